What follows belongs to an exercise in optimizing a design on an open flow for small area; a production flow would make more cautious choices. The RTL was checked by simulation tests, not by an equivalence proof against the original design. Order is by start time. A run may have started before the one above it ended, and the first run may already hold edits. The series may have gaps, and a smaller design here may also do less where the tests do not look.

==> design/flow/design.v <==
module trinket_core (
    input  wire        clk,
    input  wire        rst,           
    input  wire        cmd_valid,
    input  wire [2:0]  cmd_op,
    input  wire [15:0] cmd_arg,
    output wire        cmd_ready,
    output wire [15:0] imem_addr,
    input  wire [15:0] imem_rdata,
    output wire [15:0] dmem_addr,
    output wire        dmem_we,
    output wire [15:0] dmem_wdata,
    input  wire [15:0] dmem_rdata,
    input  wire [2:0]  dbg_sel,
    output wire [15:0] dbg_data,
    output wire [15:0] pc_out,
    output wire        bp_hit
);
    localparam CMD_STEP   = 3'd0;
    localparam CMD_RUN    = 3'd1;
    localparam CMD_SETPC  = 3'd2;
    localparam CMD_ADDBP  = 3'd3;
    localparam CMD_DELBP  = 3'd4;
    localparam CMD_CLRREG = 3'd5;
    localparam OP_ADD  = 3'd0;
    localparam OP_ADDI = 3'd1;
    localparam OP_NAND = 3'd2;
    localparam OP_LUI  = 3'd3;
    localparam OP_SW   = 3'd4;
    localparam OP_LW   = 3'd5;
    localparam OP_BEQ  = 3'd6;
    localparam OP_JALR = 3'd7;
    localparam S_IDLE  = 2'd0;
    localparam S_FETCH = 2'd1;
    localparam S_EXEC  = 2'd2;
    localparam S_LOAD  = 2'd3;
    localparam NBP = 4;
    reg  [1:0]  state;
    reg  [15:0] pc;
    reg  [15:0] regs [1:7];
    reg  [15:0] ticks_left;
    reg         use_bp;
    reg         hit;
    reg  [2:0]  ld_rd;
    reg  [15:0] bp_addr  [0:NBP-1];
    reg         bp_valid [0:NBP-1];
    integer i;
    wire [15:0] instr = imem_rdata;
    wire [2:0]  opcode = instr[15:13];
    wire [2:0]  ra     = instr[12:10];
    wire [2:0]  rb     = instr[9:7];
    wire [2:0]  rc     = instr[2:0];
    wire [15:0] imm7   = {9'd0, instr[6:0]};
    wire [15:0] imm10s = {instr[9:0], 6'd0};
    wire [15:0] xa = (ra == 3'd0) ? 16'd0 : regs[ra];
    wire [15:0] xb = (rb == 3'd0) ? 16'd0 : regs[rb];
    wire [15:0] xc = (rc == 3'd0) ? 16'd0 : regs[rc];
    wire [15:0] pc_plus1 = pc + 16'd1;
    wire [15:0] ea       = xb + imm7;
    reg         wr_en;
    reg  [15:0] wr_data;
    reg  [15:0] next_pc;
    always @(*) begin
        wr_en   = 1'b0;
        wr_data = 16'd0;
        next_pc = pc_plus1;
        case (opcode)
            OP_ADD:  begin wr_en = 1'b1; wr_data = xb + xc; end
            OP_ADDI: begin wr_en = 1'b1; wr_data = xb + imm7; end
            OP_NAND: begin wr_en = 1'b1; wr_data = ~(xb & xc); end
            OP_LUI:  begin wr_en = 1'b1; wr_data = imm10s; end
            OP_SW:   ;
            OP_LW:   ;   
            OP_BEQ:  if (xa == xb) next_pc = pc_plus1 + imm7;
            OP_JALR: begin
                wr_en   = 1'b1;
                wr_data = pc_plus1;
                next_pc = (ra == rb && ra != 3'd0) ? pc_plus1 : xb;
            end
        endcase
    end
    function automatic bp_match(input [15:0] a);
        integer k;
        begin
            bp_match = 1'b0;
            for (k = 0; k < NBP; k = k + 1)
                if (bp_valid[k] && bp_addr[k] == a) bp_match = 1'b1;
        end
    endfunction
    wire [15:0] tick_pc  = (state == S_LOAD) ? pc_plus1 : next_pc;
    wire        tick_end = (state == S_LOAD) || (state == S_EXEC && opcode != OP_LW);
    wire        tick_bp  = use_bp && bp_match(tick_pc);
    wire        last     = (ticks_left == 16'd1);
    reg         bp_present;
    reg         bp_free_found;
    reg  [1:0]  bp_free_idx;
    always @(*) begin
        bp_present    = 1'b0;
        bp_free_found = 1'b0;
        bp_free_idx   = 2'd0;
        for (i = 0; i < NBP; i = i + 1) begin
            if (bp_valid[i] && bp_addr[i] == cmd_arg) bp_present = 1'b1;
            if (!bp_valid[i] && !bp_free_found) begin
                bp_free_found = 1'b1;
                bp_free_idx   = i[1:0];
            end
        end
    end
    always @(posedge clk) begin
        if (rst) begin
            state      <= S_IDLE;
            pc         <= 16'd0;
            ticks_left <= 16'd0;
            use_bp     <= 1'b0;
            hit        <= 1'b0;
            ld_rd      <= 3'd0;
            for (i = 1; i < 8; i = i + 1) regs[i] <= 16'd0;
            for (i = 0; i < NBP; i = i + 1) begin
                bp_addr[i]  <= 16'd0;
                bp_valid[i] <= 1'b0;
            end
        end else begin
            case (state)
                S_IDLE: if (cmd_valid) begin
                    case (cmd_op)
                        CMD_STEP, CMD_RUN: begin
                            hit        <= 1'b0;
                            use_bp     <= (cmd_op == CMD_RUN);
                            ticks_left <= cmd_arg;
                            if (cmd_arg != 16'd0) state <= S_FETCH;
                        end
                        CMD_SETPC: pc <= cmd_arg;
                        CMD_ADDBP: if (!bp_present && bp_free_found) begin
                            bp_addr[bp_free_idx]  <= cmd_arg;
                            bp_valid[bp_free_idx] <= 1'b1;
                        end
                        CMD_DELBP: for (i = 0; i < NBP; i = i + 1)
                            if (bp_addr[i] == cmd_arg) bp_valid[i] <= 1'b0;
                        CMD_CLRREG: begin
                            pc <= 16'd0;
                            for (i = 1; i < 8; i = i + 1) regs[i] <= 16'd0;
                        end
                        default: ;
                    endcase
                end
                S_FETCH: state <= S_EXEC;
                S_EXEC: begin
                    if (wr_en && ra != 3'd0) regs[ra] <= wr_data;
                    if (opcode == OP_LW) begin
                        ld_rd <= ra;
                        state <= S_LOAD;
                    end
                end
                S_LOAD: begin
                    if (ld_rd != 3'd0) regs[ld_rd] <= dmem_rdata;
                end
            endcase
            if (tick_end) begin
                pc         <= tick_pc;
                ticks_left <= ticks_left - 16'd1;
                if (tick_bp) begin
                    hit   <= 1'b1;
                    state <= S_IDLE;
                end else if (last) begin
                    state <= S_IDLE;
                end else begin
                    state <= S_FETCH;
                end
            end
        end
    end
    assign cmd_ready  = (state == S_IDLE);
    assign imem_addr  = pc;
    assign dmem_addr  = ea;
    assign dmem_we    = (state == S_EXEC) && (opcode == OP_SW) && (ea[15:13] != 3'b000);
    assign dmem_wdata = xa;
    assign dbg_data   = (dbg_sel == 3'd0) ? 16'd0 : regs[dbg_sel];
    assign pc_out     = pc;
    assign bp_hit     = hit;
endmodule
==> design/flow/run.sh <==
#!/bin/bash
# synth_recipe.tcl (not shown) runs the flow's synth.tcl, then flattens the netlist and writes it again
# the make line also repeats each setting of config.mk as NAME=value (left out here)
make -C /OpenROAD-flow-scripts/flow DESIGN_CONFIG=/design/flow/config.mk WORK_HOME=/design/flow/orfs CLKGATE_MAP_FILE= SYNTH_SCRIPT=/design/flow/synth_recipe.tcl finish
==> design/flow/config.mk <==
export PLATFORM = sky130hd
export DESIGN_NAME = trinket_core
export DESIGN_NICKNAME = trinket_core
export VERILOG_FILES = /design/flow/design.v
export SDC_FILE = /design/flow/constraint.sdc
export NUM_CORES = 4
export LEC_CHECK = 0
export CAP_MARGIN = 20
export CORE_MARGIN = 2
export CORE_UTILIZATION = 40
export PLACE_DENSITY = 0.6
export SLEW_MARGIN = 20
==> design/flow/constraint.sdc <==
create_clock -name core_clock -period 10.0 [get_ports {clk}]
set_input_delay 2.0000 -clock core_clock [delete_from_list [all_inputs] [get_ports {clk}]]
set_output_delay 2.0000 -clock core_clock [all_outputs]
set_load 0.01 [all_outputs]
==> results of run 1 <==
layout make-up:
| class | count | area share [%] |
|---|---|---|
| Clock buffer | 31 | 3.354 |
| Clock inverter | 19 | 0.5408 |
| Inverter | 53 | 0.9662 |
| Multi-Input combinational cell | 1538 | 53.50 |
| Sequential cell | 219 | 29.85 |
| Tap cell | 592 | 3.597 |
| Timing Repair Buffer | 180 | 8.191 |
flip-flops by register name, indices dropped and copies added (netlist names):
register	cells
ld_rd	3
ticks_left	16
use_bp	1
pc	16
bp_valid	4
regs	112
hit	1
state	2
bp_addr	64
metal layers:
layer | part of all wire (%) | routed length [um] | track usage (%)
met3 | 10 | 6914 | 5.446
met1 | 43 | 29620 | 40.70
met4 | 3.7 | 2525 | 9.977
met2 | 43 | 29780 | 43.33
met5 | 0 | 0 | 0
tightest hold or removal path, stage by stage (launching register included):
cell and delay, ns:
dfxtp_1 0.31, nand2_1 0.05, a21oi_1 0.05
per-stage QoR:
step	worst slack (ns)	std cells	hold slack [ns]	instance area (sq um)
6_report	0.7628	2632	0.4586	20590
5_1_grt	0.5027	2632	0.4931	20590
4_1_cts	0.8922	2632	0.4585	20590
3_5_place_dp	0.9133	2582	0.4504	19790
3_3_place_gp	1.074	2581	0.4492	19780
2_1_floorplan	2.491	1971	0.4363	18070
cells in the final DEF, fill, tap and decap left out, drive strengths merged, types with 10 or more instances in the layout:
master / count
nor2: 251
edfxtp: 176
clkdlybuf4s50: 134
nand2: 126
xnor2: 117
mux2i: 97
and2: 93
o21ai: 85
a21oi: 73
nor3: 54
inv: 54
mux2: 52
buf: 46
xor2: 45
nand3: 45
a221oi: 44
dfxtp: 43
nand4: 41
ha: 38
mux4: 37
clkbuf: 31
nor4: 25
a31oi: 24
o211ai: 23
a22oi: 21
a211oi: 20
and3: 16
clkinv: 16
a221o: 13
a22o: 13
a222oi: 12
nand2b: 11
or3: 11
o22ai: 11
nor2b: 10
logic make-up after synthesis:
family	count (synthesis)	share of synthesized area [%]
mux	186	13.23
fa+ha+maj	41	2.964
flops	219	34.01
buf+inv	214	5.290
compound gates	420	16.58
simple gates	729	20.07
xor+xnor	162	7.853
worst min path at each step:
stage            from      to  slack, ns  cells after the start
2_1_floorplan  use_bp  use_bp       0.44                      2
3_3_place_gp   use_bp  use_bp       0.45                      2
3_5_place_dp   use_bp  use_bp       0.45                      2
4_1_cts        use_bp  use_bp       0.46                      2
5_1_grt        use_bp  use_bp       0.49                      2
6_report       use_bp  use_bp       0.46                      2
==> summary.txt, run 1 <==
Run status
  – Status: no timing/DRC/antenna violations

Setup path
  – Cell count along the critical path: 18
  – Crit-path max FO: 29
  – Slowest CP cell: a221oi_1
  – FF-to-FF Start: pc[0]
  – Critical path data required time: 8.00 ns
  – Critical Path Start: imem_rdata[8]
  – Arr. time, crit path: between 7 and 8 ns
  – Critical path class: input port to primary output
  – Crit path top cell by count: o21a_1
  – Worst R2R Path Depth: 18
  – Setup slack, reg-to-reg: 4.16 ns
  – Startpoint Class: input port
  – Crit-path cells: buf_2 -> and2b_1 -> a221oi_1 -> a221oi_1 -> inv_1 -> fa_1 -> nor2b_1 -> o21ai_0 -> a21boi_0 -> o21a_1 -> o21a_1 -> o21a_1 -> and2_1 -> and3_1 -> xor2_1 -> nor3_1 -> nor4_1 -> clkdlybuf4s50_1
  – Setup crit end: dmem_we
  – CP top delay family: compound AO/OA/AOI/OAI gates
  – Max incr delay on CP: slightly above 0.6 ns
  – CP Capture Type: primary output
  – Worst flop-to-flop path endpoint: state[0]
  – Buf/Inv on CP: 3

Route
  – DRC Markers: 0
  – Routed vias/inst: about 6.3
  – WL final: ~70000 um
  – Drt initial violations: 1961
  – Routed Antenna Nets: 0
  – DR WL/cell: approximately 26 um
  – Via Count: about 17000
  – 1st-pass router iterations: 7

Final layout
  – Layout Nets: 2117
  – N_diodes: 0
  – Layout filler cell count: around 4200
  – Area Overhead vs Synth: 13.96%
  – Area occupied by multi-input gates: 11020 sq um
  – Share of cells above drive strength 1: 9.314%
  – Fin util: 46.36%
  – Sequential Area: 6146 sq um

STA
  – Worst-Margin Slew: 1.150 ns
  – Final min period: slightly above 9 ns
  – Period utilisation layout: ~90%
  – Fin Setup TNS: 0 ns
  – Final setup fails: 0
  – Unrepaired setup endpoints after global routing: false
  – Final Hold Vio Count: 0
  – Max-slew violation count: 0
  – Max frequency: 0.1083 GHz
  – Setup Skew: 0.02303 ns
  – Slew margin rel.: 23.15%

Floorplan
  – Core ar.: 44410 sq um
  – Die area: 46890 sq um
  – Std-Cell Rows: 77
  – Top Ports: 140
  – Starting Density: just over 40%
  – Die width: 216.5 um
  – Die H: between 200 and 250 um

Yosys
  – Synthesized flop and latch total: 219
  – Top cell type by total area after synthesis: edfxtp_1
  – Syn Area/Cell: 9.167 sq um
  – Most frequent cell after synthesis: nor2_1
  – Post-Synthesis Cells: 1971
  – Synth async-reset ratio: 0%
  – Post-synthesis sequential area ratio: 34.01%
  – Number of synthesized flops with an enable pin: roughly 180
  – Prevailing post-synth register cell: edfxtp_1
  – Post-synth cell types: 88
  – Top cell type's share of synthesized area: 29.25%
  – Top post-synthesis cells by count: nor2_1 (251), edfxtp_1 (176), nand2_1 (126), xnor2_1 (117), clkbuf_1 (111)
  – Netlist Area Pre-Place: 18070 sq um
  – Ys Warns: 1
  – Syn_nets: 2069
  – Area contributors post-synth: edfxtp_1 (29%), xnor2_1 (5.7%), mux2i_1 (5.4%), nor2_1 (5.2%), dfxtp_1 (4.8%)

GRT
  – Global-route wire length before repair: 102100 um
  – Vias in the first global route: 15750
  – Largest net degree at the start of global routing: 48
  – Global route overflow: 0
  – Gr usage total: 28.60%
  – Antenna violations before repair: 0

Clock network
  – Clock buffer depth: 3
  – Clk slew on worst S/H paths: 0.06 ns
  – CTS buffer count: 27
  – Setup bufs post-CTS: 0
  – CTS tree: built
  – Root Buffer: clkbuf_16
  – H-tree depth: 1
  – Post-CTS Hold Buffers: 0
  – Clock Latency Late Sink: approximately 0.57 ns
  – TritonCTS Sinks: 219
  – Post-CTS sizing: 0

Flow run
  – Max-cap violations: 0

Placed design
  – Dpl hpwl: ~50000 um
  – Number of I/O port buffers: between 100 and 150
  – GPL Wtd Cong: 0.9368

Hold path
  – Hold Path Class: register to register
Power of run 1 is not shown: the default activity estimate is doubtful for this run.
==> inputs of run 2 (changes only) <==
==> design/flow/design.v (replaced) <==
module trinket_core (
    input  wire        clk,
    input  wire        rst,           
    input  wire        cmd_valid,
    input  wire [2:0]  cmd_op,
    input  wire [15:0] cmd_arg,
    output wire        cmd_ready,
    output wire [15:0] imem_addr,
    input  wire [15:0] imem_rdata,
    output wire [15:0] dmem_addr,
    output wire        dmem_we,
    output wire [15:0] dmem_wdata,
    input  wire [15:0] dmem_rdata,
    input  wire [2:0]  dbg_sel,
    output wire [15:0] dbg_data,
    output wire [15:0] pc_out,
    output wire        bp_hit
);
    localparam CMD_STEP   = 3'd0;
    localparam CMD_RUN    = 3'd1;
    localparam CMD_SETPC  = 3'd2;
    localparam CMD_ADDBP  = 3'd3;
    localparam CMD_DELBP  = 3'd4;
    localparam CMD_CLRREG = 3'd5;
    localparam OP_ADD  = 3'd0;
    localparam OP_ADDI = 3'd1;
    localparam OP_NAND = 3'd2;
    localparam OP_LUI  = 3'd3;
    localparam OP_SW   = 3'd4;
    localparam OP_LW   = 3'd5;
    localparam OP_BEQ  = 3'd6;
    localparam OP_JALR = 3'd7;
    localparam S_IDLE = 4'd0;    
    localparam S_CLR  = 4'd1;    
    localparam S_LDT  = 4'd2;    
    localparam S_ADD1 = 4'd3;    
    localparam S_ADD2 = 4'd4;    
    localparam S_DEL  = 4'd5;    
    localparam S_DEC  = 4'd6;    
    localparam S_EX1  = 4'd7;    
    localparam S_JAL2 = 4'd8;    
    localparam S_MEM  = 4'd9;    
    localparam S_LWWR = 4'd10;   
    localparam S_PC   = 4'd11;   
    localparam S_PL   = 4'd12;   
    localparam S_BPC  = 4'd13;   
    reg  [5:0]   ph;
    reg  [3:0]   st;
    reg          arm;        
    reg          c;          
    reg          f;          
    reg          g;          
    reg          tk;         
    reg          rb;         
    reg          hit;
    reg  [3:0]   bpv;
    reg  [111:0] xs;         
    reg  [63:0]  bp;         
    reg  [15:0]  pc;
    reg  [15:0]  A;
    reg  [15:0]  T;
    wire [3:0] p    = ph[3:0];
    wire       p0   = (p == 4'd0);
    wire       p15  = (p == 4'd15);
    wire       ph63 = (ph == 6'd63);
    wire [1:0] slot = ph[5:4];
    wire       idle = (st == S_IDLE);
    wire [15:0] instr  = imem_rdata;
    wire [2:0]  opcode = instr[15:13];
    wire [2:0]  ra     = instr[12:10];
    wire [2:0]  rb_    = instr[9:7];
    wire [2:0]  rc     = instr[2:0];
    wire [15:0] xr [0:7];
    genvar gi;
    generate
        assign xr[0] = 16'd0;
        for (gi = 1; gi < 8; gi = gi + 1) begin : g_xr
            assign xr[gi] = xs[16*gi-1 -: 16];
        end
    endgenerate
    wire [2:0]  sel1 = idle ? dbg_sel : (opcode[2] ? ra : rc);
    wire [15:0] m    = xr[sel1];
    wire [31:0] mm   = {m, m} << p;
    wire        x1s  = m[0];
    wire [15:0] mb   = xr[rb_];
    wire        x2s  = mb[0];
    wire        is_lui = (opcode == OP_LUI);
    wire [3:0]  iidx   = p + (is_lui ? 4'd10 : 4'd0);
    wire        iin    = is_lui ? (p >= 4'd6) : (p < 4'd7);
    wire        imm_s  = iin & instr[iidx];
    wire        pc_s   = pc[p];
    wire        rd_s   = dmem_rdata[p];
    reg  oa, ob, cin0;
    reg  xwe, xclr, wbit;
    reg  aen, ain;
    reg  tin;
    reg  bpin;
    reg  d;               
    wire ci = p0 ? cin0 : c;
    wire s  = oa ^ ob ^ ci;
    wire co = (oa & ob) | (ci & (oa ^ ob));
    wire match = ~(f | d);           
    wire bpv_j = bpv[slot];
    wire add_wr = ~g & ~bpv_j;       
    always @(*) begin
        oa = 1'b0; ob = 1'b0; cin0 = 1'b0;
        xwe = 1'b0; xclr = 1'b0; wbit = 1'b0;
        aen = 1'b0; ain = A[0];
        tin = T[0];
        bpin = bp[0];
        d = 1'b0;
        case (st)
            S_CLR: if (arm) begin
                xclr = 1'b1;
                aen  = 1'b1;
                ain  = 1'b0;
            end
            S_LDT: if (arm) begin
                aen = 1'b1;
                tin = A[0];
            end
            S_ADD1, S_DEL: if (arm) begin
                aen = 1'b1;
                d   = A[0] ^ bp[0];
            end
            S_ADD2: begin
                aen = 1'b1;
                if (add_wr) bpin = A[0];
            end
            S_DEC: begin
                oa = T[0]; ob = 1'b1;
                tin = s;
            end
            S_EX1: case (opcode)
                OP_ADD:  begin oa = x2s; ob = x1s; xwe = 1'b1; wbit = s; end
                OP_ADDI: begin oa = x2s; ob = imm_s; xwe = 1'b1; wbit = s; end
                OP_NAND: begin xwe = 1'b1; wbit = ~(x2s & x1s); end
                OP_LUI:  begin xwe = 1'b1; wbit = imm_s; end
                OP_SW, OP_LW: begin oa = x2s; ob = imm_s; aen = 1'b1; ain = s; end
                OP_BEQ:  d = x1s ^ x2s;
                OP_JALR: begin oa = pc_s; cin0 = 1'b1; xwe = 1'b1; wbit = s; end
            endcase
            S_JAL2: begin aen = 1'b1; ain = x2s; end
            S_LWWR: begin xwe = 1'b1; wbit = rd_s; end
            S_PC: begin
                oa = pc_s; ob = g & imm_s; cin0 = 1'b1;
                aen = 1'b1; ain = s;
            end
            S_BPC: d = pc_s ^ bp[0];
            default: ;
        endcase
    end
    integer r;
    always @(posedge clk) begin
        for (r = 1; r < 8; r = r + 1)
            xs[16*r-1 -: 16] <= {(xclr ? 1'b0 : (xwe && ra == r) ? wbit : xs[16*r-16]),
                                 xs[16*r-1 -: 15]};
        bp <= {bpin, bp[63:1]};
        T  <= {tin, T[15:1]};
        c  <= co;
        f  <= p15 ? 1'b0 : (f | d);
        if (idle)      A <= cmd_arg;
        else if (aen)  A <= {ain, A[15:1]};
        if (st == S_PL) pc <= A;
        if (rst) begin
            ph  <= 6'd0;
            st  <= S_CLR;
            arm <= 1'b0;
            tk  <= 1'b0;
            hit <= 1'b0;
            bpv <= 4'd0;
        end else begin
            ph  <= ph + 6'd1;
            if (idle)
                arm <= 1'b0;
            else if (p15 && (ph63 || !(st == S_ADD1 || st == S_DEL)))
                arm <= 1'b1;
            case (st)
                S_IDLE: if (cmd_valid) begin
                    tk <= (cmd_op == CMD_STEP) || (cmd_op == CMD_RUN);
                    rb <= (cmd_op == CMD_RUN);
                    g  <= 1'b0;
                    case (cmd_op)
                        CMD_STEP, CMD_RUN: begin hit <= 1'b0; st <= S_LDT; end
                        CMD_SETPC:  st <= S_PL;
                        CMD_ADDBP:  st <= S_ADD1;
                        CMD_DELBP:  st <= S_DEL;
                        CMD_CLRREG: st <= S_CLR;
                        default: ;
                    endcase
                end
                S_CLR:  if (arm && p15) st <= S_PL;
                S_LDT:  if (arm && p15) st <= S_DEC;
                S_ADD1: begin
                    if (arm && p15 && bpv_j && match) g <= 1'b1;
                    if (arm && ph63) st <= S_ADD2;
                end
                S_ADD2: begin
                    if (p15 && add_wr) begin
                        bpv[slot] <= 1'b1;
                        g <= 1'b1;
                    end
                    if (ph63) st <= S_IDLE;
                end
                S_DEL: begin
                    if (arm && p15 && match) bpv[slot] <= 1'b0;
                    if (arm && ph63) st <= S_IDLE;
                end
                S_DEC:  if (p15) st <= co ? S_EX1 : S_IDLE;
                S_EX1:  if (p15) begin
                    g <= (opcode == OP_BEQ) ? match : (opcode == OP_LW);
                    case (opcode)
                        OP_JALR:      st <= S_JAL2;
                        OP_SW, OP_LW: st <= S_MEM;
                        default:      st <= S_PC;
                    endcase
                end
                S_JAL2: if (p15) st <= S_PL;
                S_MEM:  if (p15) st <= g ? S_LWWR : S_PC;
                S_LWWR: if (p15) begin g <= 1'b0; st <= S_PC; end
                S_PC:   if (p15) st <= S_PL;
                S_PL: begin
                    if (!tk)                  st <= S_IDLE;
                    else if (!rb && p15)      st <= S_DEC;
                    else if (rb && ph63)      st <= S_BPC;
                end
                S_BPC: begin
                    if (p15 && bpv_j && match) hit <= 1'b1;
                    if (ph63) st <= (hit || (bpv_j && match)) ? S_IDLE : S_DEC;
                end
                default: st <= S_IDLE;
            endcase
        end
    end
    assign cmd_ready  = idle;
    assign imem_addr  = pc;
    assign pc_out     = pc;
    assign dmem_addr  = A;
    assign dmem_we    = (st == S_MEM) && p0 && !g && (A[15:13] != 3'b000);
    assign dbg_data   = mm[31:16];
    assign dmem_wdata = mm[31:16];
    assign bp_hit     = hit;
endmodule
==> summary.txt, run 2 <==
Setup path
  – Critical path class: input port to primary output (unchanged)
  – Critical path data required time: 8.00 ns (about the same)
  – Worst flop-to-flop path endpoint: xs[111] (was state[0])
  – Slowest CP cell: clkdlybuf4s50_1 (was a221oi_1)
  – CP Capture Type: primary output (unchanged)
  – Crit-path cells: clkdlybuf4s50_1 -> mux2_2 -> mux2i_4 -> buf_4 -> mux2i_1 -> o22ai_1 -> or2_2 -> mux2_2 -> mux4_2 -> a221o_1 -> clkdlybuf4s50_1 (was buf_2 -> and2b_1 -> a221oi_1 -> a221oi_1 -> inv_1 -> fa_1 -> nor2b_1 -> o21ai_0 -> a21boi_0 -> o21a_1 -> o21a_1 -> o21a_1 -> and2_1 -> and3_1 -> xor2_1 -> nor3_1 -> nor4_1 -> clkdlybuf4s50_1)
  – Arr. time, crit path: 6.61 ns (was 7.24 ns)
  – Crit-path max FO: 26 (was 29)
  – FF-to-FF Start: st[0] (was pc[0])
  – Worst R2R Path Depth: 15 (was 18)
  – Startpoint Class: input port (unchanged)
  – Max incr delay on CP: 0.97 ns (was 0.62 ns)
  – Critical Path Start: imem_rdata[15] (was imem_rdata[8])
  – Setup slack, reg-to-reg: 4.75 ns (was 4.16 ns)

Clock network
  – CTS tree: built (unchanged)
  – Root Buffer: clkbuf_16 (unchanged)
  – TritonCTS Sinks: 245 (was 219)
  – H-tree depth: 1 (unchanged)
  – Clock buffer depth: 3 (unchanged)
  – Setup bufs post-CTS: 0 (unchanged)
  – Clk slew on worst S/H paths: 0.06 ns (about the same)
  – Clock Latency Late Sink: 0.54 ns (was 0.57 ns)
  – Post-CTS sizing: 0 (unchanged)
  – CTS buffer count: 25 (was 27)
  – Post-CTS Hold Buffers: 0 (unchanged)

Floorplan
  – Starting Density: 40.61% (was 40.68%)
  – Core ar.: 24180 sq um (was 44410 sq um)
  – Die width: 160.7 um (was 216.5 um)
  – Top Ports: 140 (unchanged)
  – Die area: 25820 sq um (was 46890 sq um)
  – Die H: 160.7 um (was 216.5 um)
  – Std-Cell Rows: 57 (was 77)

GRT
  – Global-route wire length before repair: 39970 um (was 102100 um)
  – Gr usage total: 19.52% (was 28.60%)
  – Largest net degree at the start of global routing: 43 (was 48)
  – Vias in the first global route: 6951 (was 15750)
  – Global route overflow: 0 (unchanged)
  – Antenna violations before repair: 1 (was 0)

Yosys
  – Top post-synthesis cells by count: dfxtp_1 (211), nand2_1 (99), nor2_1 (62), clkbuf_1 (40), mux2i_1 (37) (was nor2_1 (251), edfxtp_1 (176), nand2_1 (126), xnor2_1 (117), clkbuf_1 (111))
  – Top cell type's share of synthesized area: 43.02% (was 29.25%)
  – Post-synthesis sequential area ratio: 53.41% (was 34.01%)
  – Area contributors post-synth: dfxtp_1 (43%), edfxtp_1 (10%), mux4_2 (7.6%), nand2_1 (3.8%), mux2i_1 (3.8%) (was edfxtp_1 (29%), xnor2_1 (5.7%), mux2i_1 (5.4%), nor2_1 (5.2%), dfxtp_1 (4.8%))
  – Most frequent cell after synthesis: dfxtp_1 (was nor2_1)
  – Ys Warns: 1 (unchanged)
  – Post-synth cell types: 72 (was 88)
  – Synthesized flop and latch total: 245 (was 219)
  – Syn_nets: 972 (was 2069)
  – Synth async-reset ratio: 0% (unchanged)
  – Syn Area/Cell: 10.85 sq um (was 9.167 sq um)
  – Number of synthesized flops with an enable pin: 34 (was 176)
  – Prevailing post-synth register cell: dfxtp_1 (was edfxtp_1)
  – Netlist Area Pre-Place: 9819 sq um (was 18070 sq um)
  – Top cell type by total area after synthesis: dfxtp_1 (was edfxtp_1)
  – Post-Synthesis Cells: 905 (was 1971)

STA
  – Final Hold Vio Count: 0 (unchanged)
  – Max frequency: 0.1161 GHz (was 0.1083 GHz)
  – Period utilisation layout: 86.11% (was 92.37%)
  – Slew margin rel.: 44.04% (was 23.15%)
  – Final worst-path setup slack: 1.389 ns (was 0.7628 ns)
  – Unrepaired setup endpoints after global routing: false (unchanged)
  – Max-slew violation count: 0 (unchanged)
  – Setup Skew: 0.02890 ns (was 0.02303 ns)
  – Final min period: 8.611 ns (was 9.237 ns)
  – Worst-Margin Slew: 0.8219 ns (was 1.150 ns)
  – Final setup fails: 0 (unchanged)
  – Fin Setup TNS: 0 ns (unchanged)

Final layout
  – Register bank with the most flops: xs (was regs)
  – Top flop regs: xs: 112 flops, bp: 64 flops (was regs: 112 flops, bp_addr: 64 flops)
  – Commonest non-fill, non-tap cell in the layout: dfxtp_1 (was nor2_1)
  – Cell Count, Final, Fillers Out: 1338 (was 2632)
  – Layout Nets: 1065 (was 2117)
  – Share of cells above drive strength 1: 11.25% (was 9.314%)
  – Largest register FFs: 112 (unchanged)
  – Most frequent cells in the layout: dfxtp_1 (210), clkdlybuf4s50_1 (139), nand2_1 (99) (was nor2_1 (251), edfxtp_1 (176), clkdlybuf4s50_1 (134))
  – Area Overhead vs Synth: 22.54% (was 13.96%)

Placed design
  – Dpl hpwl: 18530 um (was 49080 um)
  – GPL Wtd Cong: 0.8968 (was 0.9368)
  – Number of I/O port buffers: 139 (unchanged)
  – Dpl cells: 1295 (was 2582)
  – Setup Slack @ Placement: 1.452 ns (was 0.9133 ns)

Route
  – Routed Antenna Nets: 0 (unchanged)
  – DRC Markers: 0 (unchanged)
  – Via Count: 7306 (was 16650)
  – 1st-pass router iterations: 5 (was 7)
  – DR WL/cell: 19.08 um (was 26.15 um)
  – Routed vias/inst: 5.460 (was 6.325)
  – WL final: 25540 um (was 68840 um)
  – Drt initial violations: 629 (was 1961)

Run status
  – Status: no timing/DRC/antenna violations (unchanged)

Hold path
  – Hold Path Depth: 0 (was 2)
  – Hold Path Class: register to register (unchanged)
  – Hold Startpoint: bp[18] (was use_bp)
  – Hold EP: bp[17] (was use_bp)

Flow run
  – Max-cap violations: 0 (unchanged)
## run 2: critical path: cells and delay by family
kind,cells,cell delay (ns)
muxes,5,1.86
buffers and inverters,3,1.91
and+or+nand+nor,1,0.35
AOI/OAI and AO/OA,2,0.47
## run 2: layout make-up
cell class / instances / area [sq um]
Antenna cell: 1 / 2.502
Timing Repair Buffer: 153 / 1496
Inverter: 16 / 60.06
Tap cell: 324 / 405.4
Clock buffer: 31 / 699.4
Clock inverter: 11 / 82.58
Fill cell: 2131 / 12140
Multi-Input combinational cell: 557 / 4040
Sequential cell: 245 / 5246
## run 2: how the worst max path moves through the flow
stage | to | slack (ns)
2_1_floorplan | dmem_wdata[13] | 3.05
3_3_place_gp | dmem_wdata[12] | 1.47
3_5_place_dp | dmem_wdata[12] | 1.45
4_1_cts | dmem_wdata[12] | 1.45
5_1_grt | dmem_wdata[13] | 1.21
6_report | dbg_data[13] | 1.39
## run 2: logic make-up (layout without fill, tap and decap cells)
family                     after synthesis  count (layout)  share of synthesized area (%)
other                                    0               1                              0
DFF                                    245             245                          53.41
adders and majority gates               10              10                          1.351
muxes                                   83              83                          13.01
xor gates and xnor gates                10              10                         0.8920
and+or+nand+nor                        286             286                          13.58
buffers and inverters                  103             211                          5.619
AOI/OAI and AO/OA                      168             168                          12.13
## run 2: per-layer routing
layer  routed length, um  track usage, %  share of wire, %
met2               11360           29.68                44
met1               12150           28.98                48
met5                   0               0                 0
met3                1523           3.357               6.0
met4                 504           4.709               2.0
## run 2: stage by stage
stage	utilization [%]	instance area, sq um	hold WS, ns
3_3_place_gp	46.52	11250	0.3107
4_1_cts	49.76	12030	0.3111
6_report	49.77	12030	0.3118
2_1_floorplan	-	9819	0.3096
3_5_place_dp	46.52	11250	0.3121
5_1_grt	49.77	12030	0.3187
Power of run 2 is not shown: the default activity estimate is doubtful for this run.
==> inputs of run 3 (changes only) <==
--- a/design/flow/config.mk
+++ b/design/flow/config.mk
@@ -6,4 +6,5 @@
 export NUM_CORES = 4
 export LEC_CHECK = 0
+export ABC_AREA = 1
 export CAP_MARGIN = 20
 export CORE_MARGIN = 2
==> summary.txt, run 3 <==
Clock network
  – Post-CTS sizing: 0 (unchanged)
  – Root Buffer: clkbuf_16 (unchanged)
  – Setup bufs post-CTS: 0 (unchanged)
  – H-tree depth: 1 (unchanged)
  – Clock Latency Late Sink: 0.53 ns (was 0.54 ns)
  – Clock buffer depth: 3 (unchanged)
  – CTS tree: built (unchanged)
  – CTS buffer count: 26 (was 25)
  – Clk slew on worst S/H paths: 0.06 ns (about the same)
  – TritonCTS Sinks: 245 (unchanged)
  – Post-CTS Hold Buffers: 0 (unchanged)

Yosys
  – Syn_nets: 1286 (was 972)
  – Prevailing post-synth register cell: dfxtp_1 (unchanged)
  – Top post-synthesis cells by count: nand2_1 (261), dfxtp_1 (211), nand3_1 (165), nor2_1 (141), inv_1 (101) (was dfxtp_1 (211), nand2_1 (99), nor2_1 (62), clkbuf_1 (40), mux2i_1 (37))
  – Post-synthesis sequential area ratio: 52.87% (was 53.41%)
  – Area contributors post-synth: dfxtp_1 (43%), edfxtp_1 (10%), nand2_1 (9.9%), nand3_1 (8.3%), nand4_1 (5.6%) (was dfxtp_1 (43%), edfxtp_1 (10%), mux4_2 (7.6%), nand2_1 (3.8%), mux2i_1 (3.8%))
  – Number of synthesized flops with an enable pin: 34 (unchanged)
  – Top cell type's share of synthesized area: 42.58% (was 43.02%)
  – Syn Area/Cell: 8.138 sq um (was 10.85 sq um)
  – Synthesized flop and latch total: 245 (unchanged)
  – Netlist Area Pre-Place: 9921 sq um (was 9819 sq um)
  – Most frequent cell after synthesis: nand2_1 (was dfxtp_1)
  – Post-synth cell types: 46 (was 72)
  – Ys Warns: 1 (unchanged)
  – Post-Synthesis Cells: 1219 (was 905)
  – Synth async-reset ratio: 0% (unchanged)
  – Top cell type by total area after synthesis: dfxtp_1 (unchanged)

Route
  – Routed Antenna Nets: 0 (unchanged)
  – Drt initial violations: 577 (was 629)
  – Via Count: 8461 (was 7306)
  – 1st-pass router iterations: 5 (unchanged)
  – DRC Markers: 0 (unchanged)
  – Routed vias/inst: 5.115 (was 5.460)
  – DR WL/cell: 15.85 um (was 19.08 um)
  – WL final: 26220 um (was 25540 um)

Run status
  – Status: no timing/DRC/antenna violations (unchanged)

Final layout
  – Largest register FFs: 112 (unchanged)
  – Most frequent cells in the layout: nand2_1 (261), dfxtp_1 (210), nand3_1 (165) (was dfxtp_1 (210), clkdlybuf4s50_1 (139), nand2_1 (99))
  – Layout Nets: 1376 (was 1065)
  – Area Overhead vs Synth: 23.07% (was 22.54%)
  – Commonest non-fill, non-tap cell in the layout: nand2_1 (was dfxtp_1)
  – Register bank with the most flops: xs (unchanged)
  – Share of cells above drive strength 1: 5.192% (was 11.25%)
  – Top flop regs: xs: 112 flops, bp: 64 flops (unchanged)
  – Fin util: 50.20% (was 49.77%)

STA
  – Final min period: 7.874 ns (was 8.611 ns)
  – Max-slew violation count: 0 (unchanged)
  – Fin Setup TNS: 0 ns (unchanged)
  – Final setup fails: 0 (unchanged)
  – Final Hold Vio Count: 0 (unchanged)
  – Max frequency: 0.1270 GHz (was 0.1161 GHz)
  – Worst-Margin Slew: 0.9536 ns (was 0.8219 ns)
  – Period utilisation layout: 78.74% (was 86.11%)
  – WHS: 0.3246 ns (was 0.3118 ns)
  – Unrepaired setup endpoints after global routing: false (unchanged)
  – Setup Skew: 0.01435 ns (was 0.02890 ns)
  – Slew margin rel.: 36.43% (was 44.04%)

Flow run
  – Max-cap violations: 0 (unchanged)

Setup path
  – Crit path top cell by count: nand2_1
  – Slowest CP cell: nand2_2 (was clkdlybuf4s50_1)
  – CP Capture Type: primary output (unchanged)
  – Max incr delay on CP: 0.69 ns (was 0.97 ns)
  – Worst flop-to-flop path endpoint: xs[31] (was xs[111])
  – Crit-path max FO: 45 (was 26)
  – Worst R2R Path Depth: 20 (was 15)
  – Critical path data required time: 8.00 ns (about the same)
  – FF-to-FF Start: st[0] (unchanged)
  – Arr. time, crit path: 5.87 ns (was 6.61 ns)
  – Setup slack, reg-to-reg: 5.62 ns (was 4.75 ns)
  – Critical path class: input port to primary output (unchanged)
  – Startpoint Class: input port (unchanged)
  – Crit-path cells: clkdlybuf4s50_1 -> inv_1 -> nand2_1 -> nand2_1 -> nand2_1 -> nand2_2 -> nand2_1 -> nor2_2 -> nand2_1 -> nand2_1 -> nor2_1 -> nand3_1 -> nand3_1 -> nand3_1 -> nand3_1 -> nand2_1 -> clkdlybuf4s50_1 (was clkdlybuf4s50_1 -> mux2_2 -> mux2i_4 -> buf_4 -> mux2i_1 -> o22ai_1 -> or2_2 -> mux2_2 -> mux4_2 -> a221o_1 -> clkdlybuf4s50_1)

Floorplan
  – Std-Cell Rows: 57 (unchanged)
  – Die H: 161.5 um (was 160.7 um)
  – Die width: 161.5 um (was 160.7 um)
  – Starting Density: 40.79% (was 40.61%)
  – Core ar.: 24320 sq um (was 24180 sq um)
  – Top Ports: 140 (unchanged)
  – Die area: 26080 sq um (was 25820 sq um)

GRT
  – Global route overflow: 0 (unchanged)
  – Largest net degree at the start of global routing: 54 (was 43)
  – Vias in the first global route: 8256 (was 6951)
  – Antenna violations before repair: 0 (was 1)
  – Gr usage total: 20.05% (was 19.52%)
  – Global-route wire length before repair: 42360 um (was 39970 um)

Placed design
  – GPL Wtd Cong: 0.9647 (was 0.8968)
  – Number of I/O port buffers: 139 (unchanged)
  – Dpl hpwl: 18640 um (was 18530 um)

Hold path
  – Hold Path Class: register to register (unchanged)
  – Hold Path Depth: 0 (unchanged)
  – Hold EP: bp[46] (was bp[17])
  – Hold Startpoint: bp[47] (was bp[18])
[run 3: cell type report]
type                    instances  area, sq um
diodes                          1        2.502
clock buffers                  35        765.7
clock inverters                13        186.4
fillers                      2307        12110
inverters                     105        396.6
multi-input cells             786         3770
flip-flops and latches        245         5246
well taps                     324        405.4
repair buffers                145         1436
[run 3: routing by layer]
layer / track usage [%] / routed length [um]
met5: 0 / 0
met4: 4.951 / 579
met3: 4.854 / 1665
met2: 34.27 / 12400
met1: 25.55 / 11580
[run 3: worst max-delay path by stage]
stage / from / to / slack, ns / cells after the start
floorplan: imem_rdata[15] / dmem_wdata[9] / 4.47 / 16
global placement: imem_rdata[15] / dbg_data[2] / 2.22 / 17
global route: imem_rdata[15] / dmem_wdata[2] / 1.70 / 17
detailed placement: imem_rdata[15] / dbg_data[2] / 2.22 / 17
finish: imem_rdata[15] / dbg_data[2] / 2.13 / 17
CTS: imem_rdata[15] / dbg_data[2] / 2.21 / 17
[run 3: through the flow]
stage	setup WS, ns	instances	area, sq um
final	2.126	1654	12210
after global routing	1.702	1653	12210
after CTS	2.213	1653	12210
after detailed placement	2.219	1605	11250
after global placement	2.224	1605	11250
after floorplan	4.472	1219	9921
[run 3: cells by family after synthesis]
kind of cell               after synthesis  share of synthesized area (%)
xor gates and xnor gates                 1                        0.08830
and+or+nand+nor                        686                          31.25
adders and majority gates               10                          1.337
AOI/OAI and AO/OA                       89                          5.322
buffers and inverters                  188                          9.131
DFF                                    245                          52.87
[run 3: worst max-delay path, delay by kind of cell]
kind / cells / cell delay (ns)
buffers and inverters: 3 / 1.45
AND/OR/NAND/NOR: 14 / 2.39
Power of run 3 is not shown: the default activity estimate is doubtful for this run.
==> inputs of run 4 (changes only) <==
==> design/flow/flow/run.sh (new file) <==
#!/bin/bash
# Standard layout, with small port buffers and a lighter clock tree.
set -euo pipefail
bash standard.sh \
  "BUFFER_PORTS_ARGS=-buffer_cell sky130_fd_sc_hd__buf_1" \
  "CTS_ARGS=-sink_clustering_enable -repair_clock_nets -buf_list sky130_fd_sc_hd__clkbuf_8 -sink_clustering_size 12 -sink_clustering_max_diameter 40 -dont_use_dummy_load" \
  finish > make_finish.log 2>&1
==> design/flow/standard.sh (new file) <==
#!/bin/bash
# synth_recipe.tcl (not shown) runs the flow's synth.tcl, then flattens the netlist and writes it again
# the make line also repeats each setting of config.mk as NAME=value (left out here)
make -C /OpenROAD-flow-scripts/flow DESIGN_CONFIG=/design/flow/config.mk WORK_HOME=/design/flow/orfs CLKGATE_MAP_FILE= SYNTH_SCRIPT=/design/flow/synth_recipe.tcl "${@:-finish}"
--- a/design/flow/config.mk
+++ b/design/flow/config.mk
@@ -6,5 +6,4 @@
 export NUM_CORES = 4
 export LEC_CHECK = 0
-export ABC_AREA = 1
 export CAP_MARGIN = 20
 export CORE_MARGIN = 2
removed: design/flow/run.sh
==> summary.txt, run 4 <==
Run status
  – Status: no timing/DRC/antenna violations (unchanged)

Setup path
  – FF-to-FF Start: st[1] (was st[0])
  – CP Capture Type: primary output (unchanged)
  – Crit-path max FO: 20 (was 45)
  – Setup crit end: dbg_data[13] (was dbg_data[2])
  – Worst flop-to-flop path endpoint: xs[111] (was xs[31])
  – Startpoint Class: input port (unchanged)
  – Critical path data required time: 8.00 ns (about the same)
  – Critical path class: input port to primary output (unchanged)
  – Arr. time, crit path: 5.93 ns (was 5.87 ns)
  – Critical Path Start: imem_rdata[15] (unchanged)
  – Setup slack, reg-to-reg: 4.82 ns (was 5.62 ns)
  – Worst R2R Path Depth: 16 (was 20)

Placed design
  – Placed Area: 10360 sq um (was 11250 sq um)
  – Setup Slack @ Placement: 2.144 ns (was 2.219 ns)
  – Dpl hpwl: 17680 um (was 18640 um)
  – Number of I/O port buffers: 139 (unchanged)
  – GPL Wtd Cong: 0.8798 (was 0.9647)

Yosys
  – Post-synthesis sequential area ratio: 53.41% (was 52.87%)
  – Post-Synthesis Cells: 905 (was 1219)
  – Prevailing post-synth register cell: dfxtp_1 (unchanged)
  – Top cell type's share of synthesized area: 43.02% (was 42.58%)
  – Netlist Area Pre-Place: 9819 sq um (was 9921 sq um)
  – Syn_nets: 972 (was 1286)
  – Post-synth cell types: 72 (was 46)
  – Ys Warns: 1 (unchanged)
  – Area contributors post-synth: dfxtp_1 (43%), edfxtp_1 (10%), mux4_2 (7.6%), nand2_1 (3.8%), mux2i_1 (3.8%) (was dfxtp_1 (43%), edfxtp_1 (10%), nand2_1 (9.9%), nand3_1 (8.3%), nand4_1 (5.6%))
  – Top cell type by total area after synthesis: dfxtp_1 (unchanged)
  – Most frequent cell after synthesis: dfxtp_1 (was nand2_1)
  – Number of synthesized flops with an enable pin: 34 (unchanged)
  – Top post-synthesis cells by count: dfxtp_1 (211), nand2_1 (99), nor2_1 (62), clkbuf_1 (40), mux2i_1 (37) (was nand2_1 (261), dfxtp_1 (211), nand3_1 (165), nor2_1 (141), inv_1 (101))
  – Synthesized flop and latch total: 245 (unchanged)
  – Synth async-reset ratio: 0% (unchanged)
  – Syn Area/Cell: 10.85 sq um (was 8.138 sq um)

Route
  – Routed vias/inst: 5.432 (was 5.115)
  – Via Count: 7203 (was 8461)
  – 1st-pass router iterations: 5 (unchanged)
  – Drt initial violations: 717 (was 577)
  – DRC Markers: 0 (unchanged)
  – WL final: 24360 um (was 26220 um)
  – DR WL/cell: 18.37 um (was 15.85 um)
  – Routed Antenna Nets: 0 (unchanged)

STA
  – Period utilisation layout: 79.32% (was 78.74%)
  – Final setup fails: 0 (unchanged)
  – Final Hold Vio Count: 0 (unchanged)
  – Setup Skew: 0.04561 ns (was 0.01435 ns)
  – Final worst-path setup slack: 2.068 ns (was 2.126 ns)
  – Fin Setup TNS: 0 ns (unchanged)
  – Max-slew violation count: 0 (unchanged)
  – Slew margin rel.: 34.85% (was 36.43%)
  – Max frequency: 0.1261 GHz (was 0.1270 GHz)
  – Worst-Margin Slew: 0.9773 ns (was 0.9536 ns)
  – Unrepaired setup endpoints after global routing: false (unchanged)
  – Final min period: 7.932 ns (was 7.874 ns)

Clock network
  – TritonCTS Sinks: 245 (unchanged)
  – H-tree depth: 1 (unchanged)
  – Post-CTS Hold Buffers: 0 (unchanged)
  – Root Buffer: clkbuf_8 (was clkbuf_16)
  – Setup bufs post-CTS: 0 (unchanged)
  – CTS tree: built (unchanged)
  – CTS buffer count: 31 (was 26)
  – Post-CTS sizing: 0 (unchanged)
  – Clock Latency Late Sink: 0.57 ns (was 0.53 ns)
  – Clock buffer depth: 3 (unchanged)
  – Clk slew on worst S/H paths: 0.07 ns (was 0.06 ns)

Floorplan
  – Die H: 160.7 um (was 161.5 um)
  – Die width: 160.7 um (was 161.5 um)
  – Top Ports: 140 (unchanged)
  – Core ar.: 24180 sq um (was 24320 sq um)
  – Starting Density: 40.61% (was 40.79%)
  – Std-Cell Rows: 57 (unchanged)
  – Die area: 25820 sq um (was 26080 sq um)

Final layout
  – Commonest non-fill, non-tap cell in the layout: dfxtp_1 (was nand2_1)
  – Register bank with the most flops: xs (unchanged)
  – Share of cells above drive strength 1: 10.30% (was 5.192%)
  – Most frequent cells in the layout: dfxtp_1 (210), buf_1 (139), nand2_1 (99) (was nand2_1 (261), dfxtp_1 (210), nand3_1 (165))
  – Top flop regs: xs: 112 flops, bp: 64 flops (unchanged)
  – Largest register FFs: 112 (unchanged)
  – Area Overhead vs Synth: 9.939% (was 23.07%)
  – Layout Nets: 1069 (was 1376)
  – Final Cell Area: 10800 sq um (was 12210 sq um)

GRT
  – Global route overflow: 0 (unchanged)
  – Global-route wire length before repair: 38220 um (was 42360 um)
  – Largest net degree at the start of global routing: 43 (was 54)
  – Antenna violations before repair: 3 (was 0)
  – Vias in the first global route: 6776 (was 8256)
  – Gr usage total: 18.62% (was 20.05%)

Hold path
  – Hold Path Class: register to register (unchanged)

Flow run
  – Max-cap violations: 0 (unchanged)
## run 4: logic make-up after synthesis
group / count (synthesis) / synth area share (%)
XOR/XNOR: 10 / 0.8920
adder cells (fa/ha/maj): 10 / 1.351
multiplexers: 83 / 13.01
AND/OR/NAND/NOR: 286 / 13.58
buffers and inverters: 103 / 5.619
flip-flops: 245 / 53.41
AO/OA/AOI/OAI: 168 / 12.13
## run 4: stage by stage
step	cells	hold slack, ns	util, %
after floorplan	905	0.3096	-
after global placement	1293	0.3102	42.87
after detailed placement	1293	0.3121	42.87
after CTS	1324	0.2967	44.63
after global routing	1325	0.2922	44.64
final	1326	0.2947	44.65
## run 4: cell type report
cell class / instances / area (sq um)
Timing Repair Buffer: 151 / 611.8
Fill cell: 2303 / 13380
Tap cell: 324 / 405.4
Sequential cell: 245 / 5246
Multi-Input combinational cell: 557 / 4040
Clock buffer: 31 / 426.7
Antenna cell: 2 / 5.005
Inverter: 16 / 60.06
## run 4: critical path: stages
cell and delay (ns):
buf_1 0.71, mux2_2 0.45, mux2i_4 0.42, buf_4 0.35, mux4_2 0.52, nand2_1 0.08
nand2_1 0.14, mux2_2 0.32, mux4_2 0.44, a221o_1 0.34, buf_1 0.14
## run 4: how the worst min path moves through the flow
stage / end / cells after the start / startpoint / slack (ns)
final: bp[47] / 0 / bp[48] / 0.29
after global routing: bp[47] / 0 / bp[48] / 0.29
after CTS: bp[47] / 0 / bp[48] / 0.30
after detailed placement: bp[39] / 0 / bp[40] / 0.31
after global placement: T[13] / 0 / T[14] / 0.31
after floorplan: T[0] / 0 / T[1] / 0.31
## run 4: routing by layer
metal / global-route usage, % / vias to the layer above / part of all wire (%)
met5: 0 / - / 0.053
met4: 4.668 / 2 / 2.0
met3: 3.951 / 33 / 6.4
met2: 28.08 / 234 / 44
met1: 27.32 / 3470 / 47
li1: - / 3464 / -
Power of run 4 is not shown: the default activity estimate is doubtful for this run.
==> inputs of run 5 (changes only) <==
==> design/flow/flow/run.sh (replaced) <==
#!/bin/bash
# Standard layout, with small port buffers and a lighter clock tree.
set -euo pipefail
bash standard.sh \
  "BUFFER_PORTS_ARGS=-buffer_cell sky130_fd_sc_hd__buf_1" \
  "CTS_ARGS=-sink_clustering_enable -repair_clock_nets -buf_list sky130_fd_sc_hd__clkbuf_4 -sink_clustering_size 10 -sink_clustering_max_diameter 30 -dont_use_dummy_load" \
  finish > make_finish.log 2>&1
--- a/design/flow/config.mk
+++ b/design/flow/config.mk
@@ -8,5 +8,5 @@
 export CAP_MARGIN = 20
 export CORE_MARGIN = 2
-export CORE_UTILIZATION = 40
-export PLACE_DENSITY = 0.6
+export CORE_UTILIZATION = 60
+export PLACE_DENSITY = 0.75
 export SLEW_MARGIN = 20
==> summary.txt, run 5 <==
Run status
  – Status: no timing/DRC/antenna violations (unchanged)

Floorplan
  – Std-Cell Rows: 46 (was 57)
  – Core ar.: 15940 sq um (was 24180 sq um)
  – Die area: 17410 sq um (was 25820 sq um)
  – Starting Density: 61.59% (was 40.61%)
  – Die H: 131.9 um (was 160.7 um)
  – Die width: 131.9 um (was 160.7 um)
  – Top Ports: 140 (unchanged)

GRT
  – Global-route wire length before repair: 36510 um (was 38220 um)
  – Gr usage total: 26.45% (was 18.62%)
  – Antenna violations before repair: 1 (was 3)
  – Largest net degree at the start of global routing: 43 (unchanged)
  – Global route overflow: 0 (unchanged)
  – Vias in the first global route: 6782 (was 6776)

Clock network
  – Setup bufs post-CTS: 0 (unchanged)
  – TritonCTS Sinks: 245 (unchanged)
  – Post-CTS Hold Buffers: 0 (unchanged)
  – Clk slew on worst S/H paths: 0.09 ns (was 0.07 ns)
  – H-tree depth: 2 (was 1)
  – CTS buffer count: 40 (was 31)
  – Clock buffer depth: 3 (unchanged)
  – CTS tree: built (unchanged)
  – Root Buffer: clkbuf_4 (was clkbuf_8)
  – Clock Latency Late Sink: 0.62 ns (was 0.57 ns)
  – Post-CTS sizing: 0 (unchanged)

Route
  – Via Count: 7354 (was 7203)
  – DR WL/cell: 19.16 um (was 18.37 um)
  – WL final: 23450 um (was 24360 um)
  – Routed Antenna Nets: 0 (unchanged)
  – Drt initial violations: 857 (was 717)
  – Routed vias/inst: 6.008 (was 5.432)
  – 1st-pass router iterations: 5 (unchanged)
  – DRC Markers: 0 (unchanged)

Flow run
  – Max-cap violations: 0 (unchanged)

Final layout
  – Layout filler cell count: 1316 (was 2303)
  – Cell Count, Final, Fillers Out: 1224 (was 1326)
  – Most frequent cells in the layout: dfxtp_1 (210), buf_1 (139), nand2_1 (99) (unchanged)
  – Fin util: 65.96% (was 44.65%)
  – Share of cells above drive strength 1: 10.92% (was 10.30%)
  – Area Overhead vs Synth: 7.097% (was 9.939%)
  – Commonest non-fill, non-tap cell in the layout: dfxtp_1 (unchanged)
  – Top flop regs: xs: 112 flops, bp: 64 flops (unchanged)
  – Layout Nets: 1076 (was 1069)
  – Largest register FFs: 112 (unchanged)
  – Register bank with the most flops: xs (unchanged)

Yosys
  – Syn Area/Cell: 10.85 sq um (unchanged)
  – Top cell type by total area after synthesis: dfxtp_1 (unchanged)
  – Number of synthesized flops with an enable pin: 34 (unchanged)
  – Syn_nets: 972 (unchanged)
  – Top post-synthesis cells by count: dfxtp_1 (211), nand2_1 (99), nor2_1 (62), clkbuf_1 (40), mux2i_1 (37) (unchanged)
  – Prevailing post-synth register cell: dfxtp_1 (unchanged)
  – Post-synthesis sequential area ratio: 53.41% (unchanged)
  – Synthesized flop and latch total: 245 (unchanged)
  – Most frequent cell after synthesis: dfxtp_1 (unchanged)
  – Ys Warns: 1 (unchanged)
  – Post-Synthesis Cells: 905 (unchanged)
  – Synth async-reset ratio: 0% (unchanged)
  – Top cell type's share of synthesized area: 43.02% (unchanged)
  – Post-synth cell types: 72 (unchanged)
  – Netlist Area Pre-Place: 9819 sq um (unchanged)
  – Area contributors post-synth: dfxtp_1 (43%), edfxtp_1 (10%), mux4_2 (7.6%), nand2_1 (3.8%), mux2i_1 (3.8%) (unchanged)

STA
  – Max-slew violation count: 0 (unchanged)
  – Period utilisation layout: 77.79% (was 79.32%)
  – Final min period: 7.779 ns (was 7.932 ns)
  – Slew margin rel.: 36.38% (was 34.85%)
  – Fin Setup TNS: 0 ns (unchanged)
  – Unrepaired setup endpoints after global routing: false (unchanged)
  – Worst-Margin Slew: 0.9531 ns (was 0.9773 ns)
  – Final setup fails: 0 (unchanged)
  – Final Hold Vio Count: 0 (unchanged)
  – Max frequency: 0.1286 GHz (was 0.1261 GHz)
  – Setup Skew: 0.08938 ns (was 0.04561 ns)

Setup path
  – Max incr delay on CP: 0.59 ns (was 0.71 ns)
  – FF-to-FF Start: st[1] (unchanged)
  – Worst R2R Path Depth: 14 (was 16)
  – Critical path data required time: 8.00 ns (about the same)
  – Startpoint Class: input port (unchanged)
  – Worst flop-to-flop path endpoint: xs[31] (was xs[111])
  – Critical path class: input port to primary output (unchanged)
  – Setup crit end: dbg_data[13] (unchanged)
  – Arr. time, crit path: 5.78 ns (was 5.93 ns)
  – Crit-path max FO: 20 (unchanged)
  – CP Capture Type: primary output (unchanged)
  – Critical Path Start: imem_rdata[15] (unchanged)
  – Crit-path cells: buf_1 -> mux2_2 -> mux2i_2 -> buf_4 -> mux2i_1 -> o221ai_1 -> or2_2 -> mux2_2 -> mux4_2 -> a221o_1 -> buf_1 (was buf_1 -> mux2_2 -> mux2i_4 -> buf_4 -> mux4_2 -> nand2_1 -> nand2_1 -> mux2_2 -> mux4_2 -> a221o_1 -> buf_1)
  – Setup slack, reg-to-reg: 4.62 ns (was 4.82 ns)
  – Slowest CP cell: buf_1 (unchanged)

Placed design
  – Dpl hpwl: 16790 um (was 17680 um)
  – Dpl cells: 1183 (was 1293)
  – Number of I/O port buffers: 139 (unchanged)
  – GPL Wtd Cong: 0.8830 (was 0.8798)

Hold path
  – Hold Path Class: register to register (unchanged)
[run 5: worst max-delay path: cells and delay by family]
family | cells | cell delay, ns
multiplexers | 5 | 1.83
buffers and inverters | 3 | 1.02
AO/OA/AOI/OAI | 2 | 0.51
AND/OR/NAND/NOR | 1 | 0.39
[run 5: final cells by class]
type / count / area (sq um) / share of cell area, %
flip-flops and latches: 245 / 5246 / 49.89
multi-input cells: 557 / 4040 / 38.42
repair buffers: 149 / 596.8 / 5.675
clock buffers: 40 / 300.3 / 2.855
well taps: 216 / 270.3 / 2.570
inverters: 16 / 60.06 / 0.5711
diodes: 1 / 2.502 / 0.02380
[run 5: worst min path at each step]
| stage | cells past startpoint | startpoint | slack, ns | endpoint |
|---|---|---|---|---|
| 2_1_floorplan | 0 | T[1] | 0.31 | T[0] |
| 3_3_place_gp | 0 | bp[48] | 0.31 | bp[47] |
| 3_5_place_dp | 0 | bp[41] | 0.31 | bp[40] |
| 4_1_cts | 0 | xs[10] | 0.27 | xs[9] |
| 5_1_grt | 0 | xs[10] | 0.27 | xs[9] |
| 6_report | 0 | xs[10] | 0.27 | xs[9] |
[run 5: kinds of logic after synthesis]
family                     Yosys count  share of synthesized area [%]
xor gates and xnor gates            10                         0.8920
DFF                                245                          53.41
muxes                               83                          13.01
AOI/OAI and AO/OA                  168                          12.13
adders and majority gates           10                          1.351
and+or+nand+nor                    286                          13.58
buffers and inverters              103                          5.619
[run 5: stage by stage]
stage          hold WS, ns  instance area [sq um]  worst slack [ns]
5_1_grt             0.2709                  10520             2.014
6_report            0.2734                  10520             2.221
3_3_place_gp        0.3110                  10210             2.335
3_5_place_dp        0.3121                  10210             2.253
4_1_cts             0.2684                  10510             2.263
2_1_floorplan       0.3096                   9819             3.048
[run 5: metal layers]
layer | vias to the layer above | part of all wire [%] | GRT usage [%]
met5 | - | 0 | 0
met4 | 0 | 2.2 | 7.971
met3 | 54 | 8.5 | 6.728
met2 | 344 | 44 | 38.34
met1 | 3456 | 45 | 39.18
li1 | 3500 | - | -
Power of run 5 is not shown: the default activity estimate is doubtful for this run.
==> inputs of run 6 (changes only) <==
--- a/design/flow/design.v
+++ b/design/flow/design.v
@@ -86,7 +86,6 @@
     wire        x2s  = mb[0];
     wire        is_lui = (opcode == OP_LUI);
-    wire [3:0]  iidx   = p + (is_lui ? 4'd10 : 4'd0);
-    wire        iin    = is_lui ? (p >= 4'd6) : (p < 4'd7);
-    wire        imm_s  = iin & instr[iidx];
+    wire [15:0] immv   = is_lui ? {instr[9:0], 6'd0} : {9'd0, instr[6:0]};
+    wire        imm_s  = immv[p];
     wire        pc_s   = pc[p];
     wire        rd_s   = dmem_rdata[p];
@@ -151,4 +150,6 @@
         endcase
     end
+    wire a_sh   = ~idle & aen;
+    wire a_hold = ~idle & ~aen;
     integer r;
     always @(posedge clk) begin
@@ -160,6 +161,5 @@
         c  <= co;
         f  <= p15 ? 1'b0 : (f | d);
-        if (idle)      A <= cmd_arg;
-        else if (aen)  A <= {ain, A[15:1]};
+        A <= ({16{idle}} & cmd_arg) | ({16{a_sh}} & {ain, A[15:1]}) | ({16{a_hold}} & A);
         if (st == S_PL) pc <= A;
         if (rst) begin
==> design/flow/flow/run.sh (replaced) <==
#!/bin/bash
# Standard layout, with small port buffers and a lighter clock tree.
set -euo pipefail
bash standard.sh \
  "BUFFER_PORTS_ARGS=-buffer_cell sky130_fd_sc_hd__buf_1" \
  "CTS_ARGS=-sink_clustering_enable -repair_clock_nets -buf_list sky130_fd_sc_hd__clkbuf_8 -sink_clustering_size 24 -sink_clustering_max_diameter 30 -dont_use_dummy_load" \
  finish > make_finish.log 2>&1
--- a/design/flow/config.mk
+++ b/design/flow/config.mk
@@ -8,5 +8,5 @@
 export CAP_MARGIN = 20
 export CORE_MARGIN = 2
-export CORE_UTILIZATION = 60
-export PLACE_DENSITY = 0.75
+export CORE_UTILIZATION = 65
+export PLACE_DENSITY = 0.78
 export SLEW_MARGIN = 20
==> summary.txt, run 6 <==
Placed design
  – Setup Slack @ Placement: 2.001 ns (was 2.253 ns)
  – Dpl hpwl: 16300 um (was 16790 um)
  – Number of I/O port buffers: 139 (unchanged)
  – GPL Wtd Cong: 0.9583 (was 0.8830)

Final layout
  – Share of cells above drive strength 1: 12.54% (was 10.92%)
  – Most frequent cells in the layout: dfxtp_1 (227), buf_1 (139), nand2_1 (86) (was dfxtp_1 (210), buf_1 (139), nand2_1 (99))
  – Area Overhead vs Synth: 9.162% (was 7.097%)
  – Largest register FFs: 112 (unchanged)
  – Register bank with the most flops: xs (unchanged)
  – Commonest non-fill, non-tap cell in the layout: dfxtp_1 (unchanged)
  – Layout Nets: 991 (was 1076)
  – Top flop regs: xs: 112 flops, bp: 64 flops (unchanged)
  – Fin util: 71.83% (was 65.96%)
  – N_diodes: 0 (was 1)

Floorplan
  – Starting Density: 65.80% (was 61.59%)
  – Die H: 124.8 um (was 131.9 um)
  – Std-Cell Rows: 44 (was 46)
  – Die width: 124.8 um (was 131.9 um)
  – Die area: 15580 sq um (was 17410 sq um)
  – Core ar.: 14420 sq um (was 15940 sq um)
  – Top Ports: 140 (unchanged)

Route
  – Routed vias/inst: 6.245 (was 6.008)
  – 1st-pass router iterations: 5 (unchanged)
  – Drt initial violations: 625 (was 857)
  – DR WL/cell: 20.47 um (was 19.16 um)
  – Via Count: 6926 (was 7354)
  – Routed Antenna Nets: 0 (unchanged)
  – DRC Markers: 0 (unchanged)
  – WL final: 22700 um (was 23450 um)

Yosys
  – Most frequent cell after synthesis: dfxtp_1 (unchanged)
  – Netlist Area Pre-Place: 9490 sq um (was 9819 sq um)
  – Synth async-reset ratio: 0% (unchanged)
  – Top post-synthesis cells by count: dfxtp_1 (227), nand2_1 (86), nor2_1 (58), mux2i_1 (48), mux4_2 (47) (was dfxtp_1 (211), nand2_1 (99), nor2_1 (62), clkbuf_1 (40), mux2i_1 (37))
  – Synthesized flop and latch total: 245 (unchanged)
  – Top cell type by total area after synthesis: dfxtp_1 (unchanged)
  – Area contributors post-synth: dfxtp_1 (48%), mux4_2 (11%), edfxtp_1 (5.7%), mux2i_1 (5.1%), nand2_1 (3.4%) (was dfxtp_1 (43%), edfxtp_1 (10%), mux4_2 (7.6%), nand2_1 (3.8%), mux2i_1 (3.8%))
  – Number of synthesized flops with an enable pin: 18 (was 34)
  – Post-synthesis sequential area ratio: 53.58% (was 53.41%)
  – Syn_nets: 881 (was 972)
  – Top cell type's share of synthesized area: 47.88% (was 43.02%)
  – Prevailing post-synth register cell: dfxtp_1 (unchanged)
  – Post-synth cell types: 71 (was 72)
  – Syn Area/Cell: 11.62 sq um (was 10.85 sq um)
  – Post-Synthesis Cells: 817 (was 905)
  – Ys Warns: 1 (unchanged)

STA
  – Final Hold Vio Count: 0 (unchanged)
  – Fin Setup TNS: 0 ns (unchanged)
  – Final min period: 8.029 ns (was 7.779 ns)
  – Worst-Margin Slew: 1.108 ns (was 0.9531 ns)
  – Max-slew violation count: 0 (unchanged)
  – Final worst-path setup slack: 1.971 ns (was 2.221 ns)
  – Final setup fails: 0 (unchanged)
  – WHS: 0.2835 ns (was 0.2734 ns)
  – Unrepaired setup endpoints after global routing: false (unchanged)
  – Max frequency: 0.1245 GHz (was 0.1286 GHz)
  – Slew margin rel.: 26.02% (was 36.38%)
  – Setup Skew: 0.05182 ns (was 0.08938 ns)
  – Period utilisation layout: 80.29% (was 77.79%)

Clock network
  – CTS tree: built (unchanged)
  – H-tree depth: 2 (unchanged)
  – TritonCTS Sinks: 245 (unchanged)
  – Setup bufs post-CTS: 0 (unchanged)
  – CTS buffer count: 36 (was 40)
  – Post-CTS sizing: 0 (unchanged)
  – Post-CTS Hold Buffers: 0 (unchanged)
  – Root Buffer: clkbuf_8 (was clkbuf_4)
  – Clock buffer depth: 3 (unchanged)
  – Clk slew on worst S/H paths: 0.08 ns (was 0.09 ns)
  – Clock Latency Late Sink: 0.52 ns (was 0.62 ns)

Flow run
  – Max-cap violations: 0 (unchanged)

Hold path
  – Hold Path Class: register to register (unchanged)

GRT
  – Global-route wire length before repair: 35850 um (was 36510 um)
  – Global route overflow: 0 (unchanged)
  – Largest net degree at the start of global routing: 29 (was 43)
  – Antenna violations before repair: 0 (was 1)
  – Gr usage total: 28.77% (was 26.45%)
  – Vias in the first global route: 6647 (was 6782)

Setup path
  – Startpoint Class: input port (unchanged)
  – Crit-path max FO: 16 (was 20)
  – Arr. time, crit path: 6.03 ns (was 5.78 ns)
  – Critical path class: input port to primary output (unchanged)
  – Critical path data required time: 8.00 ns (about the same)
  – CP Capture Type: primary output (unchanged)

Run status
  – Status: no timing/DRC/antenna violations (unchanged)
[run 6: cell types whose count changed after synthesis, sizes merged, moves of 6 or more]
cell,before,now
dfxtp,211,227
edfxtp,34,18
o21ai,22,16
clkbuf,40,26
nand3,27,11
o22a,1,10
nand4,17,4
a21oi,29,20
mux2i,39,51
nor3,31,16
mux4,33,47
a22oi,11,17
nand2,99,88
[run 6: final timing paths]
kind / cells past startpoint / startpoint / end / slack (ns)
hold / removal: 0 / bp[31] / bp[30] / 0.28
setup / recovery: 10 / imem_rdata[15] / dbg_data[13] / 1.97
setup reg to reg: 10 / st[0] / xs[63] / 5.04
hold reg to reg: 0 / bp[31] / bp[30] / 0.28
[run 6: worst max-delay path, stage by stage]
cell     delay, ns
buf_1         0.53
mux2_2        0.44
mux2i_2       0.78
buf_4         0.37
mux2i_1       0.22
o22ai_1       0.09
or3_1         0.39
mux4_2        0.55
mux4_2        0.50
buf_1         0.14
[run 6: final cells by class]
class	instances	area, sq um
tap	184	230.2
fill	1006	4064
timing repair buffer	148	589.3
clock buffer	36	495.5
sequential	245	5085
inverter	15	68.82
multi-input combinational	481	3891
[run 6: stage by stage]
stage / cell area [sq um] / cells
CTS: 10360 / 1109
global placement: 9864 / 1073
detailed placement: 9864 / 1073
finish: 10360 / 1109
global route: 10360 / 1109
floorplan: 9490 / 817
[run 6: cells by family after synthesis]
family | after synthesis | synth area share (%)
buffers and inverters | 91 | 5.418
xor gates and xnor gates | 7 | 0.6460
muxes | 107 | 17.94
DFF | 245 | 53.58
AOI/OAI and AO/OA | 139 | 10.67
adders and majority gates | 7 | 1.002
and+or+nand+nor | 221 | 10.74
[run 6: per-layer routing]
metal	GRT usage [%]	part of all wire (%)
met5	0	0
met4	7.190	1.7
met3	6.615	9.6
met2	43.43	45
met1	42.54	44
Power of run 6 is not shown: the default activity estimate is doubtful for this run.
==> inputs of run 7 (changes only) <==
==> design/flow/flow/run.sh (replaced) <==
#!/bin/bash
# Own layout flow:
#  1. the standard synthesis (standard.sh synth), unchanged;
#  2. its combinational logic re-mapped for area with a deeper ABC script; every
#     flip-flop instance of step 1 is kept as it is (same cells, same names);
#  3. the standard ORFS flow from floorplan to finish on that netlist, with
#     buf_1 port buffers and a clock tree of clkbuf_4 cells.
# Each tool writes its full output to a log file in this folder.
set -euo pipefail
HERE=$(pwd)
LIB=$FLOW_HOME/platforms/$FLOW_PLATFORM/lib/sky130_fd_sc_hd__tt_025C_1v80.lib
RES=$HERE/orfs/results/$FLOW_PLATFORM/trinket_core/base
YOSYS=$FLOW_HOME/../tools/install/yosys/bin/yosys
[[ -x $YOSYS ]] || YOSYS=yosys

bash standard.sh synth > log_1_standard_synth.log 2>&1
cp "$RES/1_2_yosys.v" "$HERE/standard_synth.v"

python3 flow/gen_models.py "$LIB" "$HERE/cell_models.v" > log_2_gen_models.log 2>&1
DU=$(sed -n '/^export DONT_USE_CELLS/,/^#/p' "$FLOW_HOME/platforms/$FLOW_PLATFORM/config.mk" \
     | grep -o 'sky130_fd_sc_hd__[a-z0-9_]*' | sed 's/^/-dont_use /' | tr '\n' ' ')
cat > remap.ys <<EOT
read_liberty -lib $LIB
read_verilog -overwrite $HERE/cell_models.v
read_verilog $HERE/standard_synth.v
hierarchy -top $FLOW_TOP
flatten
simplemap
opt -purge
opt_clean -purge
abc -liberty $LIB $DU -script $HERE/flow/deep.abc
splitnets
opt_clean -purge
hilomap -singleton -hicell sky130_fd_sc_hd__conb_1 HI -locell sky130_fd_sc_hd__conb_1 LO
insbuf -buf sky130_fd_sc_hd__buf_4 A X
check
stat -liberty $LIB
write_verilog -noattr -nohex -nodec $HERE/remapped.v
EOT
$YOSYS -s remap.ys > log_3_remap_yosys.log 2>&1
cp "$HERE/remapped.v" "$RES/1_2_yosys.v"
rm -f "$RES/1_synth.odb"

bash standard.sh \
  "BUFFER_PORTS_ARGS=-buffer_cell sky130_fd_sc_hd__buf_1" \
  "CTS_ARGS=-sink_clustering_enable -repair_clock_nets -buf_list sky130_fd_sc_hd__clkbuf_4 -sink_clustering_size 10 -sink_clustering_max_diameter 30 -dont_use_dummy_load" \
  finish > log_4_finish.log 2>&1
==> design/flow/flow/deep.abc (new file) <==
strash
&get -n
&deepsyn -T 60
&put
dch -f
map -a
topo
==> design/flow/flow/gen_models.py (new file) <==
#!/usr/bin/env python3
"""Write Verilog models of the combinational cells of a liberty file.
usage: gen_models.py LIB OUT.v"""
import re, sys
lib = open(sys.argv[1]).read()
out = []
for m in re.finditer(r'\n    cell \("([^"]+)"\) \{', lib):
    name = m.group(1)
    start = m.end()
    nxt = lib.find('\n    cell ("', start)
    body = lib[start:nxt if nxt > 0 else len(lib)]
    if re.search(r'\n        (ff|latch|statetable) ?\(', body) or 'three_state' in body:
        continue
    pins = []
    for pm in re.finditer(r'\n        pin \("([^"]+)"\) \{', body):
        pstart = pm.end()
        pn = re.search(r'\n        pin \("', body[pstart:])
        pbody = body[pstart:pstart + pn.start()] if pn else body[pstart:]
        d = re.search(r'\n            direction : "?(\w+)"?;', pbody)
        f = re.search(r'\n            function : "([^"]*)";', pbody)
        pins.append((pm.group(1), d.group(1) if d else None, f.group(1) if f else None))
    outs = [p for p in pins if p[1] == 'output']
    ins = [p for p in pins if p[1] == 'input']
    if not outs or any(p[2] is None or p[2] == '' for p in outs):
        continue
    ports = [p[0] for p in ins] + [p[0] for p in outs]
    s = f"module {name} ({', '.join(ports)});\n"
    for p in ins:
        s += f"  input {p[0]};\n"
    for p in outs:
        s += f"  output {p[0]};\n"
        s += f"  assign {p[0]} = {p[2].replace('!', '~')};\n"
    s += "endmodule\n"
    out.append(s)
open(sys.argv[2], 'w').write(''.join(out))
print(len(out), 'models')
--- a/design/flow/config.mk
+++ b/design/flow/config.mk
@@ -8,5 +8,5 @@
 export CAP_MARGIN = 20
 export CORE_MARGIN = 2
-export CORE_UTILIZATION = 65
-export PLACE_DENSITY = 0.78
+export CORE_UTILIZATION = 60
+export PLACE_DENSITY = 0.75
 export SLEW_MARGIN = 20
==> summary.txt, run 7 <==
Route
  – DRC Markers: 0 (unchanged)
  – Via Count: 6908 (was 6926)
  – Met2 wire len: 9329 um (was 10180 um)
  – Top Layer Used: met4 (unchanged)
  – WL final: 20840 um (was 22700 um)
  – Routed Antenna Nets: 0 (unchanged)
  – Routed vias/inst: 5.686 (was 6.245)
  – WL met1: 9562 um (was 9953 um)
  – 1st-pass router iterations: 5 (unchanged)
  – Drt initial violations: 669 (was 625)
  – DR WL/cell: 17.15 um (was 20.47 um)
  – Met3 routed WL: 1526 um (was 2186 um)

GRT
  – Largest net degree at the start of global routing: 24 (was 29)
  – Global-route wire length before repair: 31300 um (was 35850 um)
  – Global route overflow: 0 (unchanged)
  – Gr usage total: 26.72% (was 28.77%)
  – Antenna violations before repair: 1 (was 0)
  – Vias in the first global route: 6105 (was 6647)

Yosys
  – Post-Synthesis Cells: 911 (was 817)
  – Syn_nets: 968 (was 881)
  – Ys Warns: 1 (unchanged)
  – Syn Area/Cell: 9.493 sq um (was 11.62 sq um)
  – Netlist Area Pre-Place: 8648 sq um (was 9490 sq um)

Clock network
  – TritonCTS Sinks: 245 (unchanged)
  – Clock buffer depth: 3 (unchanged)
  – Post-CTS sizing: 0 (unchanged)
  – CTS buffer count: 39 (was 36)
  – Clk slew on worst S/H paths: 0.09 ns (was 0.08 ns)
  – H-tree depth: 2 (unchanged)
  – Clock Latency Late Sink: 0.62 ns (was 0.52 ns)
  – CTS tree: built (unchanged)
  – Setup bufs post-CTS: 0 (unchanged)
  – Post-CTS Hold Buffers: 0 (unchanged)
  – Root Buffer: clkbuf_4 (was clkbuf_8)

STA
  – Max-slew violation count: 0 (unchanged)
  – Fin Setup TNS: 0 ns (unchanged)
  – Slew margin rel.: 29.25% (was 26.02%)
  – Setup Skew: 0.07116 ns (was 0.05182 ns)
  – Max frequency: 0.1257 GHz (was 0.1245 GHz)
  – Final Hold Vio Count: 0 (unchanged)
  – Worst-Margin Slew: 1.057 ns (was 1.108 ns)
  – WHS: 0.2928 ns (was 0.2835 ns)
  – Final min period: 7.953 ns (was 8.029 ns)
  – Period utilisation layout: 79.53% (was 80.29%)
  – Unrepaired setup endpoints after global routing: false (unchanged)
  – Final setup fails: 0 (unchanged)

Floorplan
  – Std-Cell Rows: 43 (was 44)
  – Top Ports: 140 (unchanged)
  – Core ar.: 13990 sq um (was 14420 sq um)
  – Die H: 124.1 um (was 124.8 um)
  – Die area: 15390 sq um (was 15580 sq um)
  – Die width: 124.1 um (was 124.8 um)
  – Starting Density: 61.82% (was 65.80%)

Placed design
  – Placed Area: 8986 sq um (was 9864 sq um)
  – Number of I/O port buffers: 139 (unchanged)
  – Dpl hpwl: 15320 um (was 16300 um)
  – GPL Wtd Cong: 0.9631 (was 0.9583)

Setup path
  – Critical Path Start: st[3] (was imem_rdata[15])
  – Arr. time, crit path: 5.95 ns (was 6.03 ns)
  – FF-to-FF Start: st[3] (was st[0])
  – Worst flop-to-flop path endpoint: st[1] (was xs[63])
  – Startpoint Class: register (was input port)
  – Crit-path max FO: 15 (was 16)
  – Critical path data required time: 8.00 ns (about the same)
  – Critical path class: register to primary output (was input port to primary output)
  – Setup slack, reg-to-reg: 4.30 ns (was 5.04 ns)
  – CP Capture Type: primary output (unchanged)
  – Worst R2R Path Depth: 23 (was 10)

Final layout
  – Layout Nets: 1093 (was 991)
  – Fin util: 66.37% (was 71.83%)
  – Largest register FFs: 112 (unchanged)
  – Commonest non-fill, non-tap cell in the layout: dfxtp_1 (unchanged)
  – Area Overhead vs Synth: 7.349% (was 9.162%)
  – Final Cell Area: 9284 sq um (was 10360 sq um)
  – Share of cells above drive strength 1: 5.996% (was 12.54%)
  – Top flop regs: xs: 112 flops, bp: 64 flops (unchanged)
  – Most frequent cells in the layout: dfxtp_1 (227), buf_1 (139), nand2_1 (121) (was dfxtp_1 (227), buf_1 (139), nand2_1 (86))
  – Register bank with the most flops: xs (unchanged)

Hold path
  – Hold EP: xs[8] (was bp[30])
  – Hold Startpoint: xs[9] (was bp[31])
  – Hold Path Depth: 0 (unchanged)
  – Hold Path Class: register to register (unchanged)

Flow run
  – Max-cap violations: 0 (unchanged)

Run status
  – Status: no timing/DRC/antenna violations (unchanged)
==> run 7: per-stage QoR <==
step           std cells  worst slack [ns]
2_1_floorplan        911             3.005
3_3_place_gp        1174             2.341
3_5_place_dp        1175             2.225
4_1_cts             1214             2.038
5_1_grt             1215             1.512
6_report            1215             2.048
==> run 7: final cells by class <==
| cell class | count | area [sq um] |
|---|---|---|
| diodes | 1 | 2.502 |
| well taps | 180 | 225.2 |
| multi-input cells | 517 | 2766 |
| flip-flops and latches | 245 | 5085 |
| repair buffers | 148 | 593.1 |
| clock buffers | 39 | 292.8 |
| inverters | 85 | 319.1 |
| fillers | 1213 | 4705 |
==> run 7: worst max-delay path by stage <==
| stage | end | cells after the start |
|---|---|---|
| after floorplan | dmem_wdata[5] | 17 |
| after global placement | dbg_data[3] | 15 |
| after detailed placement | dbg_data[2] | 18 |
| after CTS | dbg_data[2] | 18 |
| after global routing | dbg_data[2] | 19 |
| final | dbg_data[2] | 18 |
==> run 7: critical path, stage by stage, from the launching register on <==
cell      delay [ns]
dfxtp_1         0.53
nor2_1          0.18
nand2_1         0.49
clkinv_1        0.57
a221oi_1        0.57
clkinv_1        0.16
nor2_1          0.31
clkinv_1        0.14
nor2_1          0.81
a22oi_1         0.21
and3_2          0.29
o21ai_0         0.23
nand2_1         0.09
o21ai_0         0.13
nand2_1         0.08
o21ai_0         0.14
nand2_1         0.08
o21ai_0         0.13
buf_1           0.19
==> run 7: routing by layer <==
layer / up-vias / track usage [%]
met2: 272 / 40.30
met1: 3217 / 38.10
met3: 36 / 6.181
li1: 3383 / -
met4: 0 / 8.778
met5: - / 0
Power of run 7 is not shown: the default activity estimate is doubtful for this run.
==> inputs of run 8 (changes only) <==
==> design/flow/flow/deep.abc (replaced) <==
strash
&get -n
&deepsyn -T 120
&put
&get -n
&dch -f
&nf -R 1000 -p -F 10 -C 32
&put
topo
==> summary.txt, run 8 <==
Final layout
  – Layout filler cell count: 1144 (was 1213)
  – Register bank with the most flops: xs (unchanged)
  – Largest register FFs: 112 (unchanged)
  – Layout Nets: 984 (was 1093)
  – N_diodes: 0 (was 1)
  – Top flop regs: xs: 112 flops, bp: 64 flops (unchanged)
  – Most frequent cells in the layout: dfxtp_1 (227), buf_1 (139), nor2_1 (87) (was dfxtp_1 (227), buf_1 (139), nand2_1 (121))
  – Area Overhead vs Synth: 7.511% (was 7.349%)
  – Share of cells above drive strength 1: 5.622% (was 5.996%)
  – Commonest non-fill, non-tap cell in the layout: dfxtp_1 (unchanged)
  – Fin util: 65.67% (was 66.37%)

Clock network
  – CTS tree: built (unchanged)
  – Post-CTS Hold Buffers: 0 (unchanged)
  – Clock Latency Late Sink: 0.63 ns (was 0.62 ns)
  – TritonCTS Sinks: 245 (unchanged)
  – Post-CTS sizing: 0 (unchanged)
  – Root Buffer: clkbuf_4 (unchanged)
  – Setup bufs post-CTS: 0 (unchanged)
  – CTS buffer count: 41 (was 39)
  – H-tree depth: 2 (unchanged)
  – Clk slew on worst S/H paths: 0.10 ns (was 0.09 ns)
  – Clock buffer depth: 3 (unchanged)

Floorplan
  – Std-Cell Rows: 43 (unchanged)
  – Core ar.: 13830 sq um (was 13990 sq um)
  – Die width: 122.6 um (was 124.1 um)
  – Die area: 15040 sq um (was 15390 sq um)
  – Top Ports: 140 (unchanged)
  – Die H: 122.6 um (was 124.1 um)
  – Starting Density: 61.08% (was 61.82%)

GRT
  – Largest net degree at the start of global routing: 44 (was 24)
  – Met2 Use GR: 40.17% (was 40.30%)
  – Gr usage total: 26.92% (was 26.72%)
  – Antenna violations before repair: 0 (was 1)
  – GR peak layer: met2 (unchanged)
  – Global route overflow: 0 (unchanged)
  – Met1 Resource Use GR: 37.17% (was 38.10%)
  – Vias in the first global route: 6249 (was 6105)
  – Global-route wire length before repair: 31630 um (was 31300 um)
  – Met3 GRT Util: 6.691% (was 6.181%)

Route
  – Routed Antenna Nets: 0 (unchanged)
  – Drt initial violations: 706 (was 669)
  – DR WL/cell: 18.62 um (was 17.15 um)
  – Routed vias/inst: 6.025 (was 5.686)
  – 1st-pass router iterations: 6 (was 5)
  – WL final: 20580 um (was 20840 um)
  – Via Count: 6658 (was 6908)
  – DRC Markers: 0 (unchanged)

STA
  – Final min period: 7.843 ns (was 7.953 ns)
  – Worst-Margin Slew: 1.112 ns (was 1.057 ns)
  – Period utilisation layout: 78.43% (was 79.53%)
  – Max-slew violation count: 0 (unchanged)
  – Setup Skew: 0.07473 ns (was 0.07116 ns)
  – Slew margin rel.: 25.61% (was 29.25%)
  – Fin Setup TNS: 0 ns (unchanged)
  – Max frequency: 0.1275 GHz (was 0.1257 GHz)
  – Final Hold Vio Count: 0 (unchanged)
  – Final setup fails: 0 (unchanged)
  – Unrepaired setup endpoints after global routing: false (unchanged)

Setup path
  – Startpoint Class: input port (was register)
  – Crit-path max FO: 15 (unchanged)
  – Arr. time, crit path: 5.84 ns (was 5.95 ns)
  – Critical path class: input port to primary output (was register to primary output)
  – Critical path data required time: 8.00 ns (about the same)
  – CP Capture Type: primary output (unchanged)

Yosys
  – Syn Area/Cell: 10.54 sq um (was 9.493 sq um)
  – Netlist Area Pre-Place: 8446 sq um (was 8648 sq um)
  – Post-Synthesis Cells: 801 (was 911)
  – Ys Warns: 1 (unchanged)
  – Syn_nets: 858 (was 968)

Run status
  – Status: no timing/DRC/antenna violations (unchanged)

Placed design
  – Dpl hpwl: 14490 um (was 15320 um)
  – Number of I/O port buffers: 139 (unchanged)
  – GPL Wtd Cong: 0.9096 (was 0.9631)

Hold path
  – Hold Path Class: register to register (unchanged)

Flow run
  – Max-cap violations: 0 (unchanged)
run 8: final timing paths:
path	from	to	slack (ns)	cells past startpoint
setup / recovery	imem_rdata[15]	dmem_wdata[13]	2.16	13
hold / removal	T[6]	T[5]	0.26	0
setup reg to reg	st[1]	xs[47]	5.01	18
hold reg to reg	T[6]	T[5]	0.26	0
run 8: area by class of cell:
class	instances	area (sq um)	area share [%]
Clock buffer	41	307.8	3.390
Inverter	14	52.55	0.5788
Multi-Input combinational cell	478	2828	31.14
Sequential cell	245	5085	56.00
Tap cell	180	225.2	2.480
Timing Repair Buffer	147	581.8	6.408
run 8: critical path, stage by stage:
cell and delay, ns:
buf_1 0.43, nor3_1 0.14, nor3_1 0.42, nand2b_1 0.20
nor2_1 0.86, a222oi_1 0.26, and3_1 0.29, mux2i_1 0.28
a222oi_1 0.23, mux2i_1 0.26, nor2_1 0.06, a21oi_1 0.21
buf_1 0.18
run 8: metrics by stage:
step | std cells | instance area [sq um] | hold slack (ns) | worst slack (ns)
final | 1105 | 9080 | 0.2615 | 2.157
after global routing | 1105 | 9080 | 0.2678 | 1.858
after CTS | 1105 | 9080 | 0.2645 | 2.272
after detailed placement | 1064 | 8772 | 0.3121 | 2.271
after global placement | 1064 | 8772 | 0.3123 | 2.561
after floorplan | 801 | 8446 | 0.3096 | 2.723
run 8: layer usage:
layer  vias up  share of wire (%)
li1       3137                  -
met1      3132                 44
met2       325                 45
met3        64                8.3
met4         0                3.3
met5         -                  0
Power of run 8 is not shown: the default activity estimate is doubtful for this run.
==> inputs of run 9 (changes only) <==
--- a/design/flow/flow/run.sh
+++ b/design/flow/flow/run.sh
@@ -44,4 +44,4 @@
 bash standard.sh \
   "BUFFER_PORTS_ARGS=-buffer_cell sky130_fd_sc_hd__buf_1" \
-  "CTS_ARGS=-sink_clustering_enable -repair_clock_nets -buf_list sky130_fd_sc_hd__clkbuf_4 -sink_clustering_size 10 -sink_clustering_max_diameter 30 -dont_use_dummy_load" \
+  "CTS_ARGS=-sink_clustering_enable -repair_clock_nets -buf_list \"sky130_fd_sc_hd__clkbuf_4 sky130_fd_sc_hd__clkbuf_8\" -sink_clustering_size 14 -sink_clustering_max_diameter 30 -dont_use_dummy_load" \
   finish > log_4_finish.log 2>&1
--- a/design/flow/config.mk
+++ b/design/flow/config.mk
@@ -8,5 +8,5 @@
 export CAP_MARGIN = 20
 export CORE_MARGIN = 2
-export CORE_UTILIZATION = 60
-export PLACE_DENSITY = 0.75
+export CORE_UTILIZATION = 70
+export PLACE_DENSITY = 0.8
 export SLEW_MARGIN = 20
==> summary.txt, run 9 <==
Run status
  – Status: aborted with a tool error (was no timing/DRC/antenna violations)
  – Last stage: clock tree synthesis (4_1_cts)
  – First Err: [ERROR STA-0564] clock_tree_synthesis positional arguments not supported.

Placed design
  – Dpl hpwl: 14650 um (was 14490 um)
  – Number of I/O port buffers: 139 (unchanged)
  – GPL Wtd Cong: 0.9560 (was 0.9096)

Floorplan
  – Std-Cell Rows: 40 (was 43)
  – Die width: 113.8 um (was 122.6 um)
  – Die H: 113.8 um (was 122.6 um)
  – Top Ports: 140 (unchanged)
  – Starting Density: 70.90% (was 61.08%)

Yosys
  – Syn Area/Cell: 10.54 sq um (unchanged)
  – Ys Warns: 1 (unchanged)
  – Syn_nets: 858 (unchanged)
  – Netlist Area Pre-Place: 8446 sq um (unchanged)
  – Post-Synthesis Cells: 801 (unchanged)
run 9: metrics by stage:
step	hold WS (ns)	instance area [sq um]	worst slack, ns	instances	utilization, %
2_1_floorplan	0.3096	8446	2.723	801	-
3_5_place_dp	0.3121	8716	2.261	1029	73.17
3_3_place_gp	0.3096	8716	2.415	1029	73.17
run 9: worst max path at each step:
stage,cells after the start,endpoint
3_5_place_dp,14,dmem_wdata[0]
2_1_floorplan,14,dmem_wdata[15]
3_3_place_gp,13,dmem_wdata[5]
==> inputs of run 10 (changes only) <==
--- a/design/flow/flow/run.sh
+++ b/design/flow/flow/run.sh
@@ -44,4 +44,4 @@
 bash standard.sh \
   "BUFFER_PORTS_ARGS=-buffer_cell sky130_fd_sc_hd__buf_1" \
-  "CTS_ARGS=-sink_clustering_enable -repair_clock_nets -buf_list \"sky130_fd_sc_hd__clkbuf_4 sky130_fd_sc_hd__clkbuf_8\" -sink_clustering_size 14 -sink_clustering_max_diameter 30 -dont_use_dummy_load" \
+  "CTS_ARGS=-sink_clustering_enable -repair_clock_nets -buf_list sky130_fd_sc_hd__clkbuf_4 -sink_clustering_buffer sky130_fd_sc_hd__clkbuf_8 -sink_clustering_size 20 -sink_clustering_max_diameter 35 -dont_use_dummy_load" \
   finish > log_4_finish.log 2>&1
==> summary.txt, run 10 <==
Run status
  – Status: no timing/DRC/antenna violations (was aborted with a tool error)

Setup path
  – Setup crit end: dmem_wdata[0]
  – Slowest CP cell: nor2_2
  – Critical Path Start: imem_rdata[15]
  – Crit-path cells: buf_1 -> nor3_1 -> nor3_1 -> nand2b_1 -> nor2_2 -> a222oi_1 -> nand3_1 -> nand2_1 -> o21ai_0 -> clkinv_1 -> o21ai_0 -> o21ai_0 -> o21ai_0 -> buf_1
  – FF-to-FF Start: ph[1]
  – Arr. time, crit path: 5.62 ns
  – Startpoint Class: input port
  – Crit-path max FO: 15
  – Worst flop-to-flop path endpoint: xs[79]
  – Setup slack, reg-to-reg: 5.10 ns
  – CP Capture Type: primary output
  – Crit path top cell by count: o21ai_0
  – Critical path class: input port to primary output
  – Worst R2R Path Depth: 11
  – Critical path data required time: 8.00 ns
  – Max incr delay on CP: 0.62 ns

GRT
  – Met2 Use GR: 50.14%
  – Largest net degree at the start of global routing: 40
  – Antenna violations before repair: 0
  – GR peak layer: met2
  – Met3 GRT Util: under 10%
  – Global route overflow: 0
  – Met1 Resource Use GR: 44.55%
  – Vias in the first global route: 6215
  – Gr usage total: 31.55%
  – Global-route wire length before repair: 32530 um

Floorplan
  – Std-Cell Rows: 40 (unchanged)
  – Top Ports: 140 (unchanged)
  – Starting Density: 70.90% (unchanged)
  – Die area: between 10000 and 15000 sq um
  – Die H: 113.8 um (unchanged)
  – Die width: 113.8 um (unchanged)
  – Core ar.: 11910 sq um

Clock network
  – Setup bufs post-CTS: 0
  – Clk slew on worst S/H paths: 0.11 ns
  – Post-CTS Hold Buffers: 0
  – H-tree depth: 1
  – TritonCTS Sinks: 245
  – Clock buffer depth: 3
  – Post-CTS sizing: 0
  – Clock Latency Late Sink: 0.71 ns
  – CTS tree: built
  – Root Buffer: clkbuf_4
  – CTS buffer count: 28

STA
  – Slew margin rel.: 34.93%
  – Setup Skew: approximately 0.056 ns
  – Final min period: 7.622 ns
  – Max-slew violation count: 0
  – Max frequency: 0.1312 GHz
  – Final setup fails: 0
  – Period utilisation layout: 76.22%
  – Unrepaired setup endpoints after global routing: false
  – Worst-Margin Slew: 0.9748 ns
  – Final Hold Vio Count: 0
  – Fin Setup TNS: 0 ns

Final layout
  – N_diodes: 0
  – Most frequent cells in the layout: dfxtp_1 (227), buf_1 (139), nor2_1 (81)
  – Area Overhead vs Synth: 7.719%
  – Register bank with the most flops: xs
  – Share of cells above drive strength 1: 4.725%
  – Layout Nets: 969
  – Largest register FFs: roughly 110
  – Top flop regs: xs: 112 flops, bp: 64 flops
  – Commonest non-fill, non-tap cell in the layout: dfxtp_1

Route
  – DR WL/cell: 19.66 um
  – WL final: between 20000 and 25000 um
  – Via Count: 6667
  – 1st-pass router iterations: 5
  – Routed vias/inst: 6.307
  – Routed Antenna Nets: 0
  – Drt initial violations: 844
  – DRC Markers: 0

Yosys
  – Post-Synthesis Cells: 801 (unchanged)
  – Syn Area/Cell: 10.54 sq um (unchanged)
  – Syn_nets: 858 (unchanged)
  – Ys Warns: 1 (unchanged)
  – Netlist Area Pre-Place: 8446 sq um (unchanged)

Placed design
  – GPL Wtd Cong: 0.9560 (unchanged)
  – Number of I/O port buffers: 139 (unchanged)
  – Dpl hpwl: 14650 um (unchanged)

Hold path
  – Hold Path Class: register to register
  – Hold Path Depth: 0

Flow run
  – Max-cap violations: 0
[run 10: worst min-delay path by stage]
stage / start / to / slack (ns)
2_1_floorplan: T[1] / T[0] / 0.31
3_3_place_gp: bp[17] / bp[16] / 0.31
3_5_place_dp: bp[44] / bp[43] / 0.31
4_1_cts: bp[45] / bp[44] / 0.27
5_1_grt: bp[41] / bp[40] / 0.27
6_report: bp[45] / bp[44] / 0.26
[run 10: per-stage QoR]
| stage | utilization [%] | hold WS, ns | cell area (sq um) | std cells | worst slack, ns |
|---|---|---|---|---|---|
| 2_1_floorplan | - | 0.3096 | 8446 | 801 | 2.723 |
| 3_3_place_gp | 73.17 | 0.3096 | 8716 | 1029 | 2.415 |
| 3_5_place_dp | 73.17 | 0.3121 | 8716 | 1029 | 2.261 |
| 4_1_cts | 76.25 | 0.2713 | 9082 | 1057 | 2.207 |
| 5_1_grt | 76.38 | 0.2696 | 9097 | 1057 | 2.029 |
| 6_report | 76.38 | 0.2627 | 9097 | 1057 | 2.378 |
[run 10: routing by layer]
layer,vias to the layer above,wire length (um)
met4,0,458
met3,34,1722
met1,3172,8905
met2,354,9697
met5,-,0
li1,3107,-
[run 10: cell type report]
class	count	area [sq um]
multi-input cells	478	2843
flip-flops and latches	245	5085
inverters	14	52.55
well taps	147	183.9
repair buffers	145	566.8
clock buffers	28	366.6
fillers	855	2814
[run 10: worst max-delay path: cells and delay by family]
kind	cells	cell delay, ns
AO/OA/AOI/OAI	5	1.21
AND/OR/NAND/NOR	6	1.66
buffers and inverters	3	0.75
Power of run 10 is not shown: the default activity estimate is doubtful for this run.
==> inputs of run 11 (changes only) <==
--- a/design/flow/flow/run.sh
+++ b/design/flow/flow/run.sh
@@ -2,5 +2,6 @@
 # Own layout flow:
 #  1. the standard synthesis (standard.sh synth), unchanged;
-#  2. its combinational logic re-mapped for area with a deeper ABC script; every
+#  2. its combinational logic re-mapped for area with a deeper ABC script (four
+#     search seeds in parallel, the smallest result kept); every
 #     flip-flop instance of step 1 is kept as it is (same cells, same names);
 #  3. the standard ORFS flow from floorplan to finish on that netlist, with
@@ -20,5 +21,8 @@
 DU=$(sed -n '/^export DONT_USE_CELLS/,/^#/p' "$FLOW_HOME/platforms/$FLOW_PLATFORM/config.mk" \
      | grep -o 'sky130_fd_sc_hd__[a-z0-9_]*' | sed 's/^/-dont_use /' | tr '\n' ' ')
-cat > remap.ys <<EOT
+# Re-map with four seeds of the ABC search in parallel; keep the smallest result.
+for S in 0 1 2 3; do
+  sed "s/&deepsyn -T 120/\&deepsyn -T 120 -S $S/" flow/deep.abc > deep_s$S.abc
+  cat > remap_s$S.ys <<EOT
 read_liberty -lib $LIB
 read_verilog -overwrite $HERE/cell_models.v
@@ -29,5 +33,5 @@
 opt -purge
 opt_clean -purge
-abc -liberty $LIB $DU -script $HERE/flow/deep.abc
+abc -liberty $LIB $DU -script $HERE/deep_s$S.abc
 splitnets
 opt_clean -purge
@@ -35,8 +39,19 @@
 insbuf -buf sky130_fd_sc_hd__buf_4 A X
 check
-stat -liberty $LIB
-write_verilog -noattr -nohex -nodec $HERE/remapped.v
+tee -o $HERE/remap_s$S.stat stat -liberty $LIB
+write_verilog -noattr -nohex -nodec $HERE/remapped_s$S.v
 EOT
-$YOSYS -s remap.ys > log_3_remap_yosys.log 2>&1
+  $YOSYS -s remap_s$S.ys > log_3_remap_yosys_s$S.log 2>&1 &
+done
+wait
+BEST=$(for S in 0 1 2 3; do
+  if [[ -s remapped_s$S.v && -s remap_s$S.stat ]]; then
+    a=$(grep -o "Chip area for module .* [0-9.]*" remap_s$S.stat | grep -o "[0-9.]*$" || true)
+    [[ -n "$a" ]] && echo "$a $S"
+  fi
+done | sort -n | head -1 | cut -d' ' -f2)
+echo "best seed $BEST" > log_3_remap_choice.log
+for S in 0 1 2 3; do grep "Chip area" remap_s$S.stat >> log_3_remap_choice.log || true; done
+cp "$HERE/remapped_s$BEST.v" "$HERE/remapped.v"
 cp "$HERE/remapped.v" "$RES/1_2_yosys.v"
 rm -f "$RES/1_synth.odb"
@@ -44,4 +59,4 @@
 bash standard.sh \
   "BUFFER_PORTS_ARGS=-buffer_cell sky130_fd_sc_hd__buf_1" \
-  "CTS_ARGS=-sink_clustering_enable -repair_clock_nets -buf_list sky130_fd_sc_hd__clkbuf_4 -sink_clustering_buffer sky130_fd_sc_hd__clkbuf_8 -sink_clustering_size 20 -sink_clustering_max_diameter 35 -dont_use_dummy_load" \
+  "CTS_ARGS=-sink_clustering_enable -repair_clock_nets -buf_list sky130_fd_sc_hd__clkbuf_4 -sink_clustering_size 10 -sink_clustering_max_diameter 30 -dont_use_dummy_load" \
   finish > log_4_finish.log 2>&1
--- a/design/flow/config.mk
+++ b/design/flow/config.mk
@@ -8,5 +8,5 @@
 export CAP_MARGIN = 20
 export CORE_MARGIN = 2
-export CORE_UTILIZATION = 70
-export PLACE_DENSITY = 0.8
+export CORE_UTILIZATION = 60
+export PLACE_DENSITY = 0.75
 export SLEW_MARGIN = 20
==> summary.txt, run 11 <==
STA
  – Period utilisation layout: 78.43% (was 76.22%)
  – Slew margin rel.: 25.61% (was 34.93%)
  – Setup Skew: 0.07473 ns (was 0.05609 ns)
  – Fin Setup TNS: 0 ns (unchanged)
  – Max frequency: 0.1275 GHz (was 0.1312 GHz)
  – Final min period: 7.843 ns (was 7.622 ns)
  – Max-slew violation count: 0 (unchanged)
  – Final Hold Vio Count: 0 (unchanged)
  – Worst-Margin Slew: 1.112 ns (was 0.9748 ns)
  – Unrepaired setup endpoints after global routing: false (unchanged)
  – Final setup fails: 0 (unchanged)

Setup path
  – Critical path class: input port to primary output (unchanged)
  – Setup slack, reg-to-reg: 5.01 ns (was 5.10 ns)
  – CP Capture Type: primary output (unchanged)
  – Critical path data required time: 8.00 ns (about the same)
  – Worst flop-to-flop path endpoint: xs[47] (was xs[79])
  – Startpoint Class: input port (unchanged)
  – FF-to-FF Start: st[1] (was ph[1])
  – Crit-path max FO: 15 (unchanged)
  – Arr. time, crit path: 5.84 ns (was 5.62 ns)
  – Worst R2R Path Depth: 18 (was 11)

GRT
  – GR peak layer: met2 (unchanged)
  – Vias in the first global route: 6249 (was 6215)
  – Met3 GRT Util: 6.691% (was 5.685%)
  – Global route overflow: 0 (unchanged)
  – Met2 Use GR: 40.17% (was 50.14%)
  – Gr usage total: 26.92% (was 31.55%)
  – Global-route wire length before repair: 31630 um (was 32530 um)
  – Largest net degree at the start of global routing: 44 (was 40)
  – Antenna violations before repair: 0 (unchanged)
  – Met1 Resource Use GR: 37.17% (was 44.55%)

Hold path
  – Hold Path Class: register to register (unchanged)
  – Hold Startpoint: T[6] (was bp[45])
  – Hold Path Depth: 0 (unchanged)
  – Hold EP: T[5] (was bp[44])

Clock network
  – Post-CTS Hold Buffers: 0 (unchanged)
  – TritonCTS Sinks: 245 (unchanged)
  – Root Buffer: clkbuf_4 (unchanged)
  – Clock buffer depth: 3 (unchanged)
  – CTS tree: built (unchanged)
  – CTS buffer count: 41 (was 28)
  – Clock Latency Late Sink: 0.63 ns (was 0.71 ns)
  – Setup bufs post-CTS: 0 (unchanged)
  – Clk slew on worst S/H paths: 0.10 ns (was 0.11 ns)
  – Post-CTS sizing: 0 (unchanged)
  – H-tree depth: 2 (was 1)

Yosys
  – Netlist Area Pre-Place: 8446 sq um (unchanged)
  – Post-Synthesis Cells: 801 (unchanged)
  – Syn_nets: 858 (unchanged)
  – Syn Area/Cell: 10.54 sq um (unchanged)
  – Ys Warns: 1 (unchanged)

Route
  – DRC Markers: 0 (unchanged)
  – Routed Antenna Nets: 0 (unchanged)
  – Via Count: 6658 (was 6667)
  – DR WL/cell: 18.62 um (was 19.66 um)
  – WL final: 20580 um (was 20780 um)
  – Routed vias/inst: 6.025 (was 6.307)
  – Drt initial violations: 706 (was 844)
  – 1st-pass router iterations: 6 (was 5)

Run status
  – Status: no timing/DRC/antenna violations (unchanged)

Final layout
  – Largest register FFs: 112 (unchanged)
  – Layout Nets: 984 (was 969)
  – N_diodes: 0 (unchanged)
  – Top flop regs: xs: 112 flops, bp: 64 flops (unchanged)
  – Register bank with the most flops: xs (unchanged)
  – Most frequent cells in the layout: dfxtp_1 (227), buf_1 (139), nor2_1 (87) (was dfxtp_1 (227), buf_1 (139), nor2_1 (81))
  – Area Overhead vs Synth: 7.511% (was 7.719%)
  – Share of cells above drive strength 1: 5.622% (was 4.725%)
  – Layout filler cell count: 1144 (was 855)
  – Commonest non-fill, non-tap cell in the layout: dfxtp_1 (unchanged)

Floorplan
  – Die area: 15040 sq um (was 12960 sq um)
  – Starting Density: 61.08% (was 70.90%)
  – Die width: 122.6 um (was 113.8 um)
  – Core ar.: 13830 sq um (was 11910 sq um)
  – Top Ports: 140 (unchanged)
  – Die H: 122.6 um (was 113.8 um)
  – Std-Cell Rows: 43 (was 40)

Placed design
  – GPL Wtd Cong: 0.9096 (was 0.9560)
  – Dpl hpwl: 14490 um (was 14650 um)
  – Number of I/O port buffers: 139 (unchanged)

Flow run
  – Max-cap violations: 0 (unchanged)
[run 11: how the worst max path moves through the flow]
stage	start	end	slack [ns]	depth (start not counted)
floorplan	imem_rdata[15]	dmem_wdata[15]	2.72	14
global placement	imem_rdata[15]	dbg_data[10]	2.56	14
detailed placement	imem_rdata[15]	dbg_data[0]	2.27	14
CTS	imem_rdata[15]	dbg_data[0]	2.27	14
global route	imem_rdata[15]	dbg_data[0]	1.86	14
finish	imem_rdata[15]	dmem_wdata[13]	2.16	13
[run 11: stage by stage]
step           hold WS, ns  instance area (sq um)  setup slack [ns]  util [%]  std cells
5_1_grt             0.2678                   9080             1.858     65.67       1105
2_1_floorplan       0.3096                   8446             2.723         -        801
3_5_place_dp        0.3121                   8772             2.271     63.44       1064
4_1_cts             0.2645                   9080             2.272     65.67       1105
6_report            0.2615                   9080             2.157     65.67       1105
3_3_place_gp        0.3123                   8772             2.561     63.44       1064
[run 11: critical path, cell delays in order]
cell	delay (ns)
buf_1	0.43
nor3_1	0.14
nor3_1	0.42
nand2b_1	0.20
nor2_1	0.86
a222oi_1	0.26
and3_1	0.29
mux2i_1	0.28
a222oi_1	0.23
mux2i_1	0.26
nor2_1	0.06
a21oi_1	0.21
buf_1	0.18
[run 11: cell type report]
type / instances / area [sq um] / share of cell area (%)
Sequential cell: 245 / 5085 / 56.00
Multi-Input combinational cell: 478 / 2828 / 31.14
Timing Repair Buffer: 147 / 581.8 / 6.408
Clock buffer: 41 / 307.8 / 3.390
Tap cell: 180 / 225.2 / 2.480
Inverter: 14 / 52.55 / 0.5788
[run 11: layer usage]
layer,wire length [um],up-vias
li1,-,3137
met1,8990,3132
met2,9197,325
met3,1717,64
met4,671,0
met5,0,-
Power of run 11 is not shown: the default activity estimate is doubtful for this run.
==> inputs of run 12 (changes only) <==
--- a/design/flow/config.mk
+++ b/design/flow/config.mk
@@ -8,5 +8,5 @@
 export CAP_MARGIN = 20
 export CORE_MARGIN = 2
-export CORE_UTILIZATION = 60
-export PLACE_DENSITY = 0.75
+export CORE_UTILIZATION = 70
+export PLACE_DENSITY = 0.8
 export SLEW_MARGIN = 20
==> summary.txt, run 12 <==
Run status
  – Status: no timing/DRC/antenna violations (unchanged)

Yosys
  – Syn Area/Cell: 10.54 sq um (unchanged)
  – Post-Synthesis Cells: 801 (unchanged)
  – Syn_nets: 858 (unchanged)
  – Netlist Area Pre-Place: 8446 sq um (unchanged)
  – Ys Warns: 1 (unchanged)

Floorplan
  – Die width: 113.8 um (was 122.6 um)
  – Die area: 12960 sq um (was 15040 sq um)
  – Core ar.: 11910 sq um (was 13830 sq um)
  – Starting Density: 70.90% (was 61.08%)
  – Top Ports: 140 (unchanged)
  – Die H: 113.8 um (was 122.6 um)
  – Std-Cell Rows: 40 (was 43)

Route
  – DRC Markers: 0 (unchanged)
  – Via Count: 6743 (was 6658)
  – DR WL/cell: 19.63 um (was 18.62 um)
  – Routed vias/inst: 6.331 (was 6.025)
  – 1st-pass router iterations: 8 (was 6)
  – Drt initial violations: 743 (was 706)
  – Routed Antenna Nets: 0 (unchanged)
  – WL final: 20910 um (was 20580 um)

Final layout
  – N_diodes: 0 (unchanged)
  – Cell Count, Final, Fillers Out: 1065 (was 1105)
  – Top flop regs: xs: 112 flops, bp: 64 flops (unchanged)
  – Share of cells above drive strength 1: 5.556% (was 5.622%)
  – Largest register FFs: 112 (unchanged)
  – Area Overhead vs Synth: 6.578% (was 7.511%)
  – Most frequent cells in the layout: dfxtp_1 (227), buf_1 (139), nor2_1 (81) (was dfxtp_1 (227), buf_1 (139), nor2_1 (87))
  – Layout Nets: 977 (was 984)
  – Register bank with the most flops: xs (unchanged)
  – Layout filler cell count: 880 (was 1144)
  – Commonest non-fill, non-tap cell in the layout: dfxtp_1 (unchanged)

Placed design
  – Number of I/O port buffers: 139 (unchanged)
  – GPL Wtd Cong: 0.9560 (was 0.9096)
  – Setup Slack @ Placement: 2.261 ns (was 2.271 ns)
  – Dpl cells: 1029 (was 1064)
  – Dpl hpwl: 14650 um (was 14490 um)

Clock network
  – H-tree depth: 2 (unchanged)
  – Post-CTS sizing: 0 (unchanged)
  – Clock buffer depth: 3 (unchanged)
  – Clk slew on worst S/H paths: 0.09 ns (was 0.10 ns)
  – Clock Latency Late Sink: 0.60 ns (was 0.63 ns)
  – TritonCTS Sinks: 245 (unchanged)
  – CTS buffer count: 36 (was 41)
  – CTS tree: built (unchanged)
  – Post-CTS Hold Buffers: 0 (unchanged)
  – Root Buffer: clkbuf_4 (unchanged)
  – Setup bufs post-CTS: 0 (unchanged)

STA
  – Max-slew violation count: 0 (unchanged)
  – Final min period: 7.554 ns (was 7.843 ns)
  – Setup Skew: 0.08610 ns (was 0.07473 ns)
  – Max frequency: 0.1324 GHz (was 0.1275 GHz)
  – Final setup fails: 0 (unchanged)
  – Worst-Margin Slew: 0.9604 ns (was 1.112 ns)
  – Period utilisation layout: 75.54% (was 78.43%)
  – Final Hold Vio Count: 0 (unchanged)
  – Unrepaired setup endpoints after global routing: false (unchanged)
  – Final worst-path setup slack: 2.446 ns (was 2.157 ns)
  – Slew margin rel.: 35.88% (was 25.61%)
  – Fin Setup TNS: 0 ns (unchanged)

Setup path
  – CP Capture Type: primary output (unchanged)
  – Critical path class: input port to primary output (unchanged)
  – Arr. time, crit path: 5.55 ns (was 5.84 ns)
  – Worst R2R Path Depth: 11 (was 18)
  – Startpoint Class: input port (unchanged)
  – Crit-path max FO: 15 (unchanged)
  – Setup crit end: dbg_data[14] (was dmem_wdata[13])
  – Worst flop-to-flop path endpoint: xs[79] (was xs[47])
  – FF-to-FF Start: ph[1] (was st[1])
  – Critical Path Start: imem_rdata[15] (unchanged)
  – Critical path data required time: 8.00 ns (about the same)
  – Setup slack, reg-to-reg: 5.20 ns (was 5.01 ns)

GRT
  – Global-route wire length before repair: 32790 um (was 31630 um)
  – Antenna violations before repair: 0 (unchanged)
  – Largest net degree at the start of global routing: 40 (was 44)
  – Global route overflow: 0 (unchanged)
  – Gr usage total: 31.86% (was 26.92%)
  – Vias in the first global route: 6317 (was 6249)

Hold path
  – Hold Startpoint: bp[40] (was T[6])
  – Hold Path Class: register to register (unchanged)

Flow run
  – Max-cap violations: 0 (unchanged)
run 12: cell type report:
type	count	area, sq um	share of cell area (%)
clock buffers	36	270.3	3.003
repair buffers	145	566.8	6.297
flip-flops and latches	245	5085	56.49
inverters	14	52.55	0.5838
well taps	147	183.9	2.043
multi-input cells	478	2843	31.58
run 12: stage by stage:
stage	utilization [%]	instance area (sq um)	hold WS, ns
2_1_floorplan	-	8446	0.3096
3_3_place_gp	73.17	8716	0.3096
3_5_place_dp	73.17	8716	0.3121
4_1_cts	75.44	8986	0.2968
5_1_grt	75.57	9001	0.2997
6_report	75.57	9001	0.3018
run 12: per-layer routing:
metal,vias to the layer above,wire (um),GRT usage [%]
li1,3136,-,-
met1,3187,8783,44.59
met2,381,9871,50.54
met3,39,1853,5.951
met4,0,399,10.49
met5,-,0,0
run 12: worst min path at each step:
stage / cells after the start / end
after CTS: 0 / T[10]
after floorplan: 0 / T[0]
final: 0 / bp[39]
after global placement: 0 / bp[16]
after detailed placement: 0 / bp[43]
after global routing: 0 / T[7]
run 12: worst max-delay path: stages:
cell	delay, ns
buf_1	0.44
nor3_1	0.13
nor3_1	0.38
nand2b_1	0.23
nor2_2	0.68
a222oi_1	0.19
and3_1	0.26
o21ai_0	0.28
a222oi_1	0.16
mux2i_1	0.25
nor2_1	0.06
a21oi_1	0.29
buf_1	0.19
Power of run 12 is not shown: the default activity estimate is doubtful for this run.
==> inputs of run 13 (changes only) <==
--- a/design/flow/config.mk
+++ b/design/flow/config.mk
@@ -8,5 +8,5 @@
 export CAP_MARGIN = 20
 export CORE_MARGIN = 2
-export CORE_UTILIZATION = 70
-export PLACE_DENSITY = 0.8
+export CORE_UTILIZATION = 75
+export PLACE_DENSITY = 0.84
 export SLEW_MARGIN = 20
==> summary.txt, run 13 <==
Final layout
  – Area Overhead vs Synth: 6.563% (was 6.578%)
  – Cell Count, Final, Fillers Out: 1059 (was 1065)
  – Most frequent cells in the layout: dfxtp_1 (227), buf_1 (139), nor2_1 (81) (unchanged)
  – Register bank with the most flops: xs (unchanged)
  – N_diodes: 0 (unchanged)
  – Layout filler cell count: 667 (was 880)
  – Layout Nets: 978 (was 977)
  – Largest register FFs: 112 (unchanged)
  – Top flop regs: xs: 112 flops, bp: 64 flops (unchanged)
  – Share of cells above drive strength 1: 5.658% (was 5.556%)
  – Sequential Area: 5085 sq um (unchanged)
  – Commonest non-fill, non-tap cell in the layout: dfxtp_1 (unchanged)
  – Area occupied by multi-input gates: 2843 sq um (unchanged)

Setup path
  – Arr. time, crit path: 5.59 ns (was 5.55 ns)
  – Critical Path Start: imem_rdata[15] (unchanged)
  – Buf/Inv on CP: 2 (unchanged)
  – Crit-path cells: buf_1 -> nor3_1 -> nor3_1 -> nand2b_1 -> nor2_2 -> a222oi_1 -> and3_1 -> mux2i_1 -> a222oi_1 -> mux2i_1 -> nor2_1 -> a21oi_1 -> buf_1 (was buf_1 -> nor3_1 -> nor3_1 -> nand2b_1 -> nor2_2 -> a222oi_1 -> and3_1 -> o21ai_0 -> a222oi_1 -> mux2i_1 -> nor2_1 -> a21oi_1 -> buf_1)
  – Critical path class: input port to primary output (unchanged)
  – CP Capture Type: primary output (unchanged)
  – CP top delay family: simple AND/OR/NAND/NOR gates (unchanged)
  – FF-to-FF Start: ph[1] (unchanged)
  – Startpoint Class: input port (unchanged)
  – Slowest CP cell: nor2_2 (unchanged)
  – Worst flop-to-flop path endpoint: xs[79] (unchanged)
  – Max incr delay on CP: 0.62 ns (was 0.68 ns)
  – Worst R2R Path Depth: 11 (unchanged)
  – Critical path data required time: 8.00 ns (about the same)
  – Crit-path max FO: 15 (unchanged)
  – Setup slack, reg-to-reg: 5.09 ns (was 5.20 ns)

Floorplan
  – Std-Cell Rows: 38 (was 40)
  – Die area: 12130 sq um (was 12960 sq um)
  – Top Ports: 140 (unchanged)
  – Core ar.: 10940 sq um (was 11910 sq um)
  – Die width: 110.1 um (was 113.8 um)
  – Starting Density: 77.23% (was 70.90%)
  – Die H: 110.1 um (was 113.8 um)

Route
  – DR WL/cell: 19.79 um (was 19.63 um)
  – Drt initial violations: 1012 (was 743)
  – WL final: 20960 um (was 20910 um)
  – 1st-pass router iterations: 9 (was 8)
  – Routed Antenna Nets: 0 (unchanged)
  – DRC Markers: 0 (unchanged)
  – Via Count: 6866 (was 6743)
  – Routed vias/inst: 6.483 (was 6.331)

Clock network
  – Clk slew on worst S/H paths: 0.09 ns (about the same)
  – Root Buffer: clkbuf_4 (unchanged)
  – Clock Latency Late Sink: 0.62 ns (was 0.60 ns)
  – Clock buffer depth: 3 (unchanged)
  – CTS buffer count: 36 (unchanged)
  – H-tree depth: 2 (unchanged)
  – Post-CTS Hold Buffers: 0 (unchanged)
  – TritonCTS Sinks: 245 (unchanged)
  – CTS tree: built (unchanged)
  – Setup bufs post-CTS: 0 (unchanged)
  – Post-CTS sizing: 0 (unchanged)

Hold path
  – Hold Path Class: register to register (unchanged)
  – Hold Startpoint: bp[39] (was bp[40])
  – Hold Path Depth: 0 (unchanged)
  – Hold EP: bp[38] (was bp[39])

STA
  – Final worst-path setup slack: 2.411 ns (was 2.446 ns)
  – Final Hold Vio Count: 0 (unchanged)
  – Setup Skew: 0.1041 ns (was 0.08610 ns)
  – Unrepaired setup endpoints after global routing: false (unchanged)
  – Final min period: 7.589 ns (was 7.554 ns)
  – Max-slew violation count: 0 (unchanged)
  – Fin Setup TNS: 0 ns (unchanged)
  – Period utilisation layout: 75.89% (was 75.54%)
  – Final setup fails: 0 (unchanged)
  – Max frequency: 0.1318 GHz (was 0.1324 GHz)
  – Worst-Margin Slew: 0.9753 ns (was 0.9604 ns)
  – Slew margin rel.: 34.74% (was 35.88%)

GRT
  – Global-route wire length before repair: 32000 um (was 32790 um)
  – Gr usage total: 34.59% (was 31.86%)
  – Vias in the first global route: 6421 (was 6317)
  – Antenna violations before repair: 0 (unchanged)
  – Largest net degree at the start of global routing: 44 (was 40)
  – Global route overflow: 0 (unchanged)

Flow run
  – Max-cap violations: 0 (unchanged)

Run status
  – Status: no timing/DRC/antenna violations (unchanged)

Yosys
  – Syn_nets: 858 (unchanged)
  – Post-Synthesis Cells: 801 (unchanged)
  – Syn Area/Cell: 10.54 sq um (unchanged)
  – Netlist Area Pre-Place: 8446 sq um (unchanged)
  – Ys Warns: 1 (unchanged)

Placed design
  – Number of I/O port buffers: 139 (unchanged)
  – Dpl hpwl: 14890 um (was 14650 um)
  – GPL Wtd Cong: 0.9907 (was 0.9560)
  – Dpl cells: 1023 (was 1029)
  – Setup Slack @ Placement: 2.255 ns (was 2.261 ns)
## run 13: worst max path at each step
| stage | to | slack [ns] | depth (start not counted) |
|---|---|---|---|
| floorplan | dmem_wdata[15] | 2.72 | 14 |
| CTS | dmem_wdata[13] | 2.23 | 13 |
| global placement | dbg_data[2] | 2.43 | 15 |
| global route | dbg_data[0] | 2.03 | 14 |
| detailed placement | dbg_data[14] | 2.25 | 13 |
| finish | dmem_wdata[13] | 2.41 | 13 |
## run 13: layout make-up
class | instances | area share (%)
sequential | 245 | 56.50
multi-input combinational | 478 | 31.59
clock buffer | 36 | 3.003
inverter | 14 | 0.5839
tap | 140 | 1.946
timing repair buffer | 146 | 6.381
## run 13: routing by layer
metal	track usage [%]	wire length, um	part of all wire [%]
met2	54.56	9897	47
met5	0	0	0
met4	15.27	578	2.8
met1	45.06	8179	39
met3	9.112	2303	11
## run 13: stage by stage
| stage | area (sq um) | hold slack [ns] | utilization, % |
|---|---|---|---|
| 6_report | 9000 | 0.2798 | 82.30 |
| 5_1_grt | 9000 | 0.2845 | 82.30 |
| 4_1_cts | 8985 | 0.2838 | 82.16 |
| 3_5_place_dp | 8715 | 0.3121 | 79.69 |
| 3_3_place_gp | 8715 | 0.3095 | 79.69 |
| 2_1_floorplan | 8446 | 0.3096 | - |
Power of run 13 is not shown: the default activity estimate is doubtful for this run.
==> inputs of run 14 (changes only) <==
--- a/design/flow/config.mk
+++ b/design/flow/config.mk
@@ -6,7 +6,7 @@
 export NUM_CORES = 4
 export LEC_CHECK = 0
-export CAP_MARGIN = 20
+export CAP_MARGIN = 0
 export CORE_MARGIN = 2
-export CORE_UTILIZATION = 75
-export PLACE_DENSITY = 0.84
-export SLEW_MARGIN = 20
+export CORE_UTILIZATION = 70
+export PLACE_DENSITY = 0.8
+export SLEW_MARGIN = 0
==> summary.txt, run 14 <==
Run status
  – Status: no timing/DRC/antenna violations (unchanged)

Final layout
  – Share of cells above drive strength 1: 4.902% (was 5.658%)
  – Area Overhead vs Synth: 6.400% (was 6.563%)
  – Layout Nets: 977 (was 978)
  – Commonest non-fill, non-tap cell in the layout: dfxtp_1 (unchanged)
  – N_diodes: 0 (unchanged)
  – Most frequent cells in the layout: dfxtp_1 (227), buf_1 (139), nor2_1 (87) (was dfxtp_1 (227), buf_1 (139), nor2_1 (81))
  – Top flop regs: xs: 112 flops, bp: 64 flops (unchanged)
  – Register bank with the most flops: xs (unchanged)
  – Sequential Area: 5085 sq um (unchanged)
  – Largest register FFs: 112 (unchanged)
  – Layout filler cell count: 879 (was 667)
  – Area occupied by multi-input gates: 2828 sq um (was 2843 sq um)

STA
  – Max frequency: 0.1258 GHz (was 0.1318 GHz)
  – Final Hold Vio Count: 0 (unchanged)
  – Slew margin rel.: 10.26% (was 34.74%)
  – Unrepaired setup endpoints after global routing: false (unchanged)
  – Worst-Margin Slew: 1.341 ns (was 0.9753 ns)
  – Final min period: 7.947 ns (was 7.589 ns)
  – Max-slew violation count: 0 (unchanged)
  – Final setup fails: 0 (unchanged)
  – Period utilisation layout: 79.47% (was 75.89%)
  – Fin Setup TNS: 0 ns (unchanged)
  – Setup Skew: 0.08788 ns (was 0.1041 ns)

Route
  – WL final: 20890 um (was 20960 um)
  – DRC Markers: 0 (unchanged)
  – Via Count: 6717 (was 6866)
  – Drt initial violations: 721 (was 1012)
  – 1st-pass router iterations: 9 (unchanged)
  – Routed Antenna Nets: 0 (unchanged)
  – Routed vias/inst: 6.307 (was 6.483)
  – DR WL/cell: 19.62 um (was 19.79 um)

Floorplan
  – Std-Cell Rows: 40 (was 38)
  – Die width: 113.8 um (was 110.1 um)
  – Die area: 12960 sq um (was 12130 sq um)
  – Core ar.: 11910 sq um (was 10940 sq um)
  – Die H: 113.8 um (was 110.1 um)
  – Top Ports: 140 (unchanged)
  – Starting Density: 70.90% (was 77.23%)

Clock network
  – CTS tree: built (unchanged)
  – Root Buffer: clkbuf_4 (unchanged)
  – TritonCTS Sinks: 245 (unchanged)
  – Post-CTS sizing: 0 (unchanged)
  – H-tree depth: 2 (unchanged)
  – Clock Latency Late Sink: 0.61 ns (was 0.62 ns)
  – Clk slew on worst S/H paths: 0.09 ns (about the same)
  – Post-CTS Hold Buffers: 0 (unchanged)
  – CTS buffer count: 36 (unchanged)
  – Setup bufs post-CTS: 0 (unchanged)
  – Clock buffer depth: 3 (unchanged)

Setup path
  – Worst flop-to-flop path endpoint: xs[47] (was xs[79])
  – Slowest CP cell: nor2_1 (was nor2_2)
  – Buf/Inv on CP: 2 (unchanged)
  – Setup slack, reg-to-reg: 5.18 ns (was 5.09 ns)
  – Critical path class: input port to primary output (unchanged)
  – Cell count along the critical path: 13 (unchanged)
  – Critical Path Start: imem_rdata[15] (unchanged)
  – CP Capture Type: primary output (unchanged)
  – Critical path data required time: 8.00 ns (about the same)
  – FF-to-FF Start: ph[1] (unchanged)
  – Startpoint Class: input port (unchanged)
  – Worst R2R Path Depth: 11 (unchanged)
  – Setup crit end: dmem_wdata[6] (was dmem_wdata[13])
  – CP top delay family: simple AND/OR/NAND/NOR gates (unchanged)
  – Arr. time, crit path: 5.95 ns (was 5.59 ns)
  – Crit-path cells: buf_1 -> nor3_1 -> nor3_1 -> nand2b_1 -> nor2_1 -> a222oi_1 -> and3_1 -> o21ai_0 -> a222oi_1 -> mux2i_1 -> nor2_1 -> a21oi_1 -> buf_1 (was buf_1 -> nor3_1 -> nor3_1 -> nand2b_1 -> nor2_2 -> a222oi_1 -> and3_1 -> mux2i_1 -> a222oi_1 -> mux2i_1 -> nor2_1 -> a21oi_1 -> buf_1)
  – Max incr delay on CP: 0.97 ns (was 0.62 ns)
  – Crit-path max FO: 15 (unchanged)

Yosys
  – Post-Synthesis Cells: 801 (unchanged)
  – Netlist Area Pre-Place: 8446 sq um (unchanged)
  – Ys Warns: 1 (unchanged)
  – Syn_nets: 858 (unchanged)
  – Syn Area/Cell: 10.54 sq um (unchanged)

GRT
  – Antenna violations before repair: 0 (unchanged)
  – Largest net degree at the start of global routing: 40 (was 44)
  – Global route overflow: 0 (unchanged)
  – Global-route wire length before repair: 32790 um (was 32000 um)
  – Gr usage total: 31.86% (was 34.59%)
  – Vias in the first global route: 6317 (was 6421)

Hold path
  – Hold Path Class: register to register (unchanged)
  – Hold Path Depth: 0 (unchanged)

Placed design
  – GPL Wtd Cong: 0.9560 (was 0.9907)
  – Number of I/O port buffers: 139 (unchanged)
  – Dpl hpwl: 14650 um (was 14890 um)

Flow run
  – Max-cap violations: 0 (unchanged)
## run 14: worst min path at each step
stage               startpoint     end  slack [ns]
floorplan                 T[1]    T[0]        0.31
global placement        bp[17]  bp[16]        0.31
detailed placement      bp[44]  bp[43]        0.31
CTS                      T[11]   T[10]        0.30
global route              T[8]    T[7]        0.30
finish                  bp[40]  bp[39]        0.30
## run 14: area by class of cell
cell class	count	share of cell area, %
multi-input combinational	478	31.47
clock buffer	36	3.008
inverter	14	0.5848
timing repair buffer	145	6.307
tap	147	2.047
sequential	245	56.59
## run 14: per-layer routing
| metal | vias to the layer above | wire, um | track usage (%) |
|---|---|---|---|
| met5 | - | 0 | 0 |
| met2 | 358 | 9890 | 50.54 |
| li1 | 3134 | - | - |
| met3 | 44 | 1718 | 5.951 |
| met1 | 3181 | 8819 | 44.59 |
| met4 | 0 | 462 | 10.49 |
## run 14: metrics by stage
stage	hold WS, ns	util [%]	cell area [sq um]	instances	setup slack, ns
final	0.3019	75.44	8986	1065	2.053
after global routing	0.2997	75.44	8986	1065	1.708
after CTS	0.2968	75.44	8986	1065	2.174
after detailed placement	0.3121	73.17	8716	1029	2.261
after global placement	0.3096	73.17	8716	1029	2.415
after floorplan	0.3096	-	8446	801	2.723
## run 14: worst register-to-register path, cell delays in order (launching register included)
cell	delay, ns
dfxtp_1	0.97
clkinv_1	0.53
nor2_1	0.80
a222oi_1	0.24
a22oi_1	0.22
nand3_1	0.17
o21ai_0	0.35
xor2_1	0.30
xnor2_1	0.18
o21ai_0	0.12
a31oi_1	0.64
o21ai_0	0.21
Power of run 14 is not shown: the default activity estimate is doubtful for this run.
==> inputs of run 15 (changes only) <==
--- a/design/flow/flow/run.sh
+++ b/design/flow/flow/run.sh
@@ -59,4 +59,4 @@
 bash standard.sh \
   "BUFFER_PORTS_ARGS=-buffer_cell sky130_fd_sc_hd__buf_1" \
-  "CTS_ARGS=-sink_clustering_enable -repair_clock_nets -buf_list sky130_fd_sc_hd__clkbuf_4 -sink_clustering_size 10 -sink_clustering_max_diameter 30 -dont_use_dummy_load" \
+  "CTS_ARGS=-sink_clustering_enable -repair_clock_nets -buf_list sky130_fd_sc_hd__clkbuf_4 -sink_clustering_size 12 -sink_clustering_max_diameter 28 -dont_use_dummy_load" \
   finish > log_4_finish.log 2>&1
==> summary.txt, run 15 <==
Route
  – WL final: 20800 um (was 20890 um)
  – WL met1: 8909 um (was 8819 um)
  – Routed vias/inst: 6.349 (was 6.307)
  – Met2 wire len: 9691 um (was 9890 um)
  – Top Layer Used: met4 (unchanged)
  – 1st-pass router iterations: 7 (was 9)
  – Met3 routed WL: 1760 um (was 1718 um)
  – Routed Antenna Nets: 0 (unchanged)
  – DR WL/cell: 19.49 um (was 19.62 um)
  – Via Count: 6774 (was 6717)
  – Drt initial violations: 804 (was 721)
  – DRC Markers: 0 (unchanged)

Setup path
  – Arr. time, crit path: 5.95 ns (about the same)
  – Critical path data required time: 8.00 ns (about the same)
  – Crit-path max FO: 15 (unchanged)
  – Slowest CP cell: nor2_1 (unchanged)
  – Critical path class: input port to primary output (unchanged)
  – Worst R2R Path Depth: 11 (unchanged)
  – CP Capture Type: primary output (unchanged)
  – Startpoint Class: input port (unchanged)
  – Max incr delay on CP: 0.99 ns (was 0.97 ns)
  – Crit-path cells: buf_1 -> nor3_1 -> nor3_1 -> nand2b_1 -> nor2_1 -> a222oi_1 -> and3_1 -> o21ai_0 -> a222oi_1 -> mux2i_1 -> nor2_1 -> a21oi_1 -> buf_1 (unchanged)

STA
  – Max frequency: 0.1257 GHz (was 0.1258 GHz)
  – Final min period: 7.953 ns (was 7.947 ns)
  – Slew margin rel.: 14.79% (was 10.26%)
  – Final setup fails: 0 (unchanged)
  – Setup Skew: 0.09232 ns (was 0.08788 ns)
  – Fin Setup TNS: 0 ns (unchanged)
  – Unrepaired setup endpoints after global routing: false (unchanged)
  – Period utilisation layout: 79.53% (was 79.47%)
  – Worst-Margin Slew: 1.274 ns (was 1.341 ns)
  – Max-slew violation count: 0 (unchanged)
  – Final Hold Vio Count: 0 (unchanged)

Clock network
  – Post-CTS sizing: 0 (unchanged)
  – Clock buffer depth: 3 (unchanged)
  – Post-CTS Hold Buffers: 0 (unchanged)
  – CTS tree: built (unchanged)
  – TritonCTS Sinks: 245 (unchanged)
  – H-tree depth: 2 (unchanged)
  – Clock Latency Late Sink: 0.61 ns (about the same)
  – Clk slew on worst S/H paths: 0.12 ns (was 0.09 ns)
  – Root Buffer: clkbuf_4 (unchanged)
  – Setup bufs post-CTS: 0 (unchanged)
  – CTS buffer count: 38 (was 36)

Placed design
  – GPL Wtd Cong: 0.9560 (unchanged)
  – Dpl hpwl: 14650 um (unchanged)
  – Number of I/O port buffers: 139 (unchanged)
  – Dpl cells: 1029 (unchanged)

GRT
  – Global route overflow: 0 (unchanged)
  – Antenna violations before repair: 0 (unchanged)
  – Vias in the first global route: 6274 (was 6317)
  – Largest net degree at the start of global routing: 40 (unchanged)
  – Gr usage total: 31.73% (was 31.86%)
  – Global-route wire length before repair: 32640 um (was 32790 um)

Final layout
  – N_diodes: 0 (unchanged)
  – Cell Count, Final, Fillers Out: 1067 (was 1065)
  – Commonest non-fill, non-tap cell in the layout: dfxtp_1 (unchanged)
  – Layout filler cell count: 873 (was 879)
  – Fin util: 75.57% (was 75.44%)
  – Top flop regs: xs: 112 flops, bp: 64 flops (unchanged)
  – Area occupied by multi-input gates: 2828 sq um (unchanged)
  – Most frequent cells in the layout: dfxtp_1 (227), buf_1 (139), nor2_1 (87) (unchanged)
  – Sequential Area: 5085 sq um (unchanged)
  – Area Overhead vs Synth: 6.578% (was 6.400%)
  – Register bank with the most flops: xs (unchanged)
  – Largest register FFs: 112 (unchanged)
  – Layout Nets: 979 (was 977)
  – Share of cells above drive strength 1: 5.109% (was 4.902%)

Yosys
  – Ys Warns: 1 (unchanged)
  – Syn Area/Cell: 10.54 sq um (unchanged)
  – Post-Synthesis Cells: 801 (unchanged)
  – Netlist Area Pre-Place: 8446 sq um (unchanged)
  – Syn_nets: 858 (unchanged)

Floorplan
  – Die H: 113.8 um (unchanged)
  – Die width: 113.8 um (unchanged)
  – Top Ports: 140 (unchanged)
  – Die area: 12960 sq um (unchanged)
  – Starting Density: 70.90% (unchanged)
  – Core ar.: 11910 sq um (unchanged)
  – Std-Cell Rows: 40 (unchanged)

Hold path
  – Hold Path Class: register to register (unchanged)
  – Hold Path Depth: 0 (unchanged)

Run status
  – Status: no timing/DRC/antenna violations (unchanged)

Flow run
  – Max-cap violations: 0 (unchanged)
[run 15: cell count changes in the layout (fill, tap and decap cells not counted), sizes merged]
cell and delta:
clkbuf +2
[run 15: stage by stage]
stage / hold WS, ns / area, sq um / worst slack [ns]
after global routing: 0.2436 / 9001 / 1.731
final: 0.2518 / 9001 / 2.047
after detailed placement: 0.3121 / 8716 / 2.261
after floorplan: 0.3096 / 8446 / 2.723
after CTS: 0.2320 / 9001 / 2.192
after global placement: 0.3096 / 8716 / 2.415
[run 15: critical path, delay by kind of cell]
family | cells | cell delay [ns]
and+or+nand+nor | 6 | 2.05
AOI/OAI and AO/OA | 4 | 1.02
buffers and inverters | 2 | 0.63
muxes | 1 | 0.25
[run 15: per-layer routing]
layer | vias to the layer above | track usage, %
met5 | - | 0
li1 | 3139 | -
met2 | 399 | 50.70
met1 | 3197 | 44.55
met3 | 39 | 5.579
met4 | 0 | 9.919
[run 15: worst paths after layout]
kind | from | end | slack [ns]
max | imem_rdata[15] | dbg_data[14] | 2.05
min | bp[62] | bp[61] | 0.25
max reg2reg | ph[1] | xs[47] | 5.19
min reg2reg | bp[62] | bp[61] | 0.25
[run 15: final cells by class]
class | count | area share [%]
Clock buffer | 38 | 3.169
Inverter | 14 | 0.5838
Multi-Input combinational cell | 478 | 31.42
Sequential cell | 245 | 56.49
Tap cell | 147 | 2.043
Timing Repair Buffer | 145 | 6.297
Power of run 15 is not shown: the default activity estimate is doubtful for this run.

re-timing with driven ports:
Ports are ideal in the flow. The routed layouts listed here were re-timed in OpenROAD.
Step 1, drivers: a clkbuf_16 drives clk and a buf_2 each remaining input, both assumed.
Step 2 also shifts input and output timing later by t, the mid clock arrival at the registers, as if the neighbouring blocks saw the same clock.
Three values: ideal, step 1, step 2; two values: the first two.
run	shift t [ns]	setup slack, ns	worst data-port slew with drivers (ns)
run 1	0.612	0.763 / 0.740 / 0.740	0.07
run 2	0.569	1.389 / 1.332 / 1.332	0.08
run 3	0.571	2.126 / 2.073 / 2.073	0.07
run 4	0.588	2.068 / 2.000 / 2.000	0.07
run 5	0.620	2.221 / 2.193 / 2.193	0.06
run 6	0.538	1.971 / 1.944 / 1.944	0.07
run 7	0.636	2.047 / 2.009 / 2.056	0.05
run 8	0.633	2.157 / 2.114 / 2.114	0.04
run 10	0.713	2.378 / 2.348 / 2.348	0.06
run 11	0.633	2.157 / 2.114 / 2.114	0.04
run 12	0.597	2.446 / 2.417 / 2.417	0.06
run 13	0.606	2.411 / 2.378 / 2.378	0.05
run 14	0.599	2.053 / 2.022 / 2.022	0.06
run 15	0.605	2.047 / 2.015 / 2.015	0.07
After both steps setup and hold are still met in every run listed. For run 4, which loses most, drivers alone change the setup slack by -0.068 ns; drivers and shift together by -0.068 ns.
